Context: an optimization exercise on an open-source flow, tuned for a short achievable clock period and few clock cycles. The choices shown serve that exercise and are no tape-out recipe. At most, simulation tests tie the RTL to the original design; equivalence was not proved. Runs are listed by start time; runs that overlapped did not see each other's results, and the first one shown may already differ from the original design. Not every run is shown, and edits may drop behaviour that the tests do not exercise. No functional check of the RTL was part of runs 1 to 5 and 7.

==> design/flow/run.sh <==
#!/bin/bash
# synth_recipe.tcl (not shown) runs the flow's synth.tcl, then flattens the netlist and writes it again
# the make line also repeats each setting of config.mk as NAME=value (left out here)
make -C /OpenROAD-flow-scripts/flow DESIGN_CONFIG=/design/flow/config.mk WORK_HOME=/design/flow/orfs CLKGATE_MAP_FILE= SYNTH_SCRIPT=/design/flow/synth_recipe.tcl finish
==> design/flow/design.v <==
module xca (
  input  wire        clk,
  input  wire        rst,           
  output wire        ready,
  input  wire        csr_we,
  input  wire [3:0]  csr_addr,
  input  wire [15:0] csr_wdata,
  output reg         fb_re,
  output reg  [11:0] fb_addr,
  input  wire [7:0]  fb_rdata,
  output wire        rt_we,
  output wire [6:0]  rt_idx,
  output wire [58:0] rt_wdata,
  output wire [2:0]  status,
  output reg  [3:0]  err,
  output reg  [15:0] infoa,
  output reg  [15:0] infob,
  output reg  [11:0] len,
  output reg  [7:0]  acc,
  output reg  [11:0] plen,
  output reg  [1:0]  ttype,
  output wire [15:0] comp,
  output reg  [11:0] cmdlen,
  output reg  [6:0]  count
);
  localparam [3:0] E_OK        = 4'd0,
                   E_SHORT     = 4'd1,
                   E_NOSTX     = 4'd2,
                   E_NOETX     = 4'd3,
                   E_CSUM      = 4'd4,
                   E_TYPE      = 4'd5,
                   E_LENGTH    = 4'd6,
                   E_FORMAT    = 4'd10,
                   E_ILLEGAL   = 4'd13;
  localparam [3:0] S_IDLE   = 4'd0,
                   S_AXB    = 4'd1,
                   S_SUM    = 4'd2,    
                   S_STX    = 4'd3,
                   S_ETX    = 4'd4,
                   S_TRH    = 4'd5,
                   S_TRL    = 4'd6,
                   S_TAG1   = 4'd7,
                   S_TAG2   = 4'd8,
                   S_DIG    = 4'd9,    
                   S_MDCHK  = 4'd10,   
                   S_MDDEC  = 4'd11,   
                   S_MDWR   = 4'd12;   
  reg  [3:0]  state;
  reg         have;         
  reg         gotv;
  reg  [1:0]  htype;
  reg         comp_p;
  reg  [9:0]  comp_val;
  reg         is_dec;       
  reg         is_csum;      
  reg  [11:0] idx;          
  reg  [11:0] lim;          
  reg  [7:0]  sum;
  reg  [7:0]  trh;          
  reg  [7:0]  tag1;
  reg  [1:0]  dig_n;        
  reg  [9:0]  dig_v;
  reg  [6:0]  mdn;          
  reg  [6:0]  blk;          
  reg  [11:0] base;         
  reg  [4:0]  off;          
  reg  [9:0]  f_comp;
  reg         f_vs;
  reg  [13:0] f_vm;
  reg         f_es;
  reg  [6:0]  f_ee;
  reg  [7:0]  f_ops;
  reg  [7:0]  f_ers;
  reg  [9:0]  f_ser;
  assign ready  = (state == S_IDLE);
  assign status = {gotv, htype};
  assign comp   = {comp_p, 5'd0, comp_val};
  wire [7:0] d       = fb_rdata;
  wire       is_dig  = (d >= 8'h30) && (d <= 8'h39);
  wire       is_hup  = (d >= 8'h41) && (d <= 8'h46);
  wire       is_hlo  = (d >= 8'h61) && (d <= 8'h66);
  wire       is_hexu = is_dig || is_hup;
  wire       is_hex  = is_hexu || is_hlo;
  wire       is_sign = (d == 8'h2B) || (d == 8'h2D);
  wire [3:0] dval    = d[3:0];
  wire [3:0] hval    = is_dig ? d[3:0] : (d[3:0] + 4'd9);
  wire       trh_ok  = ((trh >= 8'h30) && (trh <= 8'h39)) || ((trh >= 8'h41) && (trh <= 8'h46));
  wire [3:0] trh_val = (trh <= 8'h39) ? trh[3:0] : (trh[3:0] + 4'd9);
  wire [7:0] tr_val  = {trh_val, hval};
  localparam [1:0] C_SKIP = 2'd0, C_DIG = 2'd1, C_SIGN = 2'd2, C_HEX = 2'd3;
  reg [1:0] cls;
  always @(*) begin
    case (off)
      5'd0, 5'd1, 5'd2:              cls = C_DIG;    
      5'd4:                          cls = C_SIGN;   
      5'd5, 5'd6, 5'd7, 5'd8:        cls = C_DIG;    
      5'd9:                          cls = C_SIGN;   
      5'd10, 5'd11:                  cls = C_DIG;    
      5'd13, 5'd14:                  cls = C_HEX;    
      5'd16, 5'd17:                  cls = C_HEX;    
      5'd19, 5'd20, 5'd21:           cls = C_DIG;    
      default:                       cls = C_SKIP;
    endcase
  end
  wire cls_ok = (cls == C_DIG)  ? is_dig  :
                (cls == C_SIGN) ? is_sign :
                (cls == C_HEX)  ? is_hex  : 1'b1;
  always @(*) begin
    fb_addr = idx;
    case (state)
      S_STX:            fb_addr = 12'd0;
      S_ETX:            fb_addr = len - 12'd3;
      S_TRH:            fb_addr = len - 12'd2;
      S_TRL:            fb_addr = len - 12'd1;
      S_TAG1:           fb_addr = 12'd1;
      S_TAG2:           fb_addr = 12'd2;
      S_MDCHK, S_MDDEC: fb_addr = base + {7'd0, off};
      default:          fb_addr = idx;
    endcase
    case (state)
      S_AXB, S_STX, S_ETX, S_TRH, S_TRL, S_TAG1, S_TAG2:
                        fb_re = !have;
      S_SUM:            fb_re = !have && (idx != lim);
      S_DIG:            fb_re = !have && (dig_n != 2'd0);
      S_MDCHK, S_MDDEC: fb_re = !have && (cls != C_SKIP);
      default:          fb_re = 1'b0;
    endcase
  end
  assign rt_we    = (state == S_MDWR);
  assign rt_idx   = blk;
  assign rt_wdata = {f_ser, f_ers, f_ops, f_ee, f_es, f_vm, f_vs, f_comp};
  wire [11:0] plen_now = len - 12'd4;
  wire [11:0] md_exp   = 12'd5 + {5'd0, dig_v[6:0]} * 12'd30;
  wire [3:0]  w_op  = csr_wdata[15:12];
  wire [11:0] w_arg = csr_wdata[11:0];
  always @(posedge clk) begin
    if (rst) begin
      state    <= S_IDLE;
      have     <= 1'b0;
      gotv     <= 1'b0;
      htype    <= 2'd0;
      err      <= 4'd0;
      infoa    <= 16'd0;
      infob    <= 16'd0;
      len      <= 12'd0;
      acc      <= 8'd0;
      plen     <= 12'd0;
      ttype    <= 2'd0;
      comp_p   <= 1'b0;
      comp_val <= 10'd0;
      cmdlen   <= 12'd0;
      count    <= 7'd0;
    end else begin
      case (state)
        S_IDLE: begin
          have <= 1'b0;
          if (csr_we) begin
            case (csr_addr)
              4'h0: begin
                case (w_op)
                  4'h0: if (w_arg != 12'd0) illegal(csr_wdata);           
                  4'h1: if (w_arg != 12'd0) illegal(csr_wdata);           
                        else acc <= 8'd0;
                  4'h2: begin                                             
                    idx   <= w_arg;
                    state <= S_AXB;
                  end
                  4'h3: begin                                             
                    is_csum <= 1'b1;
                    idx     <= 12'd0;
                    lim     <= w_arg;
                    sum     <= 8'd0;
                    state   <= S_SUM;
                  end
                  4'h4, 4'h5: begin                                       
                    if (w_arg != 12'd0) illegal(csr_wdata);
                    else begin
                      is_dec  <= w_op[0];
                      is_csum <= 1'b0;
                      gotv    <= 1'b0;
                      htype   <= 2'd0;
                      if (len < 12'd4)
                        frame_fail(w_op[0], E_SHORT, {4'd0, len}, 16'd0);
                      else
                        state <= S_STX;
                    end
                  end
                  default: illegal(csr_wdata);
                endcase
              end
              4'h5: len <= csr_wdata[11:0];
              4'h8: ttype <= csr_wdata[1:0];
              4'h9: begin comp_p <= csr_wdata[15]; comp_val <= csr_wdata[9:0]; end
              4'hA: cmdlen <= csr_wdata[11:0];
              4'hB: count <= csr_wdata[6:0];
              default: ;
            endcase
          end
        end
        S_AXB: begin
          if (!have) begin
            have    <= 1'b1;
          end else begin
            have  <= 1'b0;
            acc   <= acc ^ d;
            state <= S_IDLE;
          end
        end
        S_SUM: begin
          if (!have) begin
            if (idx == lim) begin
              acc <= sum;
              if (is_csum) state <= S_IDLE;
              else         state <= S_TRH;
            end else begin
              have    <= 1'b1;
            end
          end else begin
            have <= 1'b0;
            sum  <= sum ^ d;
            idx  <= idx + 12'd1;
          end
        end
        S_STX: begin
          if (!have) begin
            have    <= 1'b1;
          end else begin
            have <= 1'b0;
            if (d != 8'h02)
              frame_fail(is_dec, E_NOSTX, {8'd0, d}, 16'd0);
            else
              state <= S_ETX;
          end
        end
        S_ETX: begin
          if (!have) begin
            have    <= 1'b1;
          end else begin
            have <= 1'b0;
            if (d != 8'h03)
              frame_fail(is_dec, E_NOETX, {8'd0, d}, {4'd0, len - 12'd3});
            else begin
              idx   <= 12'd0;
              lim   <= len - 12'd2;
              sum   <= 8'd0;
              state <= S_SUM;
            end
          end
        end
        S_TRH: begin
          if (!have) begin
            have    <= 1'b1;
          end else begin
            have  <= 1'b0;
            trh   <= d;
            state <= S_TRL;
          end
        end
        S_TRL: begin
          if (!have) begin
            have    <= 1'b1;
          end else begin
            have <= 1'b0;
            if (!(trh_ok && is_hexu))
              frame_fail(is_dec, E_CSUM, {trh, d}, {8'd0, sum});
            else begin
              gotv <= 1'b1;
              if (tr_val != sum)
                frame_fail(is_dec, E_CSUM, {8'd0, tr_val}, {8'd0, sum});
              else begin
                plen <= plen_now;
                if (!is_dec) begin
                  succeed();
                  state <= S_IDLE;
                end else if (plen_now < 12'd2)
                  dec_fail(E_TYPE, 16'd0, {4'd0, plen_now});
                else
                  state <= S_TAG1;
              end
            end
          end
        end
        S_TAG1: begin
          if (!have) begin
            have    <= 1'b1;
          end else begin
            have  <= 1'b0;
            tag1  <= d;
            state <= S_TAG2;
          end
        end
        S_TAG2: begin
          if (!have) begin
            have    <= 1'b1;
          end else begin
            have  <= 1'b0;
            dig_v <= 10'd0;
            idx   <= 12'd3;
            if (tag1 == 8'h44 && d == 8'h41) begin                   
              htype <= 2'd1;
              if (plen == 12'd2) begin
                ttype    <= 2'd1;
                comp_p   <= 1'b0;
                comp_val <= 10'd0;
                cmdlen   <= 12'd0;
                count    <= 7'd0;
                succeed();
                state    <= S_IDLE;
              end else if (plen == 12'd5) begin
                dig_n <= 2'd3;
                state <= S_DIG;
              end else
                dec_fail(E_LENGTH, 16'd0, {4'd0, plen});
            end else if (tag1 == 8'h53 && d == 8'h54) begin          
              htype <= 2'd2;
              if (plen < 12'd6)
                dec_fail(E_LENGTH, 16'd6, {4'd0, plen});
              else begin
                dig_n <= 2'd3;
                state <= S_DIG;
              end
            end else if (tag1 == 8'h4D && d == 8'h44) begin          
              htype <= 2'd3;
              if (plen < 12'd4)
                dec_fail(E_LENGTH, 16'd5, {4'd0, plen});
              else begin
                dig_n <= 2'd2;
                state <= S_DIG;
              end
            end else
              dec_fail(E_TYPE, {tag1, d}, {4'd0, plen});
          end
        end
        S_DIG: begin
          if (!have) begin
            if (dig_n == 2'd0) begin
              case (htype)
                2'd1: begin                                           
                  ttype    <= 2'd1;
                  comp_p   <= 1'b1;
                  comp_val <= dig_v;
                  cmdlen   <= 12'd0;
                  count    <= 7'd0;
                  succeed();
                  state    <= S_IDLE;
                end
                2'd2: begin                                           
                  ttype    <= 2'd2;
                  comp_p   <= 1'b1;
                  comp_val <= dig_v;
                  cmdlen   <= plen - 12'd5;
                  count    <= 7'd0;
                  succeed();
                  state    <= S_IDLE;
                end
                default: begin                                        
                  if (plen != md_exp)
                    dec_fail(E_LENGTH, {4'd0, md_exp}, {4'd0, plen});
                  else begin
                    mdn  <= dig_v[6:0];
                    blk  <= 7'd0;
                    base <= 12'd6;
                    off  <= 5'd0;
                    if (dig_v[6:0] == 7'd0) md_done(7'd0);
                    else                    state <= S_MDCHK;
                  end
                end
              endcase
            end else begin
              have    <= 1'b1;
            end
          end else begin
            have <= 1'b0;
            if (!is_dig)
              dec_fail(E_FORMAT, {8'd0, d}, {4'd0, idx});
            else begin
              dig_v <= dig_v * 10'd10 + {6'd0, dval};
              dig_n <= dig_n - 2'd1;
              idx   <= idx + 12'd1;
            end
          end
        end
        S_MDCHK: begin
          if (!have) begin
            if (cls == C_SKIP)
              off <= off + 5'd1;
            else begin
              have    <= 1'b1;
            end
          end else begin
            have <= 1'b0;
            if (!cls_ok)
              dec_fail(E_FORMAT, {8'd0, d}, {4'd0, base + {7'd0, off}});
            else if (off == 5'd21) begin
              off <= 5'd0;
              if (blk == mdn - 7'd1) begin
                blk   <= 7'd0;
                base  <= 12'd6;
                state <= S_MDDEC;
              end else begin
                blk  <= blk + 7'd1;
                base <= base + 12'd30;
              end
            end else
              off <= off + 5'd1;
          end
        end
        S_MDDEC: begin
          if (!have) begin
            if (cls == C_SKIP)
              off <= off + 5'd1;
            else begin
              have    <= 1'b1;
            end
          end else begin
            have <= 1'b0;
            case (off)
              5'd0:                     f_comp <= {6'd0, dval};
              5'd1, 5'd2:               f_comp <= f_comp * 10'd10 + {6'd0, dval};
              5'd4:                     f_vs   <= (d == 8'h2D);
              5'd5:                     f_vm   <= {10'd0, dval};
              5'd6, 5'd7, 5'd8:         f_vm   <= f_vm * 14'd10 + {10'd0, dval};
              5'd9:                     f_es   <= (d == 8'h2D);
              5'd10:                    f_ee   <= {3'd0, dval};
              5'd11:                    f_ee   <= f_ee * 7'd10 + {3'd0, dval};
              5'd13:                    f_ops  <= {4'd0, hval};
              5'd14:                    f_ops  <= {f_ops[3:0], hval};
              5'd16:                    f_ers  <= {4'd0, hval};
              5'd17:                    f_ers  <= {f_ers[3:0], hval};
              5'd19:                    f_ser  <= {6'd0, dval};
              5'd20, 5'd21:             f_ser  <= f_ser * 10'd10 + {6'd0, dval};
              default: ;
            endcase
            if (off == 5'd21) state <= S_MDWR;
            else              off   <= off + 5'd1;
          end
        end
        S_MDWR: begin
          off      <= 5'd0;
          if (blk == mdn - 7'd1)
            md_done(mdn);
          else begin
            blk   <= blk + 7'd1;
            base  <= base + 12'd30;
            state <= S_MDDEC;
          end
        end
        default: state <= S_IDLE;
      endcase
    end
  end
  task illegal(input [15:0] w);
    begin
      err   <= E_ILLEGAL;
      infoa <= w;
      infob <= 16'd0;
      gotv  <= 1'b0;
      htype <= 2'd0;
      state <= S_IDLE;
    end
  endtask
  task frame_fail(input dec, input [3:0] code, input [15:0] a, input [15:0] b);
    begin
      err   <= code;
      infoa <= a;
      infob <= b;
      htype <= 2'd0;
      plen  <= 12'd0;
      if (dec) begin
        ttype    <= 2'd0;
        comp_p   <= 1'b0;
        comp_val <= 10'd0;
        cmdlen   <= 12'd0;
        count    <= 7'd0;
      end
      state <= S_IDLE;
    end
  endtask
  task dec_fail(input [3:0] code, input [15:0] a, input [15:0] b);
    begin
      err      <= code;
      infoa    <= a;
      infob    <= b;
      ttype    <= 2'd0;
      comp_p   <= 1'b0;
      comp_val <= 10'd0;
      cmdlen   <= 12'd0;
      count    <= 7'd0;
      if (code == E_TYPE) htype <= 2'd0;
      state    <= S_IDLE;
    end
  endtask
  task succeed;
    begin
      err   <= E_OK;
      infoa <= 16'd0;
      infob <= 16'd0;
    end
  endtask
  task md_done(input [6:0] n);
    begin
      ttype    <= 2'd3;
      comp_p   <= 1'b0;
      comp_val <= 10'd0;
      cmdlen   <= 12'd0;
      count    <= n;
      succeed();
      state    <= S_IDLE;
    end
  endtask
endmodule
==> design/flow/config.mk <==
export PLATFORM = sky130hd
export DESIGN_NAME = xca
export DESIGN_NICKNAME = xca
export VERILOG_FILES = /design/flow/design.v
export SDC_FILE = /design/flow/constraint.sdc
export NUM_CORES = 4
export LEC_CHECK = 0
export CAP_MARGIN = 20
export CORE_MARGIN = 2
export CORE_UTILIZATION = 40
export SLEW_MARGIN = 20
==> design/flow/constraint.sdc <==
create_clock -name core_clock -period 6.5 [get_ports {clk}]
set_input_delay 1.3000 -clock core_clock [delete_from_list [all_inputs] [get_ports {clk}]]
set_output_delay 1.3000 -clock core_clock [all_outputs]
set_load 0.01 [all_outputs]
==> run_results.csv, run 1 <==
group,metric,value,unit
finish,area_growth,20.0,%
sta,setup_slack,0.526,ns
routing,wl_met3,4830,um
clocking,clockBufferDepth,3,
run_status,outcome,"timing/DRC/antenna clean",
clocking,h-tree-depth,1,
die,coreArea,46500,um2
setup_path,critPathCaptureType,"register",
logic_synthesis,synthFlopType,"edfxtp_1",
setup_path,r2r-end,"cls[0]",
routing,via_per_inst,5.87,
global_route,grt_usage,0.264,
logic_synthesis,synth_seq_area_share,0.354,
routing,wl_met2,30300,um
routing,drtPass1Iterations,6,
logic_synthesis,ys_types,100,
sta,min_period_over_period,0.919,
setup_path,crit_chain,"inv_1 -> fa_1 -> fa_1 -> inv_1 -> ha_1 -> and3_1 -> a221oi_2 -> xnor2_1 -> nand3_2 -> xnor2_1 -> a211oi_1 -> o211ai_2 -> a21o_1 -> inv_1 -> nor2_1 -> a21oi_1 -> ha_1 -> o21a_1 -> o211ai_1 -> o211ai_1",
sta,setup_violations,0,
routing,highest_layer,"met4",
clocking,clk_pin_slew_worst_paths,0.06,ns
clocking,cts_setup_buffers,0,
clocking,cts_tree,"built",
logic_synthesis,synth_simple_gate_area_frac,0.186,
logic_synthesis,ys_ff_latch,257,
placement,dp_slack,0.605,ns
logic_synthesis,ys_warn_count,1,
placement,place.detailed.hpwl,50700,um
setup_path,reg2reg_from,"dig_v[4]",
logic_synthesis,async_flop_share,0,
global_route,grt_pass1_wl,101000,um
logic_synthesis,synth_xor_area_frac,0.0986,
sta,max_freq,167,MHz
routing,drc_errors,0,
setup_path,arrival,6.42,ns
clocking,clk-insertion-delay-late,0.59,ns
global_route,antenna_found_initial,0,
logic_synthesis,synthCells,2103,
global_route,grt.overflow.total,0,
min_path,hp-class,"reg -> reg",
setup_path,slowest_stage,"fa_1",
run,maxCapViolCount,0,
logic_synthesis,synth_comb_area_leader,"compound AO/OA/AOI/OAI gates",
die,num_io_pins,220,
sta,maxSlewHeadroom,0.203,
finish,diodes,0,
sta,finalHoldViolCount,0,
clocking,clock-sinks,257,
clocking,cts_resized,0,
logic_synthesis,syn_area,18800,um2
finish,layout-drive-gt1-share,0.0663,
global_route,grt_start_max_net_pins,59,
placement,io_buffers,210,
routing,ant_nets,0,
logic_synthesis,synth_fa_ha_area_frac,0.107,
sta,report.final.slew_viol_count,0,
sta,rsz0062_at_grt,"false",
setup_path,cp_slowest_stage_delay,0.54,ns
sta,worst_pin_slew,1.19,ns
clocking,root_buffer,"clkbuf_16",
setup_path,reg2reg_depth,20,
logic_synthesis,synthMuxAreaShare,0.0172,
sta,fin_crit,5.97,ns
placement,placed_area,21500,um2
clocking,cts_made_buffers,31,
sta,tns,0,ns
die,die-area,48800,um2
setup_path,reg2reg_slack,0.53,ns
logic_synthesis,avgSynthCellArea,8.95,um2
setup_path,path_class,"reg -> reg",
placement,gp_congestion,0.955,
min_path,hold_end,"comp_val[2]",
logic_synthesis,synth_compound_area_frac,0.187,
routing,wl_met1,28700,um
finish,fin_area,22600,um2
die,die_x,221,um
global_route,grt_pass1_vias,16600,
setup_path,cpMostUsedCell,"inv_1",
setup_path,cp-start-kind,"register",
clocking,cts_hold_buf,0,
sta,clock_skew,0.0197,ns
min_path,hold_depth,1,
routing,wl_per_cell,23.1,um
finish,final_nets,2445,
die,die_y,221,um
logic_synthesis,synth_edf_count,151,
routing,drt_iter0_markers,1468,
routing,routed_wl,67000,um
die,rows,79,
setup_path,crit_fanout,9,
routing,via_count,17000,
setup_path,worstPathRequired,6.94,ns
min_path,min-delay-start,"comp_val[2]",
die,initial_core_util,0.405,
-- area by class of cell --
class | count | area [um2]
Fill cell | 4401 | 23900
Timing Repair Buffer | 257 | 2450
Multi-Input combinational cell | 1620 | 11300
Clock inverter | 19 | 203
Inverter | 99 | 372
Tap cell | 607 | 759
Sequential cell | 257 | 6660
Clock buffer | 39 | 870
-- flip-flops by register name (all words and copies together), names as in the netlist, 8 cells and up --
| name | cells |
|---|---|
| sum | 8 |
| infoa | 16 |
| base | 11 |
| dig_v | 10 |
| f_comp | 10 |
| plen | 12 |
| acc | 8 |
| idx | 12 |
| f_ers | 8 |
| cmdlen | 12 |
| f_vm | 14 |
| tag1 | 8 |
| lim | 12 |
| comp_val | 10 |
| infob | 12 |
| trh | 8 |
| len | 12 |
| f_ops | 8 |
| f_ser | 10 |
-- cells in the final DEF (no fill, tap or decap), types with 24 or more instances in the layout --
cell type | Yosys | routed
xnor2_1 | 118 | 118
clkbuf_16 | 0 | 34
inv_1 | 96 | 96
xor2_1 | 86 | 86
edfxtp_1 | 151 | 151
a21o_1 | 24 | 24
nand3_1 | 53 | 53
nor2_1 | 236 | 236
ha_1 | 127 | 127
nor2b_1 | 25 | 25
dfxtp_1 | 106 | 106
nand2_1 | 157 | 157
o21ai_0 | 109 | 109
nor3_1 | 49 | 47
nand2b_1 | 27 | 27
o2bb2ai_1 | 31 | 31
clkdlybuf4s50_1 | 0 | 209
buf_4 | 16 | 47
a21oi_1 | 142 | 141
-- kinds of logic after synthesis --
family / count (synthesis)
compound gates: 517
xor+xnor: 207
fa+ha+maj: 148
buf+inv: 234
flops: 257
mux: 31
other cells: 1
simple gates: 708
-- cells in the mapped netlist, types with 53 or more instances --
cell	count	area (um2)
a21oi_1	142	711
clkbuf_1	95	357
dfxtp_1	106	2120
edfxtp_1	151	4530
ha_1	127	1590
inv_1	96	360
nand2_1	157	589
nand3_1	53	265
nor2_1	236	886
o21ai_0	109	546
xnor2_1	118	1030
xor2_1	86	753
-- how the worst max path moves through the flow --
stage	start	endpoint	slack [ns]
floorplan	dig_v[2]	base[10]	0.98
global placement	dig_v[4]	cls[0]	0.79
global route	dig_v[4]	cls[1]	0.17
CTS	dig_v[4]	cls[0]	0.56
detailed placement	dig_v[4]	cls[0]	0.61
finish	dig_v[4]	cls[0]	0.53
-- critical path: cells and delay by family (launching register included) --
| kind | cells | cell delay (ns) |
|---|---|---|
| flops | 1 | 0.48 |
| compound gates | 8 | 1.98 |
| simple gates | 3 | 0.53 |
| buf+inv | 3 | 0.65 |
| fa+ha+maj | 4 | 1.70 |
| xor+xnor | 2 | 0.48 |
-- metrics by stage --
step           hold slack (ns)  cells  utilization
6_report                 0.467   2898        0.486
5_1_grt                  0.480   2898        0.486
4_1_cts                  0.465   2898        0.486
3_5_place_dp             0.447   2840        0.463
3_3_place_gp             0.450   2840        0.463
2_1_floorplan            0.434   2111            -
-- metal layers --
metal / up-vias / track usage
met1: 8247 / 0.354
met3: 168 / 0.0457
met5: - / 0
met4: 0 / 0.112
met2: 720 / 0.420
li1: 7874 / -
Power of run 1 is not shown: the default activity estimate is doubtful for this run.
==> run 2, diff against run 1 <==
==> design/flow/design.v (replaced) <==
module xca (
  input  wire        clk,
  input  wire        rst,           
  output wire        ready,
  input  wire        csr_we,
  input  wire [3:0]  csr_addr,
  input  wire [15:0] csr_wdata,
  output reg         fb_re,
  output reg  [11:0] fb_addr,
  input  wire [7:0]  fb_rdata,
  output reg         rt_we,
  output reg  [6:0]  rt_idx,
  output reg  [58:0] rt_wdata,
  output wire [2:0]  status,
  output reg  [3:0]  err,
  output reg  [15:0] infoa,
  output reg  [15:0] infob,
  output reg  [11:0] len,
  output reg  [7:0]  acc,
  output reg  [11:0] plen,
  output reg  [1:0]  ttype,
  output wire [15:0] comp,
  output reg  [11:0] cmdlen,
  output reg  [6:0]  count
);
  localparam [3:0] E_OK      = 4'd0,
                   E_SHORT   = 4'd1,
                   E_NOSTX   = 4'd2,
                   E_NOETX   = 4'd3,
                   E_CSUM    = 4'd4,
                   E_TYPE    = 4'd5,
                   E_LENGTH  = 4'd6,
                   E_FORMAT  = 4'd10,
                   E_ILLEGAL = 4'd13;
  reg         ready_r;
  reg         gotv;
  reg  [1:0]  htype;
  reg         comp_p;
  reg  [9:0]  comp_val;
  assign ready  = ready_r;
  assign status = {gotv, htype};
  assign comp   = {comp_p, 5'd0, comp_val};
  wire [3:0]  w_op   = csr_wdata[15:12];
  wire [11:0] w_arg  = csr_wdata[11:0];
  wire        arg_nz = |w_arg;
  wire        wr     = csr_we & ready_r;
  wire        wr_cmd = wr & (csr_addr == 4'h0);
  wire        len_lt4 = ~|len[11:2];
  wire c_aclr  = wr_cmd & (w_op == 4'h1) & ~arg_nz;
  wire c_axb   = wr_cmd & (w_op == 4'h2);
  wire c_csum  = wr_cmd & (w_op == 4'h3);
  wire c_frame = wr_cmd & ((w_op == 4'h4) | (w_op == 4'h5)) & ~arg_nz;
  wire c_ill   = wr_cmd & ~(((w_op == 4'h0) | (w_op == 4'h1) | (w_op == 4'h4) | (w_op == 4'h5)) & ~arg_nz)
                        & (w_op != 4'h2) & (w_op != 4'h3);
  wire c_short = c_frame & len_lt4;
  wire c_sweep = c_axb | (c_csum & arg_nz) | (c_frame & ~len_lt4);
  reg  [11:0] p_r;          
  reg  [11:0] pm5_r;        
  reg         p_lt2, p_eq2, p_eq5, p_lt6, p_lt4;
  always @(posedge clk) begin
    p_r   <= len - 12'd4;
    pm5_r <= len - 12'd9;
    p_lt2 <= (len < 12'd6);
    p_eq2 <= (len == 12'd6);
    p_eq5 <= (len == 12'd9);
    p_lt6 <= (len < 12'd10);
    p_lt4 <= (len < 12'd8);
  end
  reg         m_frame, m_dec, m_axb;
  reg  [11:0] rem;          
  wire        rem1 = (rem == 12'd1);
  wire        rem2 = (rem == 12'd2);
  wire        rem3 = (rem == 12'd3);
  reg         v1, last1, etx1, trh1;
  reg  [11:0] a1;
  reg         v2, last2, etx2, trh2;
  reg  [11:0] a2;
  reg  [7:0]  d2;
  wire       is_dig  = (d2 >= 8'h30) && (d2 <= 8'h39);
  wire       is_hup  = (d2 >= 8'h41) && (d2 <= 8'h46);
  wire       is_hlo  = (d2 >= 8'h61) && (d2 <= 8'h66);
  wire       is_hexu = is_dig | is_hup;
  wire       is_hex  = is_hexu | is_hlo;
  wire       is_sign = (d2 == 8'h2B) || (d2 == 8'h2D);
  wire [3:0] hv      = d2[6] ? (d2[3:0] + 4'd9) : d2[3:0];
  reg  [35:0] pos;
  wire [29:0] ring = pos[35:6];
  wire c_dig  = ring[0] | ring[1] | ring[2] | ring[5] | ring[6] | ring[7] | ring[8] |
                ring[10] | ring[11] | ring[19] | ring[20] | ring[21];
  wire c_sign = ring[4] | ring[9];
  wire c_hex  = ring[13] | ring[14] | ring[16] | ring[17];
  reg         etx_seen;
  wire        blk_on = v2 & m_frame & ~etx_seen & ~etx2;
  wire        blk_bad = blk_on & ((c_dig & ~is_dig) | (c_sign & ~is_sign) | (c_hex & ~is_hex));
  wire        stx_abort = v2 & m_frame & pos[0] & (d2 != 8'h02);
  reg  [7:0]  csum;
  reg  [7:0]  stx_b, etx_b, th, tl, t1, t2, d3b, d4b, d5b;
  reg         stx_bad, etx_bad, th_ok, tl_ok, geq;
  reg  [3:0]  thv;
  reg         bad3, bad4, bad5;
  reg         berr;
  reg  [7:0]  berr_b;
  reg  [11:0] berr_i;
  reg         fin;
  reg  [3:0]  rc0, rc1, rc2, rv0, rv1, rv2, rv3, re0, re1, rs0, rs1, rs2;
  reg         rvs, res;
  reg  [7:0]  rops, rers;
  reg         cv1, cv2, cv3;
  reg  [9:0]  pc0, ps0;
  reg  [6:0]  pc1, ps1;
  reg  [3:0]  pc2, ps2;
  reg  [13:0] pv0;
  reg  [9:0]  pv1;
  reg  [6:0]  pv2;
  reg  [3:0]  pv3;
  reg  [6:0]  pe0;
  reg  [3:0]  pe1;
  reg  [9:0]  qc, qs;
  reg  [13:0] qva;
  reg  [7:0]  qvb;
  reg  [6:0]  qe;
  always @(posedge clk) begin
    if (v2 & m_frame) begin
      if (ring[0])  rc0 <= d2[3:0];
      if (ring[1])  rc1 <= d2[3:0];
      if (ring[2])  rc2 <= d2[3:0];
      if (ring[4])  rvs <= d2[2];
      if (ring[5])  rv0 <= d2[3:0];
      if (ring[6])  rv1 <= d2[3:0];
      if (ring[7])  rv2 <= d2[3:0];
      if (ring[8])  rv3 <= d2[3:0];
      if (ring[9])  res <= d2[2];
      if (ring[10]) re0 <= d2[3:0];
      if (ring[11]) re1 <= d2[3:0];
      if (ring[13]) rops[7:4] <= hv;
      if (ring[14]) rops[3:0] <= hv;
      if (ring[16]) rers[7:4] <= hv;
      if (ring[17]) rers[3:0] <= hv;
      if (ring[19]) rs0 <= d2[3:0];
      if (ring[20]) rs1 <= d2[3:0];
      if (ring[21]) rs2 <= d2[3:0];
    end
    cv1 <= blk_on & ring[21];
    cv2 <= cv1;
    cv3 <= cv2;
    pc0 <= rc0 * 10'd100;  pc1 <= rc1 * 7'd10;  pc2 <= rc2;
    ps0 <= rs0 * 10'd100;  ps1 <= rs1 * 7'd10;  ps2 <= rs2;
    pv0 <= rv0 * 14'd1000; pv1 <= rv1 * 10'd100; pv2 <= rv2 * 7'd10; pv3 <= rv3;
    pe0 <= re0 * 7'd10;    pe1 <= re1;
    qc  <= pc0 + {3'd0, pc1} + {6'd0, pc2};
    qs  <= ps0 + {3'd0, ps1} + {6'd0, ps2};
    qva <= pv0 + {4'd0, pv1};
    qvb <= {1'b0, pv2} + {4'd0, pv3};
    qe  <= pe0 + {3'd0, pe1};
  end
  wire [58:0] entry = {qs, rers, rops, qe, res, qva + {6'd0, qvb}, rvs, qc};
  localparam integer SD = 99;
  reg  [SD*59-1:0] stk;
  reg         pop_en;
  reg  [6:0]  pop_idx;
  always @(posedge clk) begin
    if (cv3)
      stk <= {stk[(SD-1)*59-1:0], entry};
    else if (pop_en)
      stk <= {59'd0, stk[SD*59-1:59]};
  end
  reg  [6:0]  nval, nm1;
  reg  [11:0] e_v;
  reg         eq_e;
  reg  [9:0]  cvv;
  reg  [1:0]  tag_k;        
  reg  [3:0]  dz_err;
  reg  [15:0] dz_a, dz_b;
  reg  [1:0]  dz_ht, dz_tt;
  reg         dz_cp;
  reg  [9:0]  dz_cv;
  reg  [11:0] dz_cl;
  reg  [6:0]  dz_cnt;
  reg         dz_pop;
  wire        dig_bad   = bad3 | bad4 | bad5;
  wire [7:0]  dig_b     = bad3 ? d3b : (bad4 ? d4b : d5b);
  wire [11:0] dig_i     = bad3 ? 12'd3 : (bad4 ? 12'd4 : 12'd5);
  wire        dig_bad34 = bad3 | bad4;
  always @(posedge clk) begin
    nval  <= d3b[3:0] * 7'd10 + {3'd0, d4b[3:0]};
    nm1   <= d3b[3:0] * 7'd10 + {3'd0, d4b[3:0]} - 7'd1;
    e_v   <= d3b[3:0] * 12'd300 + d4b[3:0] * 12'd30 + 12'd5;
    eq_e  <= (e_v == p_r);
    cvv   <= d3b[3:0] * 10'd100 + d4b[3:0] * 10'd10 + {6'd0, d5b[3:0]};
    tag_k <= (t1 == 8'h44 && t2 == 8'h41) ? 2'd1 :
             (t1 == 8'h53 && t2 == 8'h54) ? 2'd2 :
             (t1 == 8'h4D && t2 == 8'h44) ? 2'd3 : 2'd0;
    dz_err <= E_OK;  dz_a <= 16'd0;  dz_b <= 16'd0;
    dz_ht  <= tag_k; dz_tt <= 2'd0;  dz_cp <= 1'b0;  dz_cv <= 10'd0;
    dz_cl  <= 12'd0; dz_cnt <= 7'd0; dz_pop <= 1'b0;
    if (p_lt2) begin
      dz_err <= E_TYPE; dz_b <= {4'd0, p_r}; dz_ht <= 2'd0;
    end else begin
      case (tag_k)
        2'd1: begin
          if (p_eq2) begin
            dz_tt <= 2'd1;
          end else if (p_eq5) begin
            if (dig_bad) begin
              dz_err <= E_FORMAT; dz_a <= {8'd0, dig_b}; dz_b <= {4'd0, dig_i};
            end else begin
              dz_tt <= 2'd1; dz_cp <= 1'b1; dz_cv <= cvv;
            end
          end else begin
            dz_err <= E_LENGTH; dz_b <= {4'd0, p_r};
          end
        end
        2'd2: begin
          if (p_lt6) begin
            dz_err <= E_LENGTH; dz_a <= 16'd6; dz_b <= {4'd0, p_r};
          end else if (dig_bad) begin
            dz_err <= E_FORMAT; dz_a <= {8'd0, dig_b}; dz_b <= {4'd0, dig_i};
          end else begin
            dz_tt <= 2'd2; dz_cp <= 1'b1; dz_cv <= cvv; dz_cl <= pm5_r;
          end
        end
        2'd3: begin
          if (p_lt4) begin
            dz_err <= E_LENGTH; dz_a <= 16'd5; dz_b <= {4'd0, p_r};
          end else if (dig_bad34) begin
            dz_err <= E_FORMAT; dz_a <= {8'd0, bad3 ? d3b : d4b}; dz_b <= bad3 ? 16'd3 : 16'd4;
          end else if (!eq_e) begin
            dz_err <= E_LENGTH; dz_a <= {4'd0, e_v}; dz_b <= {4'd0, p_r};
          end else if (berr) begin
            dz_err <= E_FORMAT; dz_a <= {8'd0, berr_b}; dz_b <= {4'd0, berr_i};
          end else begin
            dz_tt <= 2'd3; dz_cnt <= nval; dz_pop <= (nval != 7'd0);
          end
        end
        default: begin
          dz_err <= E_TYPE; dz_a <= {t1, t2}; dz_b <= {4'd0, p_r};
        end
      endcase
    end
  end
  wire fc_early = stx_bad | etx_bad;
  wire fc_fail  = fc_early | ~(th_ok & tl_ok) | ~geq;
  always @(posedge clk) begin
    v1    <= fb_re & ~stx_abort;
    last1 <= rem1;
    etx1  <= m_frame & rem3;
    trh1  <= m_frame & rem2;
    a1    <= fb_addr;
    v2    <= v1 & ~stx_abort;
    last2 <= last1;
    etx2  <= etx1;
    trh2  <= trh1;
    a2    <= a1;
    d2    <= fb_rdata;
    fin   <= 1'b0;
    rt_we <= 1'b0;
    if (fb_re) begin
      fb_addr <= fb_addr + 12'd1;
      rem     <= rem - 12'd1;
      if (rem1 | stx_abort) fb_re <= 1'b0;
    end
    if (v2) begin
      pos <= {pos[34:6], pos[35] | pos[5], pos[4:0], 1'b0};
      if (m_frame) begin
        if (!etx_seen) csum <= csum ^ d2;
        if (pos[0]) begin stx_b <= d2; stx_bad <= (d2 != 8'h02); end
        if (pos[1]) t1 <= d2;
        if (pos[2]) t2 <= d2;
        if (pos[3]) begin d3b <= d2; bad3 <= ~is_dig; end
        if (pos[4]) begin d4b <= d2; bad4 <= ~is_dig; end
        if (pos[5]) begin d5b <= d2; bad5 <= ~is_dig; end
        if (etx2) begin etx_b <= d2; etx_bad <= (d2 != 8'h03); etx_seen <= 1'b1; end
        if (trh2) begin th <= d2; th_ok <= is_hexu; thv <= hv; end
        if (last2) begin
          tl    <= d2;
          tl_ok <= is_hexu;
          geq   <= ({thv, hv} == csum);
        end
        if (blk_bad & ~berr) begin berr <= 1'b1; berr_b <= d2; berr_i <= a2; end
        if (last2 | stx_abort) fin <= 1'b1;
      end else begin
        csum <= csum ^ d2;
        if (last2) begin
          acc     <= m_axb ? (acc ^ d2) : (csum ^ d2);
          ready_r <= 1'b1;
        end
      end
    end
    if (fin) begin
      if (!fc_early) acc <= csum;
      gotv <= ~fc_early & th_ok & tl_ok;
      plen <= fc_fail ? 12'd0 : p_r;
      if (fc_fail | ~m_dec) begin
        htype <= 2'd0;
        infob <= 16'd0;
        if (stx_bad) begin
          err <= E_NOSTX; infoa <= {8'd0, stx_b};
        end else if (etx_bad) begin
          err <= E_NOETX; infoa <= {8'd0, etx_b}; infob <= {4'd0, len - 12'd3};
        end else if (!(th_ok & tl_ok)) begin
          err <= E_CSUM; infoa <= {th, tl}; infob <= {8'd0, csum};
        end else if (!geq) begin
          err <= E_CSUM; infoa <= {8'd0, thv, tl[6] ? (tl[3:0] + 4'd9) : tl[3:0]}; infob <= {8'd0, csum};
        end else begin
          err <= E_OK; infoa <= 16'd0;
        end
        if (m_dec) begin
          ttype <= 2'd0; comp_p <= 1'b0; comp_val <= 10'd0; cmdlen <= 12'd0; count <= 7'd0;
        end
        ready_r <= 1'b1;
      end else begin
        err      <= dz_err;
        infoa    <= dz_a;
        infob    <= dz_b;
        htype    <= dz_ht;
        ttype    <= dz_tt;
        comp_p   <= dz_cp;
        comp_val <= dz_cv;
        cmdlen   <= dz_cl;
        count    <= dz_cnt;
        if (dz_pop) begin
          pop_en  <= 1'b1;
          pop_idx <= nm1;
        end else
          ready_r <= 1'b1;
      end
    end
    if (pop_en) begin
      rt_we    <= 1'b1;
      rt_idx   <= pop_idx;
      rt_wdata <= stk[58:0];
      pop_idx  <= pop_idx - 7'd1;
      if (pop_idx == 7'd0) pop_en <= 1'b0;
    end
    if (rt_we & ~pop_en) ready_r <= 1'b1;
    if (wr) begin
      case (csr_addr)
        4'h5: len <= csr_wdata[11:0];
        4'h8: ttype <= csr_wdata[1:0];
        4'h9: begin comp_p <= csr_wdata[15]; comp_val <= csr_wdata[9:0]; end
        4'hA: cmdlen <= csr_wdata[11:0];
        4'hB: count <= csr_wdata[6:0];
        default: ;
      endcase
      if (c_aclr | (c_csum & ~arg_nz)) acc <= 8'd0;
      if (c_ill) begin
        err <= E_ILLEGAL; infoa <= csr_wdata; infob <= 16'd0; gotv <= 1'b0; htype <= 2'd0;
      end
      if (c_short) begin
        err <= E_SHORT; infoa <= {4'd0, len}; infob <= 16'd0; gotv <= 1'b0; htype <= 2'd0;
        plen <= 12'd0;
        if (w_op[0]) begin
          ttype <= 2'd0; comp_p <= 1'b0; comp_val <= 10'd0; cmdlen <= 12'd0; count <= 7'd0;
        end
      end
      if (c_sweep) begin
        ready_r  <= 1'b0;
        fb_re    <= 1'b1;
        fb_addr  <= c_axb ? w_arg : 12'd0;
        rem      <= c_axb ? 12'd1 : (c_csum ? w_arg : len);
        m_frame  <= c_frame;
        m_dec    <= w_op[0];
        m_axb    <= c_axb;
        csum     <= 8'd0;
        pos      <= 36'd1;
        etx_seen <= 1'b0;
        berr     <= 1'b0;
      end
    end
    if (rst) begin
      ready_r  <= 1'b1;
      fb_re    <= 1'b0;
      v1       <= 1'b0;
      v2       <= 1'b0;
      fin      <= 1'b0;
      pop_en   <= 1'b0;
      rt_we    <= 1'b0;
      gotv     <= 1'b0;
      htype    <= 2'd0;
      err      <= 4'd0;
      infoa    <= 16'd0;
      infob    <= 16'd0;
      len      <= 12'd0;
      acc      <= 8'd0;
      plen     <= 12'd0;
      ttype    <= 2'd0;
      comp_p   <= 1'b0;
      comp_val <= 10'd0;
      cmdlen   <= 12'd0;
      count    <= 7'd0;
    end
  end
endmodule
==> run 2 against run 1 <==
Effect of this change: still clean; flip-flop and latch count is 6306 higher; cell count grew to 8.6 times the previous value; wire length grew to 6.4 times the previous value; register-to-register slack better by 1.7 ns.
==> run_results.csv, run 2 <==
group,metric,value,unit
clocking,clock-sinks,6563,
logic_synthesis,yosysMostFrequentCell,"edfxtp_1",
die,rows,303,
clocking,clockBufferDepth,4,
setup_path,cp_slowest_stage_delay,0.73,ns
setup_path,reg2reg_slack,2.19,ns
sta,worst_pin_slew,1.15,ns
routing,routed_wl,428000,um
die,num_io_pins,220,
clocking,cts_hold_buf,0,
setup_path,reg2reg_depth,16,
finish,n_fill_cell,58600,
setup_path,critPathCaptureType,"register",
sta,maxSlewHeadroom,0.233,
finish,area_growth,12.5,%
sta,fin_crit,4.31,ns
setup_path,crit_fanout,13,
routing,via_count,124000,
run_status,outcome,"timing/DRC/antenna clean",
finish,final_cell_mix,"edfxtp_1 (6087), mux2_2 (5781), clkbuf_16 (699)",
die,initial_core_util,0.401,
sta,report.final.slew_viol_count,0,
routing,via_per_inst,5.00,
die,die-area,689000,um2
clocking,cts_made_buffers,688,
logic_synthesis,synth_top_area_share,0.670,
setup_path,cp-start-kind,"register",
logic_synthesis,synthCells,14900,
die,die_x,830,um
global_route,grt_pass1_wl,696000,um
routing,drc_errors,0,
sta,tns,0,ns
setup_path,path_class,"reg -> reg",
placement,gp_congestion,0.833,
sta,finalHoldViolCount,0,
global_route,grt_pass1_vias,130000,
global_route,grt_usage,0.119,
sta,clock_skew,0.0973,ns
logic_synthesis,synth_edf_count,6087,
clocking,cts_setup_buffers,0,
sta,max_freq,232,MHz
finish,multi_input_area,77200,um2
logic_synthesis,synth_commonest_cells,"edfxtp_1 (6087), mux2_2 (5781), clkbuf_1 (733)",
setup_path,r2r-end,"e_v[11]",
logic_synthesis,ys_warn_count,1,
finish,final_nets,15500,
run,maxCapViolCount,0,
logic_synthesis,ys_types,83,
finish,regArea,192000,um2
clocking,clk_pin_slew_worst_paths,0.06,ns
logic_synthesis,async_flop_share,0,
setup_path,cpMostUsedCell,"fa_1",
setup_path,slowest_stage,"edfxtp_1",
setup_path,worstPathRequired,7.47,ns
setup_path,reg2reg_from,"d4b[2]",
min_path,hp-class,"reg -> reg",
sta,setup_violations,0,
sta,min_period_over_period,0.663,
die,coreArea,681000,um2
setup_path,cp-startpoint,"d4b[2]",
logic_synthesis,synth_area_leader_cell,"edfxtp_1",
setup_path,crit_end,"e_v[11]",
sta,rsz0062_at_grt,"false",
global_route,grt_start_max_net_pins,217,
routing,ant_nets,0,
logic_synthesis,avgSynthCellArea,18.3,um2
finish,top_register,"stk",
clocking,cts_resized,0,
die,die_y,830,um
setup_path,cp_num_cells,16,
setup_path,arrival,5.28,ns
clocking,clk-insertion-delay-late,1.06,ns
setup_path,crit_chain,"fa_1 -> fa_1 -> inv_1 -> fa_1 -> inv_1 -> a21o_1 -> a21oi_1 -> xnor2_1 -> ha_1 -> ha_1 -> nand2_1 -> o21ai_0 -> o21a_1 -> o21a_1 -> o21ai_0 -> xnor2_1",
finish,layout-drive-gt1-share,0.440,
routing,drt_iter0_markers,8559,
logic_synthesis,synthFlopType,"edfxtp_1",
clocking,root_buffer,"clkbuf_16",
finish,largest_reg_flops,5841,
global_route,antenna_found_initial,14,
routing,wl_per_cell,17.3,um
setup_path,critPathBufInv,2,
setup_path,crit_family,"adder cells",
placement,place.detailed.hpwl,254000,um
finish,layout_commonest_cell,"edfxtp_1",
logic_synthesis,synth_area_leaders,"edfxtp_1 (67%), mux2_2 (24%), dfxtp_1 (3.5%)",
clocking,cts_tree,"built",
placement,io_buffers,214,
clocking,h-tree-depth,6,
global_route,grt.overflow.total,0,
logic_synthesis,synth_seq_area_share,0.705,
finish,largestRegisters,"stk x5841, rt_wdata x59, pos x36",
logic_synthesis,syn_area,273000,um2
logic_synthesis,ys_ff_latch,6563,
routing,drtPass1Iterations,6,
[run 2: cell count changes in the layout (fill, tap and decap cells not counted), sizes merged, moves of 35 or more]
| cell | previous run | this run |
|---|---|---|
| ha | 127 | 173 |
| o21ai | 113 | 70 |
| a22oi | 23 | 58 |
| clkbuf | 39 | 900 |
| edfxtp | 151 | 6087 |
| and2 | 19 | 99 |
| buf | 48 | 192 |
| mux2 | 8 | 5781 |
| inv | 99 | 149 |
| dfxtp | 106 | 476 |
| clkinv | 14 | 263 |
[run 2: worst min path at each step]
stage	startpoint	endpoint	slack (ns)	cells after the start
after global routing	a1[4]	a2[4]	0.33	0
final	a1[8]	a2[8]	0.32	0
after CTS	last1	last2	0.33	0
after floorplan	a1[0]	a2[0]	0.31	0
after detailed placement	last1	last2	0.31	0
after global placement	cv1	cv2	0.31	0
[run 2: kinds of logic after synthesis]
kind of cell / share of synthesized area
AO/OA/AOI/OAI: 0.0111
XOR/XNOR: 0.00529
adder cells (fa/ha/maj): 0.0107
multiplexers: 0.240
AND/OR/NAND/NOR: 0.0151
buffers and inverters: 0.0128
flip-flops: 0.705
other: 0.0000137
[run 2: per-stage QoR]
step                      hold WS [ns]  cells  setup slack (ns)  utilization  cell area, um2
after floorplan                  0.310  14900            -37.25            -          273000
after global placement           0.313  23500              1.89        0.420          286000
after detailed placement         0.312  23500              1.91        0.420          286000
after CTS                        0.326  24800              2.19        0.451          307000
after global routing             0.333  24800              1.85        0.451          307000
final                            0.322  24800              2.19        0.451          307000
[run 2: per-layer routing]
metal / wire [um] / global-route usage / vias up
li1: - / - / 58800
met1: 200000 / 0.166 / 62800
met2: 202000 / 0.194 / 1428
met3: 15400 / 0.0188 / 774
met4: 11000 / 0.0330 / 4
met5: 20 / 0 / -
[run 2: cell type report]
class                           count  area share
Timing Repair Buffer              406      0.0147
Tap cell                         8997      0.0367
Clock buffer                      900      0.0600
Antenna cell                        3   0.0000245
Inverter                          118     0.00145
Multi-Input combinational cell   7463       0.251
Sequential cell                  6563       0.626
Clock inverter                    334     0.00913
Power of run 2 is not shown: the default activity estimate is doubtful for this run.
==> run 3, diff against run 2 <==
--- a/design/flow/config.mk
+++ b/design/flow/config.mk
@@ -6,6 +6,8 @@
 export NUM_CORES = 4
 export LEC_CHECK = 0
+export ABC_CLOCK_PERIOD_IN_PS = 2500
 export CAP_MARGIN = 20
 export CORE_MARGIN = 2
-export CORE_UTILIZATION = 40
+export CORE_UTILIZATION = 50
+export SETUP_SLACK_MARGIN = 4.0
 export SLEW_MARGIN = 20
==> run 3 against run 2 <==
Effect of this change: setup slack better by 0.48 ns; cell count down 5.9%; critical endpoint unchanged; hold slack better by 0.0027 ns; clock skew down 0.038 ns; maximum frequency up 13%; die area down 20%.
==> run_results.csv, run 3 <==
group,metric,value,unit
logic_synthesis,async_flop_share,0,
setup_path,reg2reg_slack,2.67,ns
global_route,grt_pass1_vias,136000,
die,coreArea,544000,um2
global_route,grt_usage,0.170,
global_route,gr-usage-met3,0.0241,
die,num_io_pins,220,
global_route,busiest_layer,"met2",
logic_synthesis,ys_warn_count,1,
setup_path,cp-start-kind,"register",
finish,layout-drive-gt1-share,0.483,
clocking,clk-insertion-delay-late,1.06,ns
sta,min_period_over_period,0.589,
clocking,cts_made_buffers,692,
logic_synthesis,syn_area,273000,um2
routing,ant_nets,0,
global_route,met2_usage,0.299,
setup_path,path_class,"reg -> reg",
logic_synthesis,yosysMostFrequentCell,"edfxtp_1",
finish,largestRegisters,"stk x5841, rt_wdata x59, pos x36",
routing,drtPass1Iterations,6,
global_route,grt.overflow.total,0,
sta,worst_pin_slew,1.10,ns
die,rows,271,
finish,final_nets,15800,
finish,largest_reg_flops,5841,
global_route,grt_start_max_net_pins,191,
sta,setup_slack,2.67,ns
clocking,h-tree-depth,6,
die,die_x,743,um
run,maxCapViolCount,0,
finish,area_growth,14.4,%
die,initial_core_util,0.502,
logic_synthesis,synth_top_area_share,0.670,
routing,drt_iter0_markers,7782,
placement,gp_congestion,0.812,
sta,report.final.slew_viol_count,0,
placement,dp_slack,1.74,ns
clocking,clk_pin_slew_worst_paths,0.06,ns
logic_synthesis,ys_ff_latch,6563,
run_status,outcome,"timing/DRC/antenna clean",
die,die_y,743,um
routing,wl_per_cell,21.1,um
finish,top_register,"stk",
setup_path,worstPathRequired,7.48,ns
global_route,use_met1,0.224,
routing,via_count,127000,
sta,clock_skew,0.0594,ns
setup_path,critPathCaptureType,"register",
sta,fin_crit,3.83,ns
finish,n_fill_cell,40500,
clocking,cts_tree,"built",
finish,fin_util,0.574,
sta,tns,0,ns
routing,via_per_inst,5.46,
sta,finalHoldViolCount,0,
clocking,cts_hold_buf,0,
clocking,clock-sinks,6563,
placement,dp.cells,21800,
logic_synthesis,synth_seq_area_share,0.705,
finish,layout_commonest_cell,"edfxtp_1",
global_route,antenna_found_initial,14,
die,die-area,552000,um2
finish,final_cell_mix,"edfxtp_1 (6087), mux2_2 (5781), clkbuf_16 (741)",
clocking,clockBufferDepth,4,
sta,maxSlewHeadroom,0.259,
global_route,grt_pass1_wl,761000,um
setup_path,crit_fanout,3,
placement,io_buffers,214,
clocking,root_buffer,"clkbuf_16",
logic_synthesis,synthCells,14900,
logic_synthesis,synth_area_leaders,"edfxtp_1 (67%), mux2_2 (24%), dfxtp_1 (3.5%)",
sta,max_freq,261,MHz
logic_synthesis,avgSynthCellArea,18.3,um2
routing,drc_errors,0,
logic_synthesis,synthFlopType,"edfxtp_1",
logic_synthesis,synth_area_leader_cell,"edfxtp_1",
finish,fin_cells,23300,
placement,place.detailed.hpwl,290000,um
logic_synthesis,synth_edf_count,6087,
sta,rsz0062_at_grt,"true",
logic_synthesis,synth_commonest_cells,"edfxtp_1 (6087), mux2_2 (5781), clkbuf_1 (733)",
min_path,hp-class,"reg -> reg",
setup_path,arrival,4.81,ns
routing,routed_wl,492000,um
logic_synthesis,ys_types,83,
sta,setup_violations,0,
run 3: layer usage:
metal | routed length, um | part of all wire
met1 | 215000 | 0.44
met2 | 250000 | 0.51
met5 | 0 | 0
met4 | 10600 | 0.021
met3 | 17000 | 0.035
run 3: worst paths after layout:
check,from,endpoint,depth (start not counted)
setup / recovery,d4b[0],e_v[11],14
hold / removal,a1[5],a2[5],0
setup reg to reg,d4b[0],e_v[11],14
hold reg to reg,a1[5],a2[5],0
run 3: critical path, cell delays in order (launching register included):
cell and delay, ns:
edfxtp_1 0.45, fa_1 0.55, fa_1 0.60, inv_2 0.05, fa_2 0.34, buf_4 0.14, xnor2_1 0.12, ha_1 0.32
ha_4 0.25, a21oi_4 0.19, o21ai_4 0.07, o21a_1 0.18, o21a_1 0.19, o21ai_2 0.16, xnor2_1 0.13
run 3: stage by stage:
stage                     cell area, um2  hold slack [ns]
after global placement            284000            0.312
after detailed placement          284000            0.312
after global routing              312000            0.328
after floorplan                   273000            0.310
final                             312000            0.325
after CTS                         310000            0.324
run 3: logic make-up after synthesis:
logic type,count (synthesis),synth area share
compound gates,460,0.0111
xor+xnor,165,0.00529
fa+ha+maj,211,0.0107
buf+inv,891,0.0128
flops,6563,0.705
mux,5835,0.240
other cells,1,0.0000137
simple gates,787,0.0151
run 3: layout make-up:
type                       instances  area (um2)  area share
inverter                         118         482     0.00154
timing repair buffer             680        9780      0.0313
tap                             7234        9050      0.0290
clock inverter                   359        2860     0.00917
multi-input combinational       7475       78800       0.252
antenna                            2        5.00   0.0000160
clock buffer                     898       18500      0.0593
sequential                      6563      193000       0.617
timing repair inverter             4        60.1    0.000192
run 3: repair_timing:
item,in CTS,in global routing
pin swaps,89,69
setup buffers,120,40
gates resized for setup,1485,273
gates cloned,65,51
endpoints found under the setup margin,11300,4835
Power of run 3 is not shown: the default activity estimate is doubtful for this run.
==> run 4, diff against run 3 <==
--- a/design/flow/design.v
+++ b/design/flow/design.v
@@ -159,11 +159,22 @@
   reg         pop_en;
   reg  [6:0]  pop_idx;
+  wire        fc_early = stx_bad | etx_bad;
+  wire        fc_fail  = fc_early | ~(th_ok & tl_ok) | ~geq;
+  wire        pop_go   = pop_en | (fin & m_dec & dz_pop & ~fc_fail);
+  wire [6:0]  pop_cur  = pop_en ? pop_idx : nm1;
   always @(posedge clk) begin
     if (cv3)
       stk <= {stk[(SD-1)*59-1:0], entry};
-    else if (pop_en)
+    else if (pop_go)
       stk <= {59'd0, stk[SD*59-1:59]};
   end
   reg  [6:0]  nval, nm1;
+  reg  [6:0]  n3;           
+  reg  [3:0]  n4;           
+  reg  [11:0] e3;           
+  reg  [8:0]  e4;           
+  reg  [9:0]  c3;           
+  reg  [6:0]  c4;           
+  reg  [3:0]  c5;           
   reg  [11:0] e_v;
   reg         eq_e;
@@ -183,9 +194,9 @@
   wire        dig_bad34 = bad3 | bad4;
   always @(posedge clk) begin
-    nval  <= d3b[3:0] * 7'd10 + {3'd0, d4b[3:0]};
-    nm1   <= d3b[3:0] * 7'd10 + {3'd0, d4b[3:0]} - 7'd1;
-    e_v   <= d3b[3:0] * 12'd300 + d4b[3:0] * 12'd30 + 12'd5;
+    nval  <= n3 + {3'd0, n4};
+    nm1   <= nval - 7'd1;
+    e_v   <= e3 + {3'd0, e4};
     eq_e  <= (e_v == p_r);
-    cvv   <= d3b[3:0] * 10'd100 + d4b[3:0] * 10'd10 + {6'd0, d5b[3:0]};
+    cvv   <= c3 + {3'd0, c4} + {6'd0, c5};
     tag_k <= (t1 == 8'h44 && t2 == 8'h41) ? 2'd1 :
              (t1 == 8'h53 && t2 == 8'h54) ? 2'd2 :
@@ -239,6 +250,4 @@
     end
   end
-  wire fc_early = stx_bad | etx_bad;
-  wire fc_fail  = fc_early | ~(th_ok & tl_ok) | ~geq;
   always @(posedge clk) begin
     v1    <= fb_re & ~stx_abort;
@@ -267,7 +276,13 @@
         if (pos[1]) t1 <= d2;
         if (pos[2]) t2 <= d2;
-        if (pos[3]) begin d3b <= d2; bad3 <= ~is_dig; end
-        if (pos[4]) begin d4b <= d2; bad4 <= ~is_dig; end
-        if (pos[5]) begin d5b <= d2; bad5 <= ~is_dig; end
+        if (pos[3]) begin
+          d3b <= d2; bad3 <= ~is_dig;
+          n3 <= d2[3:0] * 7'd10; e3 <= d2[3:0] * 12'd300; c3 <= d2[3:0] * 10'd100;
+        end
+        if (pos[4]) begin
+          d4b <= d2; bad4 <= ~is_dig;
+          n4 <= d2[3:0]; e4 <= d2[3:0] * 9'd30 + 9'd5; c4 <= d2[3:0] * 7'd10;
+        end
+        if (pos[5]) begin d5b <= d2; bad5 <= ~is_dig; c5 <= d2[3:0]; end
         if (etx2) begin etx_b <= d2; etx_bad <= (d2 != 8'h03); etx_seen <= 1'b1; end
         if (trh2) begin th <= d2; th_ok <= is_hexu; thv <= hv; end
@@ -319,17 +334,13 @@
         cmdlen   <= dz_cl;
         count    <= dz_cnt;
-        if (dz_pop) begin
-          pop_en  <= 1'b1;
-          pop_idx <= nm1;
-        end else
-          ready_r <= 1'b1;
+        if (!dz_pop) ready_r <= 1'b1;
       end
     end
-    if (pop_en) begin
+    if (pop_go) begin
       rt_we    <= 1'b1;
-      rt_idx   <= pop_idx;
+      rt_idx   <= pop_cur;
       rt_wdata <= stk[58:0];
-      pop_idx  <= pop_idx - 7'd1;
-      if (pop_idx == 7'd0) pop_en <= 1'b0;
+      pop_idx  <= pop_cur - 7'd1;
+      pop_en   <= (pop_cur != 7'd0);
     end
     if (rt_we & ~pop_en) ready_r <= 1'b1;
==> design/flow/config.mk (replaced) <==
export PLATFORM = sky130hd
export DESIGN_NAME = xca
export DESIGN_NICKNAME = xca
export VERILOG_FILES = /design/flow/design.v
export SDC_FILE = /design/flow/constraint.sdc
export NUM_CORES = 4
export LEC_CHECK = 0
export ABC_CLOCK_PERIOD_IN_PS = 2300
export CAP_MARGIN = 20
export CORE_MARGIN = 2
export CORE_UTILIZATION = 60
export CTS_CLUSTER_DIAMETER = 80
export CTS_CLUSTER_SIZE = 30
export SETUP_SLACK_MARGIN = 4.2
export SLEW_MARGIN = 20
==> run 4 against run 3 <==
Effect of this change: setup slack improved by 0.67 ns; utilization rose by 17 points; critical path type unchanged; first-iteration DRC count rose by 15%; synthesized area rose by 0.22%; die area fell by 16%; synthesized cell count barely moved.
==> run_results.csv, run 4 <==
group,metric,value,unit
run_status,outcome,"timing/DRC/antenna clean",
finish,area_growth,23.0,%
clocking,clock-sinks,6592,
routing,drc_errors,0,
global_route,grt_pass1_wl,835000,um
sta,tns,0,ns
routing,routed_wl,557000,um
die,rows,247,
setup_path,crit_fanout,7,
global_route,grt_start_max_net_pins,186,
clocking,cts_tree,"built",
setup_path,reg2reg_slack,3.35,ns
placement,io_buffers,214,
placement,place.detailed.hpwl,278000,um
finish,final_cell_mix,"edfxtp_1 (6116), mux2_2 (5780), buf_16 (1001)",
logic_synthesis,ys_warn_count,1,
sta,max_freq,317,MHz
finish,largestRegisters,"stk x5841, rt_wdata x59, pos x36",
sta,report.final.slew_viol_count,0,
logic_synthesis,synthCells,14900,
sta,clock_skew,0.0327,ns
logic_synthesis,synthFlopType,"edfxtp_1",
finish,top_register,"stk",
logic_synthesis,avgSynthCellArea,18.3,um2
sta,rsz0062_at_grt,"true",
finish,layout-drive-gt1-share,0.521,
global_route,grt.overflow.total,0,
finish,n_fill_cell,25400,
sta,worst_pin_slew,0.923,ns
finish,layout_commonest_cell,"edfxtp_1",
logic_synthesis,synth_edf_count,6116,
finish,largest_reg_flops,5841,
setup_path,arrival,3.86,ns
clocking,root_buffer,"clkbuf_16",
routing,via_count,135000,
logic_synthesis,syn_area,274000,um2
sta,setup_violations,0,
die,die_x,679,um
global_route,grt_pass1_vias,143000,
sta,maxSlewHeadroom,0.384,
logic_synthesis,yosysMostFrequentCell,"edfxtp_1",
global_route,grt_usage,0.229,
routing,ant_nets,0,
clocking,h-tree-depth,5,
logic_synthesis,ys_ff_latch,6592,
logic_synthesis,async_flop_share,0,
sta,finalHoldViolCount,0,
logic_synthesis,synth_area_leaders,"edfxtp_1 (67%), mux2_2 (24%), dfxtp_1 (3.5%)",
routing,drtPass1Iterations,6,
global_route,antenna_found_initial,14,
die,initial_core_util,0.603,
logic_synthesis,synth_top_area_share,0.671,
finish,final_nets,17000,
clocking,clk_pin_slew_worst_paths,0.10,ns
sta,fin_crit,3.15,ns
logic_synthesis,synth_commonest_cells,"edfxtp_1 (6116), mux2_2 (5780), clkbuf_1 (722)",
logic_synthesis,ys_types,75,
logic_synthesis,synth_seq_area_share,0.706,
die,coreArea,453000,um2
min_path,hp-class,"reg -> reg",
setup_path,critPathCaptureType,"register",
sta,min_period_over_period,0.485,
setup_path,cp-start-kind,"register",
die,die-area,461000,um2
clocking,cts_made_buffers,281,
setup_path,path_class,"reg -> reg",
routing,via_per_inst,5.87,
routing,wl_per_cell,24.3,um
routing,drt_iter0_markers,8964,
run,maxCapViolCount,0,
logic_synthesis,synth_area_leader_cell,"edfxtp_1",
clocking,clk-insertion-delay-late,0.97,ns
die,die_y,679,um
placement,gp_congestion,0.848,
die,num_io_pins,220,
setup_path,worstPathRequired,7.20,ns
clocking,clockBufferDepth,4,
run 4: changes by cell type in the layout (fill, tap and decap cells not counted), sizes merged, moves of 11 or more:
| cell | change |
|---|---|
| a21oi | -13 |
| inv | +11 |
| mux2i | +18 |
| clkbuf | -478 |
| bufinv | -16 |
| nor2b | +15 |
| nor2 | -27 |
| buf | +1598 |
| clkdlybuf4s50 | -12 |
| nand2 | -21 |
| clkinv | -242 |
| edfxtp | +29 |
| a22o | +14 |
| ha | -13 |
run 4: final timing paths:
path,startpoint,to,cells past startpoint
max reg2reg,d2[0],e4[7],12
min,pe1[0],qe[0],0
min reg2reg,pe1[0],qe[0],0
max,d2[0],e4[7],12
run 4: through the flow:
| step | util | std cells | hold slack, ns | setup WS (ns) | area, um2 |
|---|---|---|---|---|---|
| 6_report | 0.742 | 22900 | 0.333 | 3.35 | 336000 |
| 5_1_grt | 0.742 | 22900 | 0.344 | 3.28 | 336000 |
| 4_1_cts | 0.726 | 22600 | 0.336 | 3.39 | 329000 |
| 3_5_place_dp | 0.624 | 20600 | 0.312 | 1.77 | 283000 |
| 3_3_place_gp | 0.624 | 20600 | 0.313 | 1.79 | 283000 |
| 2_1_floorplan | - | 14900 | 0.310 | -18.45 | 274000 |
run 4: cells by family (layout without fill, tap and decap cells):
group / count (synthesis) / count (layout) / synth area share
compound gates: 468 / 470 / 0.0114
xor+xnor: 170 / 170 / 0.00544
flops: 6592 / 6592 / 0.706
buf+inv: 903 / 2920 / 0.0127
fa+ha+maj: 197 / 197 / 0.0100
simple gates: 740 / 748 / 0.0136
mux: 5853 / 5853 / 0.241
other cells: 1 / 11 / 0.0000137
run 4: final cells by class:
class	count	area, um2	area share
clock inverter	100	1180	0.00352
timing repair buffer	2349	48000	0.143
clock buffer	338	7590	0.0226
multi-input combinational	7443	78100	0.232
inverter	133	537	0.00160
antenna	6	15.0	0.0000446
sequential	6592	193000	0.575
tap	5976	7480	0.0222
run 4: timing repair:
| item | CTS | global route |
|---|---|---|
| resized for setup | 3037 | 432 |
| setup buffers | 723 | 198 |
| hold buffers | 0 | 0 |
| setup endpoints to repair | 11500 | 8124 |
| cloned | 872 | 141 |
| pin swaps | 70 | 81 |
run 4: worst max-delay path, stage by stage (launching register included):
cell and delay, ns:
dfxtp_4 0.36, buf_12 0.14, fa_1 0.59, inv_2 0.05, fa_1 0.53, inv_2 0.06, ha_4 0.21, a21o_1 0.21
a21oi_4 0.17, buf_6 0.13, xnor2_4 0.13, nand4_1 0.15, xnor2_1 0.17
run 4: routing by layer:
metal / up-vias / global-route usage / routed length (um)
li1: 62000 / - / -
met1: 70500 / 0.294 / 228000
met2: 1649 / 0.424 / 299000
met3: 609 / 0.0181 / 15200
met4: 0 / 0.0519 / 14200
met5: - / 0 / 0
Power of run 4 is not shown: the default activity estimate is doubtful for this run.
==> run 5, diff against run 4 <==
--- a/design/flow/config.mk
+++ b/design/flow/config.mk
@@ -10,6 +10,6 @@
 export CORE_MARGIN = 2
 export CORE_UTILIZATION = 60
-export CTS_CLUSTER_DIAMETER = 80
-export CTS_CLUSTER_SIZE = 30
+export CTS_CLUSTER_DIAMETER = 60
+export CTS_CLUSTER_SIZE = 22
 export SETUP_SLACK_MARGIN = 4.2
 export SLEW_MARGIN = 20
==> run 5 against run 4 <==
Effect of this change: the layout now fails its checks (antenna rules); clock-buffer cell count is 265 higher; critical path depth stayed put; utilization is 2.4 points higher; wire length is 4.4% higher; via count is 2.5% higher; die area stayed put; register-to-register slack hardly changed; synthesized area stayed put; maximum frequency hardly changed; non-clock buffer count is 47 higher; critical path type unchanged; critical endpoint is now e4[8]; largest cell class unchanged.
==> run_results.csv, run 5 <==
group,metric,value,unit
clocking,cts_tree,"built",
sta,min_period_over_period,0.485,
routing,drtPass1Iterations,5,
clocking,clockBufferDepth,4,
logic_synthesis,synth_edf_count,6116,
logic_synthesis,synth_simple_gate_area_frac,0.0136,
logic_synthesis,async_flop_share,0,
finish,final_cell_mix,"edfxtp_1 (6116), mux2_2 (5779), buf_16 (1007)",
setup_path,cp-start-kind,"register",
setup_path,r2r-end,"e4[8]",
routing,via_count,138000,
clocking,clk_pin_slew_worst_paths,0.09,ns
clocking,h-tree-depth,6,
setup_path,worstPathRequired,7.30,ns
routing,ant_nets,1,
logic_synthesis,synth_comb_area_leader,"multiplexers",
placement,place.detailed.hpwl,278000,um
finish,largestRegisters,"stk x5841, rt_wdata x59, pos x36",
finish,layout_commonest_cell,"edfxtp_1",
global_route,grt_usage,0.237,
setup_path,crit_fanout,8,
logic_synthesis,synth_top_area_share,0.671,
logic_synthesis,synth_area_leader_cell,"edfxtp_1",
setup_path,arrival,3.96,ns
clocking,clk-insertion-delay-late,1.08,ns
run,maxCapViolCount,0,
placement,dp_slack,1.77,ns
logic_synthesis,synth_compound_area_frac,0.0114,
global_route,grt_pass1_wl,862000,um
die,die_y,679,um
sta,setup_slack,3.34,ns
global_route,grt_pass1_vias,146000,
setup_path,reg2reg_slack,3.34,ns
finish,final_nets,17300,
min_path,hold_end,"a2[8]",
die,rows,247,
routing,via_per_inst,5.87,
sta,finalHoldViolCount,0,
routing,routed_wl,581000,um
sta,fin_crit,3.16,ns
setup_path,reg2reg_from,"d2[0]",
logic_synthesis,synth_area_leaders,"edfxtp_1 (67%), mux2_2 (24%), dfxtp_1 (3.5%)",
logic_synthesis,synthMuxAreaShare,0.241,
global_route,grt_start_max_net_pins,149,
logic_synthesis,syn_area,274000,um2
logic_synthesis,avgSynthCellArea,18.3,um2
routing,drc_errors,0,
clocking,clock-sinks,6592,
min_path,min-delay-start,"a1[8]",
run_status,so.violations,"antenna rules",
finish,largest_reg_flops,5841,
clocking,root_buffer,"clkbuf_16",
logic_synthesis,synth_xor_area_frac,0.00544,
setup_path,cp-startpoint,"d2[0]",
global_route,antenna_found_initial,16,
placement,dp.cells,20600,
setup_path,reg2reg_depth,12,
setup_path,critPathCaptureType,"register",
sta,clock_skew,0.0441,ns
finish,area_growth,26.8,%
die,die_x,679,um
logic_synthesis,ys_types,75,
sta,setup_violations,0,
die,die-area,461000,um2
placement,io_buffers,214,
logic_synthesis,synthFlopType,"edfxtp_1",
sta,report.final.slew_viol_count,0,
die,coreArea,453000,um2
logic_synthesis,synth_fa_ha_area_frac,0.0100,
die,num_io_pins,220,
logic_synthesis,synth_seq_area_share,0.706,
routing,drt_iter0_markers,8577,
routing,wl_per_cell,24.7,um
min_path,hold_depth,0,
sta,maxSlewHeadroom,0.360,
sta,tns,0,ns
logic_synthesis,synthCells,14900,
die,initial_core_util,0.603,
logic_synthesis,yosysMostFrequentCell,"edfxtp_1",
finish,top_register,"stk",
sta,worst_pin_slew,0.960,ns
setup_path,path_class,"reg -> reg",
sta,worst_hold_slack,0.313,ns
logic_synthesis,synth_commonest_cells,"edfxtp_1 (6116), mux2_2 (5780), clkbuf_1 (722)",
sta,rsz0062_at_grt,"true",
finish,layout-drive-gt1-share,0.538,
min_path,hp-class,"reg -> reg",
run_status,outcome,"finished with violations",
logic_synthesis,ys_warn_count,1,
finish,fin_cells,23500,
sta,max_freq,317,MHz
logic_synthesis,ys_ff_latch,6592,
global_route,grt.overflow.total,0,
placement,gp_congestion,0.848,
clocking,cts_made_buffers,536,
[run 5: cell counts after synthesis]
No cell type changed its count.
[run 5: worst max-delay path by stage]
stage | end | slack, ns | depth (start not counted)
2_1_floorplan | stk[0] | -18.45 | 6
3_3_place_gp | infoa[7] | 1.79 | 7
3_5_place_dp | infoa[7] | 1.77 | 7
4_1_cts | rt_idx[1] | 3.28 | 1
5_1_grt | e4[8] | 3.26 | 12
6_report | e4[8] | 3.34 | 12
[run 5: routing by layer]
layer / up-vias / GRT usage / wire length (um)
met3: 760 / 0.0241 / 17500
met4: 6 / 0.0618 / 15800
met1: 72200 / 0.303 / 238000
li1: 63100 / - / -
met2: 2100 / 0.434 / 309000
met5: - / 0 / 39
[run 5: repair_timing]
action,4_1_cts,5_1_grt
gates cloned,883,177
setup buffers,728,195
endpoints found under the setup margin,11500,8212
gates resized for setup,3005,542
hold buffers,0,0
pin swaps,73,91
[run 5: cells by family (layout without fill, tap and decap cells)]
| logic type | Yosys count | after routing |
|---|---|---|
| AOI/OAI and AO/OA | 468 | 469 |
| DFF | 6592 | 6592 |
| xor gates and xnor gates | 170 | 170 |
| buffers and inverters | 903 | 3498 |
| and+or+nand+nor | 740 | 749 |
| other | 1 | 20 |
| muxes | 5853 | 5853 |
| adders and majority gates | 197 | 197 |
[run 5: cell type report]
cell class	instances	area (um2)
Antenna cell	15	37.5
Sequential cell	6592	193000
Timing Repair inverter	2	41.3
Clock buffer	603	14300
Inverter	133	557
Tap cell	5976	7480
Clock inverter	364	4320
Fill cell	24100	106000
Multi-Input combinational cell	7443	78200
Timing Repair Buffer	2396	48600
[run 5: critical path, cell delays in order (launching register included)]
cell and delay (ns):
dfxtp_4 0.36, buf_12 0.14, fa_1 0.58, inv_2 0.05
fa_1 0.53, inv_2 0.06, ha_4 0.21, a21o_1 0.21
a21oi_4 0.18, buf_6 0.13, xnor2_4 0.13, nand3b_1 0.15
xnor2_1 0.16
[run 5: stage by stage]
step / util / area, um2
after floorplan: - / 274000
after global placement: 0.624 / 283000
after detailed placement: 0.624 / 283000
after CTS: 0.748 / 339000
after global routing: 0.765 / 347000
final: 0.765 / 347000
Power of run 5 is not shown: the default activity estimate is doubtful for this run.
==> run 6, diff against run 5 <==
--- a/design/flow/design.v
+++ b/design/flow/design.v
@@ -33,4 +33,51 @@
                    E_FORMAT  = 4'd10,
                    E_ILLEGAL = 4'd13;
+  function [6:0] mul10(input [3:0] v);
+    case (v)
+      4'd0: mul10 = 7'd0;   4'd1: mul10 = 7'd10;  4'd2: mul10 = 7'd20;  4'd3: mul10 = 7'd30;
+      4'd4: mul10 = 7'd40;  4'd5: mul10 = 7'd50;  4'd6: mul10 = 7'd60;  4'd7: mul10 = 7'd70;
+      4'd8: mul10 = 7'd80;  4'd9: mul10 = 7'd90;  4'd10: mul10 = 7'd100; 4'd11: mul10 = 7'd110;
+      4'd12: mul10 = 7'd120; 4'd13: mul10 = 7'd122; 4'd14: mul10 = 7'd12; 4'd15: mul10 = 7'd22;
+    endcase
+  endfunction
+  function [9:0] mul100(input [3:0] v);
+    case (v)
+      4'd0: mul100 = 10'd0;   4'd1: mul100 = 10'd100; 4'd2: mul100 = 10'd200; 4'd3: mul100 = 10'd300;
+      4'd4: mul100 = 10'd400; 4'd5: mul100 = 10'd500; 4'd6: mul100 = 10'd600; 4'd7: mul100 = 10'd700;
+      4'd8: mul100 = 10'd800; 4'd9: mul100 = 10'd900; 4'd10: mul100 = 10'd1000; 4'd11: mul100 = 10'd76;
+      4'd12: mul100 = 10'd176; 4'd13: mul100 = 10'd276; 4'd14: mul100 = 10'd376; 4'd15: mul100 = 10'd476;
+    endcase
+  endfunction
+  function [13:0] mul1000(input [3:0] v);
+    case (v)
+      4'd0: mul1000 = 14'd0;    4'd1: mul1000 = 14'd1000; 4'd2: mul1000 = 14'd2000; 4'd3: mul1000 = 14'd3000;
+      4'd4: mul1000 = 14'd4000; 4'd5: mul1000 = 14'd5000; 4'd6: mul1000 = 14'd6000; 4'd7: mul1000 = 14'd7000;
+      4'd8: mul1000 = 14'd8000; 4'd9: mul1000 = 14'd9000; 4'd10: mul1000 = 14'd10000; 4'd11: mul1000 = 14'd11000;
+      4'd12: mul1000 = 14'd12000; 4'd13: mul1000 = 14'd13000; 4'd14: mul1000 = 14'd14000; 4'd15: mul1000 = 14'd15000;
+    endcase
+  endfunction
+  function [11:0] mul300(input [3:0] v);
+    case (v)
+      4'd0: mul300 = 12'd0;    4'd1: mul300 = 12'd300;  4'd2: mul300 = 12'd600;  4'd3: mul300 = 12'd900;
+      4'd4: mul300 = 12'd1200; 4'd5: mul300 = 12'd1500; 4'd6: mul300 = 12'd1800; 4'd7: mul300 = 12'd2100;
+      4'd8: mul300 = 12'd2400; 4'd9: mul300 = 12'd2700; 4'd10: mul300 = 12'd3000; 4'd11: mul300 = 12'd3300;
+      4'd12: mul300 = 12'd3600; 4'd13: mul300 = 12'd3900; 4'd14: mul300 = 12'd104; 4'd15: mul300 = 12'd404;
+    endcase
+  endfunction
+  function [8:0] mul30p5(input [3:0] v);    
+    case (v)
+      4'd0: mul30p5 = 9'd5;   4'd1: mul30p5 = 9'd35;  4'd2: mul30p5 = 9'd65;  4'd3: mul30p5 = 9'd95;
+      4'd4: mul30p5 = 9'd125; 4'd5: mul30p5 = 9'd155; 4'd6: mul30p5 = 9'd185; 4'd7: mul30p5 = 9'd215;
+      4'd8: mul30p5 = 9'd245; 4'd9: mul30p5 = 9'd275; 4'd10: mul30p5 = 9'd305; 4'd11: mul30p5 = 9'd335;
+      4'd12: mul30p5 = 9'd365; 4'd13: mul30p5 = 9'd395; 4'd14: mul30p5 = 9'd425; 4'd15: mul30p5 = 9'd455;
+    endcase
+  endfunction
+  function [11:0] inc12(input [11:0] a);
+    integer i;
+    begin
+      for (i = 0; i < 12; i = i + 1)
+        inc12[i] = a[i] ^ ((a & ((12'd1 << i) - 12'd1)) == ((12'd1 << i) - 12'd1));
+    end
+  endfunction
   reg         ready_r;
   reg         gotv;
@@ -68,8 +115,13 @@
   end
   reg         m_frame, m_dec, m_axb;
-  reg  [11:0] rem;          
-  wire        rem1 = (rem == 12'd1);
-  wire        rem2 = (rem == 12'd2);
-  wire        rem3 = (rem == 12'd3);
+  reg         m_single;     
+  reg  [11:0] ap1;          
+  reg  [11:0] rend;         
+  reg  [11:0] lm1, lm2;     
+  wire        is_last = m_single | (ap1 == rend);
+  always @(posedge clk) begin
+    lm1 <= len - 12'd1;
+    lm2 <= len - 12'd2;
+  end
   reg         v1, last1, etx1, trh1;
   reg  [11:0] a1;
@@ -144,8 +196,8 @@
     cv2 <= cv1;
     cv3 <= cv2;
-    pc0 <= rc0 * 10'd100;  pc1 <= rc1 * 7'd10;  pc2 <= rc2;
-    ps0 <= rs0 * 10'd100;  ps1 <= rs1 * 7'd10;  ps2 <= rs2;
-    pv0 <= rv0 * 14'd1000; pv1 <= rv1 * 10'd100; pv2 <= rv2 * 7'd10; pv3 <= rv3;
-    pe0 <= re0 * 7'd10;    pe1 <= re1;
+    pc0 <= mul100(rc0);  pc1 <= mul10(rc1);  pc2 <= rc2;
+    ps0 <= mul100(rs0);  ps1 <= mul10(rs1);  ps2 <= rs2;
+    pv0 <= mul1000(rv0); pv1 <= mul100(rv1); pv2 <= mul10(rv2); pv3 <= rv3;
+    pe0 <= mul10(re0);   pe1 <= re1;
     qc  <= pc0 + {3'd0, pc1} + {6'd0, pc2};
     qs  <= ps0 + {3'd0, ps1} + {6'd0, ps2};
@@ -158,4 +210,5 @@
   reg  [SD*59-1:0] stk;
   reg         pop_en;
+  reg         shift_dn;     
   reg  [6:0]  pop_idx;
   wire        fc_early = stx_bad | etx_bad;
@@ -166,15 +219,9 @@
     if (cv3)
       stk <= {stk[(SD-1)*59-1:0], entry};
-    else if (pop_go)
+    else if (shift_dn)
       stk <= {59'd0, stk[SD*59-1:59]};
   end
   reg  [6:0]  nval, nm1;
-  reg  [6:0]  n3;           
-  reg  [3:0]  n4;           
-  reg  [11:0] e3;           
-  reg  [8:0]  e4;           
-  reg  [9:0]  c3;           
-  reg  [6:0]  c4;           
-  reg  [3:0]  c5;           
+  reg  [3:0]  g3, g4, g5;   
   reg  [11:0] e_v;
   reg         eq_e;
@@ -194,9 +241,9 @@
   wire        dig_bad34 = bad3 | bad4;
   always @(posedge clk) begin
-    nval  <= n3 + {3'd0, n4};
+    nval  <= mul10(g3) + {3'd0, g4};
     nm1   <= nval - 7'd1;
-    e_v   <= e3 + {3'd0, e4};
+    e_v   <= mul300(g3) + {3'd0, mul30p5(g4)};
     eq_e  <= (e_v == p_r);
-    cvv   <= c3 + {3'd0, c4} + {6'd0, c5};
+    cvv   <= mul100(g3) + {3'd0, mul10(g4)} + {6'd0, g5};
     tag_k <= (t1 == 8'h44 && t2 == 8'h41) ? 2'd1 :
              (t1 == 8'h53 && t2 == 8'h54) ? 2'd2 :
@@ -252,7 +299,7 @@
   always @(posedge clk) begin
     v1    <= fb_re & ~stx_abort;
-    last1 <= rem1;
-    etx1  <= m_frame & rem3;
-    trh1  <= m_frame & rem2;
+    last1 <= is_last;
+    etx1  <= m_frame & (ap1 == lm2);
+    trh1  <= m_frame & (ap1 == lm1);
     a1    <= fb_addr;
     v2    <= v1 & ~stx_abort;
@@ -265,7 +312,7 @@
     rt_we <= 1'b0;
     if (fb_re) begin
-      fb_addr <= fb_addr + 12'd1;
-      rem     <= rem - 12'd1;
-      if (rem1 | stx_abort) fb_re <= 1'b0;
+      fb_addr <= ap1;
+      ap1     <= inc12(ap1);
+      if (is_last | stx_abort) fb_re <= 1'b0;
     end
     if (v2) begin
@@ -276,13 +323,7 @@
         if (pos[1]) t1 <= d2;
         if (pos[2]) t2 <= d2;
-        if (pos[3]) begin
-          d3b <= d2; bad3 <= ~is_dig;
-          n3 <= d2[3:0] * 7'd10; e3 <= d2[3:0] * 12'd300; c3 <= d2[3:0] * 10'd100;
-        end
-        if (pos[4]) begin
-          d4b <= d2; bad4 <= ~is_dig;
-          n4 <= d2[3:0]; e4 <= d2[3:0] * 9'd30 + 9'd5; c4 <= d2[3:0] * 7'd10;
-        end
-        if (pos[5]) begin d5b <= d2; bad5 <= ~is_dig; c5 <= d2[3:0]; end
+        if (pos[3]) begin d3b <= d2; bad3 <= ~is_dig; g3 <= d2[3:0]; end
+        if (pos[4]) begin d4b <= d2; bad4 <= ~is_dig; g4 <= d2[3:0]; end
+        if (pos[5]) begin d5b <= d2; bad5 <= ~is_dig; g5 <= d2[3:0]; end
         if (etx2) begin etx_b <= d2; etx_bad <= (d2 != 8'h03); etx_seen <= 1'b1; end
         if (trh2) begin th <= d2; th_ok <= is_hexu; thv <= hv; end
@@ -337,8 +378,9 @@
       end
     end
+    rt_idx   <= pop_cur;
+    rt_wdata <= shift_dn ? stk[117:59] : stk[58:0];
+    shift_dn <= pop_go;
     if (pop_go) begin
       rt_we    <= 1'b1;
-      rt_idx   <= pop_cur;
-      rt_wdata <= stk[58:0];
       pop_idx  <= pop_cur - 7'd1;
       pop_en   <= (pop_cur != 7'd0);
@@ -369,5 +411,7 @@
         fb_re    <= 1'b1;
         fb_addr  <= c_axb ? w_arg : 12'd0;
-        rem      <= c_axb ? 12'd1 : (c_csum ? w_arg : len);
+        ap1      <= 12'd1;
+        rend     <= c_csum ? w_arg : len;
+        m_single <= c_axb;
         m_frame  <= c_frame;
         m_dec    <= w_op[0];
@@ -386,4 +430,5 @@
       fin      <= 1'b0;
       pop_en   <= 1'b0;
+      shift_dn <= 1'b0;
       rt_we    <= 1'b0;
       gotv     <= 1'b0;
--- a/design/flow/config.mk
+++ b/design/flow/config.mk
@@ -10,6 +10,6 @@
 export CORE_MARGIN = 2
 export CORE_UTILIZATION = 60
-export CTS_CLUSTER_DIAMETER = 60
-export CTS_CLUSTER_SIZE = 22
+export CTS_CLUSTER_DIAMETER = 80
+export CTS_CLUSTER_SIZE = 30
 export SETUP_SLACK_MARGIN = 4.2
 export SLEW_MARGIN = 20
==> run 6 against run 5 <==
Effect of this change: now clean on timing, DRC and antenna; wire length is 18% lower; hold slack improved by 0.012 ns; maximum frequency grew 8.6%; die area grew 0.29%; synthesized cell count rose by 1.5%; cell area shrank 13%; critical path depth is 10 lower; global-route usage down 4.2 points; cell count is 8.5% lower; via count decreased by 8.7%; first-iteration DRC count shrank 2.9%; setup slack improved by 0.25 ns; critical path type is now reg -> out; critical endpoint is now fb_re; highest routed layer is now met4.
==> run_results.csv, run 6 <==
group,metric,value,unit
run_status,outcome,"timing/DRC/antenna clean",
finish,final_nets,15600,
placement,place.detailed.hpwl,277000,um
global_route,antenna_found_initial,11,
finish,multi_input_area,79100,um2
finish,layout-drive-gt1-share,0.474,
min_path,hp-class,"reg -> reg",
logic_synthesis,ys_warn_count,1,
clocking,h-tree-depth,5,
logic_synthesis,syn_area,274000,um2
routing,ant_nets,0,
setup_path,arrival,1.61,ns
logic_synthesis,synth_area_leader_cell,"edfxtp_1",
sta,max_freq,344,MHz
sta,finalHoldViolCount,0,
logic_synthesis,synth_area_leaders,"edfxtp_1 (66%), mux2_2 (24%), dfxtp_1 (4.3%)",
routing,wl_per_cell,22.0,um
global_route,grt_usage,0.195,
run,maxCapViolCount,0,
finish,largestRegisters,"stk x5841, rt_wdata x59, pos x36",
clocking,clockBufferDepth,4,
logic_synthesis,avgSynthCellArea,18.1,um2
die,rows,248,
sta,fin_crit,2.91,ns
placement,dp_slack,1.89,ns
finish,area_growth,9.54,%
global_route,grt_start_max_net_pins,149,
clocking,cts_tree,"built",
logic_synthesis,synthFlopType,"edfxtp_1",
clocking,cts_hold_buf,0,
sta,worst_pin_slew,0.959,ns
logic_synthesis,yosysMostFrequentCell,"edfxtp_1",
setup_path,path_class,"reg -> out",
die,coreArea,456000,um2
die,initial_core_util,0.602,
finish,final_cell_mix,"edfxtp_1 (6033), mux2_2 (5843), dfxtp_1 (410)",
finish,n_fill_cell,30400,
routing,drtPass1Iterations,6,
sta,setup_slack,3.59,ns
die,num_io_pins,220,
sta,rsz0062_at_grt,"true",
sta,report.final.slew_viol_count,0,
placement,gp_congestion,0.839,
logic_synthesis,async_flop_share,0,
die,die_x,680,um
die,die_y,680,um
setup_path,worstPathRequired,5.20,ns
finish,largest_reg_flops,5841,
logic_synthesis,ys_ff_latch,6629,
routing,routed_wl,475000,um
global_route,grt_pass1_wl,732000,um
sta,clock_skew,0.0424,ns
logic_synthesis,synthCells,15200,
routing,via_per_inst,5.85,
global_route,grt_pass1_vias,132000,
setup_path,reg2reg_slack,3.78,ns
finish,top_register,"stk",
logic_synthesis,ys_types,80,
sta,min_period_over_period,0.447,
finish,regArea,193000,um2
clocking,root_buffer,"clkbuf_16",
clocking,cts_made_buffers,281,
sta,maxSlewHeadroom,0.359,
die,die-area,463000,um2
finish,fin_util,0.659,
finish,layout_commonest_cell,"edfxtp_1",
logic_synthesis,synth_seq_area_share,0.704,
setup_path,cp-start-kind,"register",
sta,setup_violations,0,
routing,drc_errors,0,
placement,io_buffers,214,
clocking,clock-sinks,6629,
setup_path,critPathCaptureType,"primary output",
global_route,grt.overflow.total,0,
logic_synthesis,synth_commonest_cells,"edfxtp_1 (6033), mux2_2 (5843), clkbuf_1 (740)",
logic_synthesis,synth_edf_count,6033,
setup_path,crit_fanout,2,
logic_synthesis,synth_top_area_share,0.660,
clocking,clk-insertion-delay-late,0.97,ns
routing,drt_iter0_markers,8325,
routing,via_count,126000,
sta,tns,0,ns
clocking,clk_pin_slew_worst_paths,0.12,ns
==> run 6: cell count changes after synthesis, sizes merged, moves of 20 or more <==
cell	change
mux2	+62
o21ai	+38
fa	-22
edfxtp	-83
nor2	+37
ha	-28
dfxtp	+120
mux2i	+20
nand2	+79
==> run 6: worst paths after layout <==
check / cells past startpoint / startpoint / endpoint
setup / recovery: 2 / fb_re / fb_re
setup reg to reg: 11 / d2[1] / berr_i[8]
hold / removal: 0 / a1[5] / a2[5]
hold reg to reg: 0 / a1[5] / a2[5]
==> run 6: kinds of logic (layout without fill, tap and decap cells) <==
group | count (synthesis) | in the layout | synth area share
flops | 6629 | 6629 | 0.704
mux | 5935 | 5935 | 0.243
buf+inv | 922 | 1280 | 0.0130
simple gates | 834 | 843 | 0.0149
compound gates | 493 | 496 | 0.0118
xor+xnor | 194 | 194 | 0.00619
fa+ha+maj | 147 | 147 | 0.00711
other cells | 1 | 8 | 0.0000137
==> run 6: per-stage QoR <==
step / area [um2] / hold WS, ns / std cells
floorplan: 274000 / 0.310 / 15200
global placement: 283000 / 0.311 / 20700
detailed placement: 283000 / 0.312 / 20700
CTS: 298000 / 0.330 / 21400
global route: 301000 / 0.324 / 21500
finish: 301000 / 0.325 / 21500
==> run 6: critical path, cell delays in order, from the launching register on <==
cell,delay (ns)
dfxtp_4,0.37
buf_12,0.14
buf_6,0.12
==> run 6: routing by layer <==
metal | global-route usage | share of wire | vias up
met4 | 0.0467 | 0.024 | 0
met2 | 0.352 | 0.52 | 1439
met1 | 0.256 | 0.43 | 65200
met5 | 0 | 0 | -
li1 | - | - | 58900
met3 | 0.0188 | 0.028 | 543
==> run 6: what timing repair did <==
item | in CTS | in global routing
resized for setup | 1603 | 318
endpoints found under the hold margin | 0 | 0
endpoints found under the setup margin | 12100 | 4059
pin swaps | 55 | 115
cloned | 98 | 56
setup buffers | 141 | 57
==> run 6: layout make-up <==
| cell class | count | area share |
|---|---|---|
| Sequential cell | 6629 | 0.644 |
| Multi-Input combinational cell | 7620 | 0.263 |
| Timing Repair Buffer | 723 | 0.0373 |
| Clock buffer | 343 | 0.0252 |
| Tap cell | 6000 | 0.0250 |
| Clock inverter | 96 | 0.00387 |
| Inverter | 117 | 0.00163 |
| Antenna cell | 3 | 0.0000250 |
| Timing Repair inverter | 1 | 0.0000167 |
Testbench counts for the RTL of run 6, summed over its fixed seeds: cycles 200,999.
Power of run 6 is not shown: the default activity estimate is doubtful for this run.
==> run 7, diff against run 6 <==
--- a/design/flow/design.v
+++ b/design/flow/design.v
@@ -126,7 +126,7 @@
   reg         v1, last1, etx1, trh1;
   reg  [11:0] a1;
-  reg         v2, last2, etx2, trh2;
-  reg  [11:0] a2;
-  reg  [7:0]  d2;
+  wire        v2 = v1, last2 = last1, etx2 = etx1, trh2 = trh1;
+  wire [11:0] a2 = a1;
+  wire [7:0]  d2 = fb_rdata;
   wire       is_dig  = (d2 >= 8'h30) && (d2 <= 8'h39);
   wire       is_hup  = (d2 >= 8'h41) && (d2 <= 8'h46);
@@ -303,10 +303,4 @@
     trh1  <= m_frame & (ap1 == lm1);
     a1    <= fb_addr;
-    v2    <= v1 & ~stx_abort;
-    last2 <= last1;
-    etx2  <= etx1;
-    trh2  <= trh1;
-    a2    <= a1;
-    d2    <= fb_rdata;
     fin   <= 1'b0;
     rt_we <= 1'b0;
@@ -427,5 +421,4 @@
       fb_re    <= 1'b0;
       v1       <= 1'b0;
-      v2       <= 1'b0;
       fin      <= 1'b0;
       pop_en   <= 1'b0;
==> run 7 against run 6 <==
Effect of this change: setup slack better by 0.061 ns; sequential share of layout area is 0.55 points higher; cell count is 0.65% lower; clock-buffer cell count is 5 lower; critical path type unchanged; critical endpoint is now rt_we.
==> run_results.csv, run 7 <==
group,metric,value,unit
global_route,grt_usage,0.192,
global_route,gr-usage-met3,0.0172,
placement,io_buffers,214,
setup_path,cp_slowest_stage_delay,0.36,ns
sta,min_period_over_period,0.438,
logic_synthesis,syn_area,274000,um2
global_route,grt_pass1_wl,723000,um
logic_synthesis,ys_ff_latch,6605,
logic_synthesis,synth_area_leader_cell,"edfxtp_1",
finish,area_growth,8.48,%
sta,tns,0,ns
min_path,hp-class,"reg -> reg",
clocking,cts_made_buffers,279,
sta,rsz0062_at_grt,"true",
routing,drtPass1Iterations,7,
logic_synthesis,avgSynthCellArea,18.1,um2
finish,final_cell_mix,"edfxtp_1 (6033), mux2_2 (5859), dfxtp_1 (379)",
logic_synthesis,synthFlopType,"edfxtp_1",
die,coreArea,456000,um2
die,die_y,680,um
setup_path,worstPathRequired,5.20,ns
global_route,antenna_found_initial,13,
finish,largest_reg_flops,5841,
setup_path,path_class,"reg -> out",
sta,setup_violations,0,
finish,layout-drive-gt1-share,0.469,
placement,dp_slack,1.52,ns
routing,drc_errors,0,
clocking,clock-sinks,6605,
global_route,grt_pass1_vias,131000,
logic_synthesis,synth_top_area_share,0.661,
die,die-area,462000,um2
setup_path,crit_family,"flip-flops",
logic_synthesis,synth_edf_count,6033,
routing,wl_per_cell,21.7,um
logic_synthesis,async_flop_share,0,
logic_synthesis,ys_types,81,
setup_path,arrival,1.55,ns
sta,setup_slack,3.65,ns
global_route,met2_usage,0.344,
sta,fin_crit,2.85,ns
logic_synthesis,synth_commonest_cells,"edfxtp_1 (6033), mux2_2 (5859), clkbuf_1 (756)",
sta,clock_skew,0.0325,ns
setup_path,crit_chain,"buf_12 -> buf_6",
clocking,clk_pin_slew_worst_paths,0.11,ns
finish,layout_commonest_cell,"edfxtp_1",
clocking,root_buffer,"clkbuf_16",
run_status,outcome,"timing/DRC/antenna clean",
global_route,busiest_layer,"met2",
logic_synthesis,synthCells,15100,
clocking,h-tree-depth,5,
finish,final_nets,15400,
die,num_io_pins,220,
finish,fin_util,0.652,
setup_path,slowest_stage,"dfxtp_2",
global_route,grt.overflow.total,0,
logic_synthesis,synth_area_leaders,"edfxtp_1 (66%), mux2_2 (24%), dfxtp_1 (4.2%)",
routing,routed_wl,463000,um
logic_synthesis,ys_warn_count,1,
sta,finalHoldViolCount,0,
clocking,clockBufferDepth,4,
sta,maxSlewHeadroom,0.294,
sta,max_freq,351,MHz
routing,via_count,125000,
placement,gp_congestion,0.830,
routing,drt_iter0_markers,8402,
clocking,clk-insertion-delay-late,0.94,ns
routing,via_per_inst,5.84,
logic_synthesis,synth_seq_area_share,0.703,
finish,top_register,"stk",
sta,report.final.slew_viol_count,0,
setup_path,cp-start-kind,"register",
routing,ant_nets,0,
placement,place.detailed.hpwl,279000,um
global_route,grt_start_max_net_pins,173,
clocking,cts_tree,"built",
die,die_x,680,um
setup_path,critPathCaptureType,"primary output",
die,rows,248,
setup_path,crit_fanout,2,
global_route,use_met1,0.255,
finish,largestRegisters,"stk x5841, rt_wdata x59, pos x36",
setup_path,critPathBufInv,2,
run,maxCapViolCount,0,
logic_synthesis,yosysMostFrequentCell,"edfxtp_1",
sta,worst_pin_slew,1.06,ns
die,initial_core_util,0.601,
run 7: changes by cell type in the layout (fill, tap and decap cells not counted), moves of 30 or more:
cell,delta
a211oi_1,+32
clkbuf_16,-31
dfxtp_1,-31
dfxtp_2,+37
dfxtp_4,-30
nor2_4,-30
run 7: stage by stage:
| step | hold WS (ns) | std cells | area, um2 |
|---|---|---|---|
| final | 0.331 | 21400 | 297000 |
| after global routing | 0.340 | 21400 | 297000 |
| after CTS | 0.330 | 21300 | 296000 |
| after detailed placement | 0.312 | 20700 | 283000 |
| after global placement | 0.317 | 20700 | 283000 |
| after floorplan | 0.310 | 15100 | 274000 |
run 7: what timing repair did:
item	4_1_cts	5_1_grt
pin swaps	32	54
gates resized for setup	1532	153
setup buffers	94	49
hold buffers	0	0
gates cloned	68	24
setup endpoints to repair	11400	2606
run 7: path summary, 6_finish.rpt:
check            from  endpoint  slack [ns]  cells after the start
max reg2reg     th_ok  infoa[2]        4.08                      8
min               cv2       cv3        0.33                      0
max          shift_dn     rt_we        3.65                      2
min reg2reg       cv2       cv3        0.33                      0
run 7: worst register-to-register path: stages, from the launching register on:
cell and delay (ns):
edfxtp_1 0.47, nand3_4 0.18, nor4b_4 0.07, buf_6 0.13, buf_12 0.12, a222oi_1 0.75, o21ai_1 0.17, o31ai_1 0.28
a21oi_1 0.10
run 7: kinds of logic after synthesis:
group / share of synthesized area
xor gates and xnor gates: 0.00611
adders and majority gates: 0.00713
muxes: 0.244
and+or+nand+nor: 0.0148
buffers and inverters: 0.0129
AOI/OAI and AO/OA: 0.0116
DFF: 0.703
other: 0.0000137
run 7: per-layer routing:
metal,wire [um],vias up,share of wire
met3,12100,470,0.026
met1,202000,64600,0.44
li1,-,58600,-
met2,239000,1276,0.52
met5,13,-,0.000028
met4,10900,2,0.023
run 7: final cells by class:
type	count	area [um2]
fill	30600	158000
tap	6000	7510
multi-input combinational	7598	78600
antenna	5	12.5
timing repair buffer	638	9170
sequential	6605	193000
inverter	117	470
clock inverter	91	986
clock buffer	338	7440
Power of run 7 is not shown: the default activity estimate is doubtful for this run.
==> run 8, diff against run 7 <==
--- a/design/flow/design.v
+++ b/design/flow/design.v
@@ -98,8 +98,8 @@
   wire c_csum  = wr_cmd & (w_op == 4'h3);
   wire c_frame = wr_cmd & ((w_op == 4'h4) | (w_op == 4'h5)) & ~arg_nz;
-  wire c_ill   = wr_cmd & ~(((w_op == 4'h0) | (w_op == 4'h1) | (w_op == 4'h4) | (w_op == 4'h5)) & ~arg_nz)
-                        & (w_op != 4'h2) & (w_op != 4'h3);
-  wire c_short = c_frame & len_lt4;
   wire c_sweep = c_axb | (c_csum & arg_nz) | (c_frame & ~len_lt4);
+  wire c_stall = wr_cmd & ~(~arg_nz & ((w_op == 4'h0) | (w_op == 4'h1) | (w_op == 4'h3)));
+  reg         slow;         
+  reg  [15:0] wq;           
   reg  [11:0] p_r;          
   reg  [11:0] pm5_r;        
@@ -152,4 +152,7 @@
   reg         bad3, bad4, bad5;
   reg         berr;
+  reg         bad_q;
+  reg  [7:0]  bb_q;
+  reg  [11:0] bi_q;
   reg  [7:0]  berr_b;
   reg  [11:0] berr_i;
@@ -327,5 +330,4 @@
           geq   <= ({thv, hv} == csum);
         end
-        if (blk_bad & ~berr) begin berr <= 1'b1; berr_b <= d2; berr_i <= a2; end
         if (last2 | stx_abort) fin <= 1'b1;
       end else begin
@@ -337,4 +339,8 @@
       end
     end
+    bad_q <= blk_bad;
+    bb_q  <= d2;
+    bi_q  <= a2;
+    if (bad_q & ~berr) begin berr <= 1'b1; berr_b <= bb_q; berr_i <= bi_q; end
     if (fin) begin
       if (!fc_early) acc <= csum;
@@ -381,4 +387,36 @@
     end
     if (rt_we & ~pop_en) ready_r <= 1'b1;
+    if (slow) begin
+      slow    <= 1'b0;
+      ready_r <= 1'b1;
+      gotv    <= 1'b0;
+      htype   <= 2'd0;
+      infob   <= 16'd0;
+      if (((wq[15:12] == 4'h4) | (wq[15:12] == 4'h5)) & ~|wq[11:0]) begin
+        err   <= E_SHORT;
+        infoa <= {4'd0, len};
+        plen  <= 12'd0;
+        if (wq[12]) begin
+          ttype <= 2'd0; comp_p <= 1'b0; comp_val <= 10'd0; cmdlen <= 12'd0; count <= 7'd0;
+        end
+      end else begin
+        err   <= E_ILLEGAL;
+        infoa <= wq;
+      end
+    end
+    if (ready_r) begin
+      wq       <= csr_wdata;
+      fb_addr  <= (w_op == 4'h2) ? w_arg : 12'd0;
+      ap1      <= 12'd1;
+      rend     <= (w_op == 4'h3) ? w_arg : len;
+      m_frame  <= (w_op == 4'h4) | (w_op == 4'h5);
+      m_dec    <= w_op[0];
+      m_axb    <= (w_op == 4'h2);
+      m_single <= (w_op == 4'h2);
+      csum     <= 8'd0;
+      pos      <= 36'd1;
+      etx_seen <= 1'b0;
+      berr     <= 1'b0;
+    end
     if (wr) begin
       case (csr_addr)
@@ -391,29 +429,7 @@
       endcase
       if (c_aclr | (c_csum & ~arg_nz)) acc <= 8'd0;
-      if (c_ill) begin
-        err <= E_ILLEGAL; infoa <= csr_wdata; infob <= 16'd0; gotv <= 1'b0; htype <= 2'd0;
-      end
-      if (c_short) begin
-        err <= E_SHORT; infoa <= {4'd0, len}; infob <= 16'd0; gotv <= 1'b0; htype <= 2'd0;
-        plen <= 12'd0;
-        if (w_op[0]) begin
-          ttype <= 2'd0; comp_p <= 1'b0; comp_val <= 10'd0; cmdlen <= 12'd0; count <= 7'd0;
-        end
-      end
-      if (c_sweep) begin
-        ready_r  <= 1'b0;
-        fb_re    <= 1'b1;
-        fb_addr  <= c_axb ? w_arg : 12'd0;
-        ap1      <= 12'd1;
-        rend     <= c_csum ? w_arg : len;
-        m_single <= c_axb;
-        m_frame  <= c_frame;
-        m_dec    <= w_op[0];
-        m_axb    <= c_axb;
-        csum     <= 8'd0;
-        pos      <= 36'd1;
-        etx_seen <= 1'b0;
-        berr     <= 1'b0;
-      end
+      if (c_stall) ready_r <= 1'b0;
+      if (c_sweep) fb_re <= 1'b1;
+      if (c_stall & ~c_sweep) slow <= 1'b1;
     end
     if (rst) begin
@@ -422,4 +438,5 @@
       v1       <= 1'b0;
       fin      <= 1'b0;
+      slow     <= 1'b0;
       pop_en   <= 1'b0;
       shift_dn <= 1'b0;
==> run 8 against run 7 <==
Effect of this change: synthesized cell count increased by 0.54%; largest cell class unchanged; die area increased by 0.54%; still clean; wire length decreased by 1.6%; synthesized area increased by 0.54%.
==> run_results.csv, run 8 <==
group,metric,value,unit
die,die-area,464000,um2
die,coreArea,457000,um2
setup_path,cp_slowest_stage_delay,0.50,ns
logic_synthesis,synth_area_leaders,"edfxtp_1 (66%), mux2_2 (24%), dfxtp_1 (4.2%)",
sta,min_period_over_period,0.455,
sta,tns,0,ns
placement,gp_congestion,0.837,
setup_path,arrival,1.66,ns
setup_path,crit_fanout,2,
setup_path,slowest_stage,"edfxtp_1",
logic_synthesis,synth_edf_count,6060,
min_path,hp-class,"reg -> reg",
global_route,grt.overflow.total,0,
sta,report.final.slew_viol_count,0,
sta,rsz0062_at_grt,"true",
clocking,root_buffer,"clkbuf_16",
sta,worst_hold_slack,0.337,ns
clocking,cts_hold_buf,0,
setup_path,cp-start-kind,"register",
placement,place.detailed.hpwl,277000,um
sta,setup_violations,0,
logic_synthesis,ys_ff_latch,6638,
global_route,grt_start_max_net_pins,160,
logic_synthesis,synth_area_leader_cell,"edfxtp_1",
sta,setup_slack,3.54,ns
logic_synthesis,ys_warn_count,1,
die,die_x,682,um
logic_synthesis,avgSynthCellArea,18.1,um2
setup_path,reg2reg_slack,4.02,ns
sta,finalHoldViolCount,0,
logic_synthesis,synth_top_area_share,0.661,
routing,drtPass1Iterations,6,
finish,area_growth,7.91,%
sta,max_freq,338,MHz
setup_path,critPathBufInv,1,
sta,worst_pin_slew,1.05,ns
routing,routed_wl,456000,um
run_status,outcome,"timing/DRC/antenna clean",
logic_synthesis,synthFlopType,"edfxtp_1",
finish,largestRegisters,"stk x5841, rt_wdata x59, pos x36",
finish,largest_reg_flops,5841,
clocking,clockBufferDepth,4,
logic_synthesis,async_flop_share,0,
placement,dp_slack,2.57,ns
clocking,h-tree-depth,5,
finish,final_cell_mix,"edfxtp_1 (6060), mux2_2 (5850), dfxtp_1 (417)",
setup_path,path_class,"reg -> out",
global_route,grt_usage,0.188,
die,die_y,682,um
global_route,grt_pass1_vias,131000,
setup_path,worstPathRequired,5.20,ns
finish,layout-drive-gt1-share,0.457,
logic_synthesis,synth_commonest_cells,"edfxtp_1 (6060), mux2_2 (5850), dfxtp_1 (578)",
sta,maxSlewHeadroom,0.300,
sta,clock_skew,0.0406,ns
logic_synthesis,synthCells,15200,
setup_path,crit_family,"flip-flops",
routing,via_count,125000,
routing,ant_nets,0,
finish,fin_util,0.651,
logic_synthesis,ys_types,88,
die,initial_core_util,0.603,
finish,n_fill_cell,30800,
clocking,clk_pin_slew_worst_paths,0.11,ns
routing,drc_errors,0,
finish,final_nets,15400,
setup_path,crit_chain,"buf_2",
routing,wl_per_cell,21.2,um
die,num_io_pins,220,
routing,drt_iter0_markers,8336,
sta,fin_crit,2.96,ns
logic_synthesis,synth_seq_area_share,0.703,
logic_synthesis,syn_area,275000,um2
clocking,cts_made_buffers,283,
routing,via_per_inst,5.81,
die,rows,248,
finish,layout_commonest_cell,"edfxtp_1",
setup_path,critPathCaptureType,"primary output",
global_route,antenna_found_initial,9,
logic_synthesis,yosysMostFrequentCell,"edfxtp_1",
finish,top_register,"stk",
clocking,clk-insertion-delay-late,0.97,ns
placement,io_buffers,210,
run,maxCapViolCount,0,
clocking,clock-sinks,6638,
global_route,grt_pass1_wl,713000,um
clocking,cts_tree,"built",
==> run 8: cell count changes after synthesis, sizes merged, moves of 25 or more <==
cell    delta
a211oi    -26
edfxtp    +27
a21oi     +27
clkbuf   -322
buf      +320
o22ai     +25
nand3     +28
==> run 8: cell type report <==
type / count / area [um2] / share of cell area
Sequential cell: 6638 / 194000 / 0.652
Clock buffer: 336 / 7600 / 0.0256
Timing Repair Buffer: 558 / 8030 / 0.0270
Clock inverter: 110 / 1310 / 0.00441
Antenna cell: 5 / 12.5 / 0.0000421
Inverter: 124 / 484 / 0.00163
Multi-Input combinational cell: 7636 / 78300 / 0.263
Timing Repair inverter: 1 / 5.00 / 0.0000168
Tap cell: 6125 / 7660 / 0.0258
==> run 8: metrics by stage <==
stage	area (um2)	instances
after floorplan	275000	15200
after global placement	284000	20900
after detailed placement	284000	20900
after CTS	296000	21500
after global routing	297000	21500
final	297000	21500
==> run 8: per-layer routing <==
layer,track usage,share of wire,wire length [um],up-vias
li1,-,-,-,58700
met1,0.251,0.44,198000,64500
met2,0.335,0.51,234000,1369
met3,0.0176,0.028,12800,479
met4,0.0416,0.022,10200,2
met5,0,0.000029,13,-
==> run 8: final timing paths <==
path	cells past startpoint	to	start
setup reg to reg	9	cvv[8]	g5[2]
setup / recovery	1	fb_addr[3]	fb_addr[3]
hold / removal	0	bi_q[3]	a1[3]
hold reg to reg	0	bi_q[3]	a1[3]
==> run 8: logic make-up (layout without fill, tap and decap cells) <==
family                     Yosys count  after routing  synth area share
AOI/OAI and AO/OA                  526            526            0.0122
xor gates and xnor gates           188            188           0.00601
adders and majority gates          146            146           0.00704
buffers and inverters              922           1129            0.0145
DFF                               6638           6638             0.703
muxes                             5932           5932             0.242
other                                1             14         0.0000136
and+or+nand+nor                    834            835            0.0153
==> run 8: repair_timing <==
item | 4_1_cts | 5_1_grt
pin swaps | 15 | 5
gates resized for setup | 1247 | 121
setup buffers | 69 | 26
gates cloned | 47 | 23
endpoints found under the setup margin | 11300 | 3119
Testbench counts for the RTL of run 8, summed over its fixed seeds: cycles 200,509.
Power of run 8 is not shown: the default activity estimate is doubtful for this run.
==> run 9, diff against run 8 <==
--- a/design/flow/design.v
+++ b/design/flow/design.v
@@ -93,5 +93,7 @@
   wire        wr     = csr_we & ready_r;
   wire        wr_cmd = wr & (csr_addr == 4'h0);
-  wire        len_lt4 = ~|len[11:2];
+  reg  [11:0] len_n;        
+  wire [11:0] leni    = ~len_n;
+  wire        len_lt4 = ~|leni[11:2];
   wire c_aclr  = wr_cmd & (w_op == 4'h1) & ~arg_nz;
   wire c_axb   = wr_cmd & (w_op == 4'h2);
@@ -104,13 +106,15 @@
   reg  [11:0] p_r;          
   reg  [11:0] pm5_r;        
+  reg  [11:0] lm3;          
   reg         p_lt2, p_eq2, p_eq5, p_lt6, p_lt4;
   always @(posedge clk) begin
-    p_r   <= len - 12'd4;
-    pm5_r <= len - 12'd9;
-    p_lt2 <= (len < 12'd6);
-    p_eq2 <= (len == 12'd6);
-    p_eq5 <= (len == 12'd9);
-    p_lt6 <= (len < 12'd10);
-    p_lt4 <= (len < 12'd8);
+    p_r   <= leni - 12'd4;
+    pm5_r <= leni - 12'd9;
+    lm3   <= leni - 12'd3;
+    p_lt2 <= (leni < 12'd6);
+    p_eq2 <= (leni == 12'd6);
+    p_eq5 <= (leni == 12'd9);
+    p_lt6 <= (leni < 12'd10);
+    p_lt4 <= (leni < 12'd8);
   end
   reg         m_frame, m_dec, m_axb;
@@ -121,6 +125,6 @@
   wire        is_last = m_single | (ap1 == rend);
   always @(posedge clk) begin
-    lm1 <= len - 12'd1;
-    lm2 <= len - 12'd2;
+    lm1 <= leni - 12'd1;
+    lm2 <= leni - 12'd2;
   end
   reg         v1, last1, etx1, trh1;
@@ -214,4 +218,5 @@
   reg         pop_en;
   reg         shift_dn;     
+  reg         wr_last;      
   reg  [6:0]  pop_idx;
   wire        fc_early = stx_bad | etx_bad;
@@ -353,5 +358,5 @@
           err <= E_NOSTX; infoa <= {8'd0, stx_b};
         end else if (etx_bad) begin
-          err <= E_NOETX; infoa <= {8'd0, etx_b}; infob <= {4'd0, len - 12'd3};
+          err <= E_NOETX; infoa <= {8'd0, etx_b}; infob <= {4'd0, lm3};
         end else if (!(th_ok & tl_ok)) begin
           err <= E_CSUM; infoa <= {th, tl}; infob <= {8'd0, csum};
@@ -381,4 +386,5 @@
     rt_wdata <= shift_dn ? stk[117:59] : stk[58:0];
     shift_dn <= pop_go;
+    wr_last  <= pop_go & (pop_cur == 7'd0);
     if (pop_go) begin
       rt_we    <= 1'b1;
@@ -386,5 +392,5 @@
       pop_en   <= (pop_cur != 7'd0);
     end
-    if (rt_we & ~pop_en) ready_r <= 1'b1;
+    if (wr_last) ready_r <= 1'b1;
     if (slow) begin
       slow    <= 1'b0;
@@ -395,5 +401,5 @@
       if (((wq[15:12] == 4'h4) | (wq[15:12] == 4'h5)) & ~|wq[11:0]) begin
         err   <= E_SHORT;
-        infoa <= {4'd0, len};
+        infoa <= {4'd0, leni};
         plen  <= 12'd0;
         if (wq[12]) begin
@@ -409,5 +415,5 @@
       fb_addr  <= (w_op == 4'h2) ? w_arg : 12'd0;
       ap1      <= 12'd1;
-      rend     <= (w_op == 4'h3) ? w_arg : len;
+      rend     <= (w_op == 4'h3) ? w_arg : leni;
       m_frame  <= (w_op == 4'h4) | (w_op == 4'h5);
       m_dec    <= w_op[0];
@@ -421,5 +427,5 @@
     if (wr) begin
       case (csr_addr)
-        4'h5: len <= csr_wdata[11:0];
+        4'h5: begin len <= csr_wdata[11:0]; len_n <= ~csr_wdata[11:0]; end
         4'h8: ttype <= csr_wdata[1:0];
         4'h9: begin comp_p <= csr_wdata[15]; comp_val <= csr_wdata[9:0]; end
@@ -441,4 +447,5 @@
       pop_en   <= 1'b0;
       shift_dn <= 1'b0;
+      wr_last  <= 1'b0;
       rt_we    <= 1'b0;
       gotv     <= 1'b0;
@@ -448,4 +455,5 @@
       infob    <= 16'd0;
       len      <= 12'd0;
+      len_n    <= 12'hFFF;
       acc      <= 8'd0;
       plen     <= 12'd0;
==> run 9 against run 8 <==
Effect of this change: still clean on timing, DRC and antenna; sequential share of layout area about the same; global-route usage up 0.12 points; utilization down 0.14 points; clock skew about the same; non-clock buffer count up 24; flip-flop and latch count up 24; register-to-register slack worse by 0.06 ns; maximum frequency up 2.3%; die area up 0.35%; wire length up 0.47%; critical path type unchanged; highest routed layer is now met4.
==> run_results.csv, run 9 <==
group,metric,value,unit
die,initial_core_util,0.602,
setup_path,critPathCaptureType,"primary output",
logic_synthesis,ys_warn_count,1,
logic_synthesis,synth_seq_area_share,0.702,
routing,ant_nets,0,
placement,io_buffers,210,
logic_synthesis,yosysMostFrequentCell,"edfxtp_1",
routing,drc_errors,0,
logic_synthesis,synth_area_leader_cell,"edfxtp_1",
die,num_io_pins,220,
die,rows,249,
global_route,grt_pass1_wl,719000,um
run,maxCapViolCount,0,
routing,drtPass1Iterations,6,
logic_synthesis,ys_types,100,
finish,area_growth,7.88,%
routing,via_count,125000,
setup_path,arrival,1.59,ns
finish,top_register,"stk",
sta,fin_crit,2.89,ns
placement,gp_congestion,0.850,
die,die-area,466000,um2
clocking,clk_pin_slew_worst_paths,0.11,ns
finish,layout_commonest_cell,"edfxtp_1",
logic_synthesis,synth_edf_count,6060,
clocking,clock-sinks,6662,
setup_path,crit_family,"flip-flops",
min_path,hp-class,"reg -> reg",
run_status,outcome,"timing/DRC/antenna clean",
logic_synthesis,syn_area,276000,um2
sta,setup_slack,3.61,ns
setup_path,slowest_stage,"edfxtp_1",
setup_path,cp-start-kind,"register",
clocking,cts_made_buffers,283,
clocking,cts_hold_buf,0,
global_route,antenna_found_initial,7,
finish,final_nets,15500,
clocking,clockBufferDepth,4,
sta,min_period_over_period,0.445,
logic_synthesis,synthCells,15200,
logic_synthesis,avgSynthCellArea,18.2,um2
setup_path,critPathBufInv,1,
global_route,grt_pass1_vias,131000,
logic_synthesis,async_flop_share,0,
finish,fin_cells,21600,
sta,setup_violations,0,
sta,worst_pin_slew,1.01,ns
logic_synthesis,synth_commonest_cells,"edfxtp_1 (6060), mux2_2 (5843), buf_2 (636)",
global_route,grt.overflow.total,0,
logic_synthesis,synthFlopType,"edfxtp_1",
placement,dp.cells,21000,
global_route,grt_start_max_net_pins,184,
setup_path,crit_chain,"buf_2",
global_route,grt_usage,0.189,
setup_path,worstPathRequired,5.20,ns
clocking,clk-insertion-delay-late,0.95,ns
logic_synthesis,synth_top_area_share,0.658,
sta,max_freq,346,MHz
clocking,cts_tree,"built",
die,coreArea,459000,um2
routing,via_per_inst,5.79,
finish,largest_reg_flops,5841,
sta,clock_skew,0.0406,ns
routing,wl_per_cell,21.2,um
clocking,root_buffer,"clkbuf_16",
sta,report.final.slew_viol_count,0,
setup_path,path_class,"reg -> out",
routing,routed_wl,458000,um
sta,maxSlewHeadroom,0.326,
finish,layout-drive-gt1-share,0.457,
finish,final_cell_mix,"edfxtp_1 (6060), mux2_2 (5843), dfxtp_1 (434)",
setup_path,cp_slowest_stage_delay,0.47,ns
placement,place.detailed.hpwl,280000,um
setup_path,crit_fanout,2,
die,die_x,683,um
clocking,h-tree-depth,5,
sta,tns,0,ns
sta,finalHoldViolCount,0,
sta,rsz0062_at_grt,"true",
routing,drt_iter0_markers,8376,
finish,largestRegisters,"stk x5841, rt_wdata x59, pos x36",
logic_synthesis,ys_ff_latch,6662,
die,die_y,683,um
logic_synthesis,synth_area_leaders,"edfxtp_1 (66%), mux2_2 (24%), dfxtp_1 (4.4%)",
placement,dp_slack,2.48,ns
-- run 9: cell types whose count changed after synthesis, sizes merged, moves of 11 or more --
cell    before  now
nor2       224  236
a221oi      10   29
o21ai      123  137
a21oi      132  103
buf        363  671
mux2i       82   69
a211oi      18   29
dfxtp      578  602
nand2      197  220
clkbuf     434  128
-- run 9: worst paths after layout --
kind                                  from          to  slack (ns)  depth (start not counted)
worst min-delay path                   cv1         cv2        0.34                          0
worst max-delay path            fb_addr[8]  fb_addr[8]        3.61                          1
worst max register to register      d5b[3]      cvv[9]        3.96                          8
worst min register to register         cv1         cv2        0.34                          0
-- run 9: final cells by class --
type	count	area, um2
well taps	6149	7690
clock inverters	107	1260
diodes	13	32.5
inverters	131	502
flip-flops and latches	6662	194000
multi-input cells	7643	78200
clock buffers	346	7690
fillers	31300	161000
repair buffers	582	8430
-- run 9: routing by layer --
metal  vias to the layer above  wire, um  track usage
met5                         -         0            0
met4                         0     11200       0.0461
met3                       508     12600       0.0170
met2                      1420    236000        0.335
met1                     64500    199000        0.253
li1                      58900         -            -
-- run 9: metrics by stage --
step                utilization  instance area [um2]  hold WS [ns]
floorplan                     -               276000         0.310
detailed placement        0.620               285000         0.315
global placement          0.620               285000         0.313
global route              0.649               298000         0.354
CTS                       0.646               297000         0.340
finish                    0.649               298000         0.338
-- run 9: cell families (layout without fill, tap and decap cells) --
logic type,count (synthesis),in the layout,synth area share
muxes,5913,5913,0.241
AOI/OAI and AO/OA,530,530,0.0126
buffers and inverters,930,1166,0.0159
other,1,22,0.0000136
and+or+nand+nor,847,850,0.0153
xor gates and xnor gates,193,193,0.00612
adders and majority gates,148,148,0.00711
DFF,6662,6662,0.702
-- run 9: timing repair --
item,in CTS,in global routing
gates cloned,47,27
setup endpoints to repair,10900,3456
resized for setup,1281,139
pin swaps,21,9
setup buffers,73,26
Testbench counts for the RTL of run 9, summed over its fixed seeds: cycles 200,509.
Power of run 9 is not shown: the default activity estimate is doubtful for this run.
==> run 10, diff against run 9 <==
--- a/design/flow/design.v
+++ b/design/flow/design.v
@@ -313,6 +313,6 @@
     fin   <= 1'b0;
     rt_we <= 1'b0;
+    fb_addr <= ready_r ? ((w_op == 4'h2) ? w_arg : 12'd0) : ap1;
     if (fb_re) begin
-      fb_addr <= ap1;
       ap1     <= inc12(ap1);
       if (is_last | stx_abort) fb_re <= 1'b0;
@@ -413,5 +413,4 @@
     if (ready_r) begin
       wq       <= csr_wdata;
-      fb_addr  <= (w_op == 4'h2) ? w_arg : 12'd0;
       ap1      <= 12'd1;
       rend     <= (w_op == 4'h3) ? w_arg : leni;
@@ -446,5 +445,4 @@
       slow     <= 1'b0;
       pop_en   <= 1'b0;
-      shift_dn <= 1'b0;
       wr_last  <= 1'b0;
       rt_we    <= 1'b0;
==> run 10 against run 9 <==
Effect of this change: still clean on timing, DRC and antenna; clock skew rose by 0.010 ns; non-clock buffer count decreased by 26; global-route usage shrank 0.10 points; clock-buffer cell count decreased by 10; highest routed layer is now met5.
==> run_results.csv, run 10 <==
group,metric,value,unit
setup_path,path_class,"reg -> out",
setup_path,r2r-end,"qs[9]",
global_route,grt_start_max_net_pins,132,
global_route,grt_pass1_wl,715000,um
logic_synthesis,synth_edf_count,6048,
clocking,clockBufferDepth,4,
setup_path,worstPathRequired,5.20,ns
finish,largest_reg_flops,5841,
logic_synthesis,synthCells,15200,
routing,wl_per_cell,21.4,um
setup_path,critPathBufInv,1,
routing,routed_wl,461000,um
setup_path,crit_fanout,1,
sta,setup_violations,0,
finish,layout_commonest_cell,"edfxtp_1",
run,maxCapViolCount,0,
setup_path,reg2reg_slack,4.15,ns
die,die_y,683,um
routing,ant_nets,0,
sta,tns,0,ns
min_path,hold_end,"bi_q[10]",
global_route,grt_usage,0.188,
clocking,h-tree-depth,5,
finish,final_cell_mix,"edfxtp_1 (6048), mux2_2 (5843), dfxtp_1 (436)",
sta,worst_pin_slew,1.11,ns
die,rows,249,
min_path,hold_depth,0,
routing,drtPass1Iterations,6,
setup_path,slowest_stage,"dfxtp_4",
logic_synthesis,synth_commonest_cells,"edfxtp_1 (6048), mux2_2 (5843), buf_2 (618)",
logic_synthesis,yosysMostFrequentCell,"edfxtp_1",
routing,via_per_inst,5.83,
setup_path,cp_num_cells,1,
die,die_x,683,um
finish,largestRegisters,"stk x5841, rt_wdata x59, pos x36",
logic_synthesis,ys_warn_count,1,
global_route,grt_pass1_vias,132000,
clocking,clk_pin_slew_worst_paths,0.11,ns
finish,final_nets,15500,
placement,io_buffers,210,
logic_synthesis,syn_area,276000,um2
setup_path,crit_chain,"buf_6",
min_path,hp-class,"reg -> reg",
logic_synthesis,synth_area_leaders,"edfxtp_1 (66%), mux2_2 (24%), dfxtp_1 (4.5%)",
sta,setup_slack,3.68,ns
min_path,min-delay-start,"a1[10]",
run_status,outcome,"timing/DRC/antenna clean",
setup_path,critPathCaptureType,"primary output",
placement,gp_congestion,0.874,
clocking,clock-sinks,6663,
placement,dp_slack,2.51,ns
logic_synthesis,synth_area_leader_cell,"edfxtp_1",
clocking,cts_tree,"built",
finish,top_register,"stk",
sta,rsz0062_at_grt,"true",
finish,area_growth,7.79,%
setup_path,cp-start-kind,"register",
global_route,grt.overflow.total,0,
setup_path,reg2reg_depth,7,
setup_path,arrival,1.52,ns
logic_synthesis,synthFlopType,"edfxtp_1",
global_route,antenna_found_initial,13,
setup_path,crit_family,"flip-flops",
placement,place.detailed.hpwl,279000,um
sta,clock_skew,0.0506,ns
die,initial_core_util,0.602,
sta,fin_crit,2.82,ns
routing,drc_errors,0,
sta,finalHoldViolCount,0,
logic_synthesis,avgSynthCellArea,18.1,um2
logic_synthesis,synth_seq_area_share,0.702,
finish,layout-drive-gt1-share,0.454,
sta,report.final.slew_viol_count,0,
sta,max_freq,355,MHz
sta,maxSlewHeadroom,0.263,
routing,via_count,126000,
setup_path,reg2reg_from,"ps0[3]",
logic_synthesis,ys_types,93,
logic_synthesis,async_flop_share,0,
clocking,cts_made_buffers,279,
die,coreArea,459000,um2
routing,drt_iter0_markers,9237,
setup_path,cp_slowest_stage_delay,0.43,ns
clocking,root_buffer,"clkbuf_16",
logic_synthesis,ys_ff_latch,6663,
logic_synthesis,synth_top_area_share,0.657,
die,die-area,466000,um2
sta,min_period_over_period,0.433,
die,num_io_pins,220,
clocking,clk-insertion-delay-late,0.98,ns
-- run 10: changes by cell type in the layout (fill, tap and decap cells not counted), moves of 12 or more --
cell      before   now
a21oi_1       96   126
buf_4        158   128
nand2_1      212   184
o22ai_1       40    17
buf_16        85   104
o32ai_1        8    23
nor3_1        39    53
edfxtp_1    6060  6048
nand3_1       56    68
-- run 10: layout make-up --
| cell class | count | area (um2) |
|---|---|---|
| sequential | 6663 | 194000 |
| inverter | 124 | 473 |
| fill | 31300 | 161000 |
| multi-input combinational | 7665 | 78300 |
| timing repair buffer | 556 | 8500 |
| clock buffer | 336 | 7510 |
| antenna | 4 | 10.0 |
| clock inverter | 94 | 1010 |
| tap | 6149 | 7690 |
-- run 10: how the worst max path moves through the flow --
stage	from	endpoint	slack [ns]
final	rt_wdata[26]	rt_wdata[26]	3.68
after detailed placement	fb_rdata[1]	register	2.51
after CTS	rt_wdata[31]	rt_wdata[31]	3.57
after global routing	rt_wdata[26]	rt_wdata[26]	3.61
after floorplan	cv3	stk[0]	-37.14
after global placement	fb_rdata[1]	register	2.44
-- run 10: logic make-up (layout without fill, tap and decap cells) --
kind of cell | Yosys count | count (layout) | share of synthesized area
XOR/XNOR | 192 | 192 | 0.00609
adder cells (fa/ha/maj) | 146 | 146 | 0.00702
AO/OA/AOI/OAI | 551 | 551 | 0.0130
buffers and inverters | 927 | 1110 | 0.0157
other | 1 | 13 | 0.0000136
AND/OR/NAND/NOR | 850 | 854 | 0.0154
multiplexers | 5913 | 5913 | 0.241
flip-flops | 6663 | 6663 | 0.702
-- run 10: routing by layer --
| metal | GRT usage | part of all wire |
|---|---|---|
| met2 | 0.336 | 0.52 |
| met4 | 0.0359 | 0.018 |
| met5 | 0 | 0.000028 |
| met3 | 0.0227 | 0.032 |
| met1 | 0.249 | 0.43 |
-- run 10: per-stage QoR --
stage | hold WS [ns] | util | cells | instance area (um2)
after global routing | 0.327 | 0.648 | 21600 | 298000
after detailed placement | 0.312 | 0.620 | 21000 | 285000
after global placement | 0.314 | 0.620 | 21000 | 285000
final | 0.327 | 0.648 | 21600 | 298000
after floorplan | 0.310 | - | 15300 | 276000
after CTS | 0.322 | 0.645 | 21500 | 296000
-- run 10: what timing repair did --
item / in CTS / in global routing
gates resized for setup: 1287 / 109
setup buffers: 59 / 24
pin swaps: 14 / 21
gates cloned: 50 / 37
hold buffers: 0 / 0
setup endpoints to repair: 11400 / 4618
Testbench counts for the RTL of run 10, summed over its fixed seeds: cycles 200,509.
Power of run 10 is not shown: the default activity estimate is doubtful for this run.
==> run 11, diff against run 10 <==
--- a/design/flow/config.mk
+++ b/design/flow/config.mk
@@ -9,7 +9,8 @@
 export CAP_MARGIN = 20
 export CORE_MARGIN = 2
-export CORE_UTILIZATION = 60
+export CORE_UTILIZATION = 68
 export CTS_CLUSTER_DIAMETER = 80
 export CTS_CLUSTER_SIZE = 30
-export SETUP_SLACK_MARGIN = 4.2
+export PLACE_DENSITY = 0.74
+export SETUP_SLACK_MARGIN = 4.4
 export SLEW_MARGIN = 20
==> run 11 against run 10 <==
Effect of this change: still clean; die area decreased by 12%; non-clock buffer count is 130 higher; critical path type unchanged; via count is 1.4% higher; maximum frequency down 0.44%; synthesized area is the same.
==> run_results.csv, run 11 <==
group,metric,value,unit
finish,area_growth,8.24,%
setup_path,cp-start-kind,"register",
clocking,clk-insertion-delay-late,0.96,ns
setup_path,cp_slowest_stage_delay,0.45,ns
global_route,grt_usage,0.219,
setup_path,crit_family,"flip-flops",
logic_synthesis,synth_edf_count,6048,
logic_synthesis,ys_ff_latch,6663,
run,maxCapViolCount,0,
logic_synthesis,yosysMostFrequentCell,"edfxtp_1",
routing,via_count,128000,
routing,drc_errors,0,
routing,drtPass1Iterations,5,
routing,wl_per_cell,22.8,um
clocking,clock-sinks,6663,
sta,maxSlewHeadroom,0.239,
sta,setup_violations,0,
clocking,h-tree-depth,5,
setup_path,path_class,"reg -> out",
logic_synthesis,synth_area_leader_cell,"edfxtp_1",
clocking,clockBufferDepth,4,
finish,layout-drive-gt1-share,0.460,
logic_synthesis,synth_seq_area_share,0.702,
logic_synthesis,synthCells,15200,
setup_path,crit_fanout,1,
setup_path,worstPathRequired,5.20,ns
clocking,clk_pin_slew_worst_paths,0.11,ns
sta,tns,0,ns
logic_synthesis,syn_area,276000,um2
finish,top_register,"stk",
setup_path,r2r-end,"cvv[8]",
min_path,hp-class,"reg -> reg",
finish,final_nets,15600,
setup_path,crit_chain,"buf_6",
run_status,outcome,"timing/DRC/antenna clean",
sta,clock_skew,0.0292,ns
logic_synthesis,ys_warn_count,1,
setup_path,reg2reg_from,"g5[2]",
sta,rsz0062_at_grt,"true",
routing,drt_iter0_markers,9995,
clocking,cts_tree,"built",
finish,regArea,194000,um2
logic_synthesis,avgSynthCellArea,18.1,um2
clocking,cts_made_buffers,267,
die,rows,234,
logic_synthesis,synthFlopType,"edfxtp_1",
finish,fin_util,0.738,
placement,io_buffers,210,
logic_synthesis,synth_commonest_cells,"edfxtp_1 (6048), mux2_2 (5843), buf_2 (618)",
logic_synthesis,async_flop_share,0,
die,die_x,641,um
finish,layout_commonest_cell,"edfxtp_1",
logic_synthesis,ys_types,93,
min_path,hold_end,"cv3",
die,die_y,641,um
placement,place.detailed.hpwl,276000,um
die,coreArea,405000,um2
die,num_io_pins,220,
sta,worst_hold_slack,0.339,ns
logic_synthesis,synth_area_leaders,"edfxtp_1 (66%), mux2_2 (24%), dfxtp_1 (4.5%)",
min_path,hold_depth,0,
clocking,cts_hold_buf,0,
placement,gp_congestion,0.879,
setup_path,critPathBufInv,1,
routing,ant_nets,0,
sta,min_period_over_period,0.435,
min_path,min-delay-start,"cv2",
global_route,grt_pass1_vias,132000,
finish,largest_reg_flops,5841,
setup_path,reg2reg_depth,9,
clocking,root_buffer,"clkbuf_16",
sta,finalHoldViolCount,0,
global_route,grt_start_max_net_pins,144,
global_route,grt.overflow.total,0,
routing,routed_wl,478000,um
finish,final_cell_mix,"edfxtp_1 (6048), mux2_2 (5843), dfxtp_1 (438)",
die,die-area,411000,um2
sta,worst_pin_slew,1.14,ns
global_route,antenna_found_initial,15,
sta,report.final.slew_viol_count,0,
finish,multi_input_area,78500,um2
finish,largestRegisters,"stk x5841, rt_wdata x59, pos x36",
sta,max_freq,354,MHz
global_route,grt_pass1_wl,727000,um
setup_path,reg2reg_slack,4.17,ns
sta,fin_crit,2.83,ns
logic_synthesis,synth_top_area_share,0.657,
routing,via_per_inst,6.10,
setup_path,critPathCaptureType,"primary output",
setup_path,arrival,1.53,ns
die,initial_core_util,0.682,
setup_path,slowest_stage,"dfxtp_4",
finish,n_fill_cell,23300,
run 11: per-layer routing:
metal  GRT usage  vias up  share of wire
met4      0.0576        0          0.027
met2       0.387     1780           0.52
met3      0.0202      534          0.032
met5           0        -              0
li1            -    59200              -
met1       0.295    66300           0.43
run 11: cell type report:
type	instances	area share
flip-flops and latches	6663	0.650
well taps	5428	0.0227
clock inverters	40	0.00136
repair inverters	1	0.0000251
diodes	12	0.000100
multi-input cells	7663	0.263
repair buffers	686	0.0371
clock buffers	338	0.0248
inverters	124	0.00164
run 11: worst max-delay path by stage:
stage	startpoint	to	slack (ns)	cells after the start
after global routing	ready_r	ready	3.62	1
after floorplan	cv3	stk[0]	-37.14	5
after CTS	rt_wdata[23]	rt_wdata[23]	3.57	1
after detailed placement	fb_rdata[1]	register	2.33	9
after global placement	fb_rdata[1]	register	2.32	9
final	rt_wdata[23]	rt_wdata[23]	3.67	1
run 11: cells by family (layout without fill, tap and decap cells):
| logic type | after synthesis | in the layout | share of synthesized area |
|---|---|---|---|
| AOI/OAI and AO/OA | 551 | 551 | 0.0130 |
| xor gates and xnor gates | 192 | 192 | 0.00609 |
| adders and majority gates | 146 | 146 | 0.00702 |
| buffers and inverters | 927 | 1189 | 0.0157 |
| DFF | 6663 | 6663 | 0.702 |
| muxes | 5913 | 5913 | 0.241 |
| other | 1 | 21 | 0.0000136 |
| and+or+nand+nor | 850 | 852 | 0.0154 |
run 11: timing repair:
action	CTS	global route
resized for setup	1436	131
gates cloned	99	74
setup endpoints to repair	12000	4352
pin swaps	26	9
setup buffers	89	31
run 11: metrics by stage:
step                std cells  area [um2]  setup WS [ns]
finish                  21000      299000           3.67
global route            20900      299000           3.62
CTS                     20800      297000           3.57
detailed placement      20300      284000           2.33
global placement        20300      283000           2.32
floorplan               15300      276000         -37.14
Power of run 11 is not shown: the default activity estimate is doubtful for this run.
==> run 12, diff against run 11 <==
--- a/design/flow/design.v
+++ b/design/flow/design.v
@@ -219,4 +219,8 @@
   reg         shift_dn;     
   reg         wr_last;      
+  reg         wr_last2;     
+  reg         rq_we;
+  reg  [6:0]  rq_idx;
+  reg  [58:0] rq_wdata;
   reg  [6:0]  pop_idx;
   wire        fc_early = stx_bad | etx_bad;
@@ -312,5 +316,4 @@
     a1    <= fb_addr;
     fin   <= 1'b0;
-    rt_we <= 1'b0;
     fb_addr <= ready_r ? ((w_op == 4'h2) ? w_arg : 12'd0) : ap1;
     if (fb_re) begin
@@ -383,14 +386,18 @@
       end
     end
-    rt_idx   <= pop_cur;
-    rt_wdata <= shift_dn ? stk[117:59] : stk[58:0];
+    rq_idx   <= pop_cur;
+    rq_wdata <= shift_dn ? stk[117:59] : stk[58:0];
+    rq_we    <= pop_go;
+    rt_idx   <= rq_idx;
+    rt_wdata <= rq_wdata;
+    rt_we    <= rq_we;
     shift_dn <= pop_go;
     wr_last  <= pop_go & (pop_cur == 7'd0);
+    wr_last2 <= wr_last;
     if (pop_go) begin
-      rt_we    <= 1'b1;
       pop_idx  <= pop_cur - 7'd1;
       pop_en   <= (pop_cur != 7'd0);
     end
-    if (wr_last) ready_r <= 1'b1;
+    if (wr_last2) ready_r <= 1'b1;
     if (slow) begin
       slow    <= 1'b0;
@@ -446,4 +453,6 @@
       pop_en   <= 1'b0;
       wr_last  <= 1'b0;
+      wr_last2 <= 1'b0;
+      rq_we    <= 1'b0;
       rt_we    <= 1'b0;
       gotv     <= 1'b0;
--- a/design/flow/config.mk
+++ b/design/flow/config.mk
@@ -9,8 +9,7 @@
 export CAP_MARGIN = 20
 export CORE_MARGIN = 2
-export CORE_UTILIZATION = 68
+export CORE_UTILIZATION = 60
 export CTS_CLUSTER_DIAMETER = 80
 export CTS_CLUSTER_SIZE = 30
-export PLACE_DENSITY = 0.74
-export SETUP_SLACK_MARGIN = 4.4
+export SETUP_SLACK_MARGIN = 4.2
 export SLEW_MARGIN = 20
==> run 12 against run 11 <==
Effect of this change: still clean; cell count grew 3.7%; clock skew grew 0.0089 ns; clock-buffer cell count is 8 higher; via count down 1.3%; critical path depth did not move; hold slack worse by 0.0094 ns.
==> run_results.csv, run 12 <==
group,metric,value,unit
logic_synthesis,ys_ff_latch,6731,
setup_path,cp_slowest_stage_delay,0.44,ns
logic_synthesis,synth_seq_area_share,0.703,
sta,max_freq,357,MHz
finish,largestRegisters,"stk x5841, rq_wdata x59, rt_wdata x59",
routing,routed_wl,467000,um
clocking,h-tree-depth,5,
sta,fin_crit,2.80,ns
clocking,root_buffer,"clkbuf_16",
routing,via_count,126000,
logic_synthesis,synth_area_leader_cell,"edfxtp_1",
sta,tns,0,ns
global_route,antenna_found_initial,11,
sta,clock_skew,0.0381,ns
sta,finalHoldViolCount,0,
setup_path,critPathBufInv,1,
global_route,grt_start_max_net_pins,167,
die,initial_core_util,0.603,
die,rows,249,
finish,layout_commonest_cell,"edfxtp_1",
sta,worst_pin_slew,0.980,ns
logic_synthesis,synthFlopType,"edfxtp_1",
global_route,grt_usage,0.190,
logic_synthesis,yosysMostFrequentCell,"edfxtp_1",
finish,final_cell_mix,"edfxtp_1 (6048), mux2_2 (5842), dfxtp_1 (510)",
finish,largest_reg_flops,5841,
clocking,clock-sinks,6731,
setup_path,arrival,1.50,ns
sta,setup_violations,0,
setup_path,crit_fanout,1,
routing,via_per_inst,5.81,
die,num_io_pins,220,
finish,area_growth,8.10,%
sta,maxSlewHeadroom,0.347,
finish,layout-drive-gt1-share,0.453,
finish,final_nets,15600,
setup_path,path_class,"reg -> out",
logic_synthesis,ys_types,96,
finish,top_register,"stk",
die,die_x,684,um
clocking,clk-insertion-delay-late,0.96,ns
logic_synthesis,syn_area,278000,um2
sta,report.final.slew_viol_count,0,
routing,wl_per_cell,21.5,um
global_route,grt_pass1_wl,729000,um
global_route,grt.overflow.total,0,
global_route,grt_pass1_vias,132000,
logic_synthesis,ys_warn_count,1,
clocking,cts_tree,"built",
die,die_y,684,um
placement,io_buffers,210,
finish,fin_util,0.652,
setup_path,slowest_stage,"dfxtp_4",
clocking,clockBufferDepth,4,
routing,ant_nets,0,
routing,drt_iter0_markers,8731,
placement,placed_area,286000,um2
setup_path,reg2reg_slack,4.16,ns
setup_path,cp-start-kind,"register",
run,maxCapViolCount,0,
sta,rsz0062_at_grt,"true",
logic_synthesis,async_flop_share,0,
placement,gp_congestion,0.873,
logic_synthesis,synth_area_leaders,"edfxtp_1 (65%), mux2_2 (24%), dfxtp_1 (4.9%)",
min_path,hp-class,"reg -> reg",
setup_path,worstPathRequired,5.20,ns
clocking,clk_pin_slew_worst_paths,0.11,ns
logic_synthesis,synth_top_area_share,0.654,
die,die-area,469000,um2
logic_synthesis,synthCells,15300,
clocking,cts_made_buffers,286,
finish,fin_area,300000,um2
sta,min_period_over_period,0.431,
routing,drtPass1Iterations,6,
run_status,outcome,"timing/DRC/antenna clean",
logic_synthesis,synth_edf_count,6048,
setup_path,crit_chain,"buf_6",
sta,worst_hold_slack,0.330,ns
routing,drc_errors,0,
placement,place.detailed.hpwl,281000,um
logic_synthesis,avgSynthCellArea,18.1,um2
setup_path,critPathCaptureType,"primary output",
logic_synthesis,synth_commonest_cells,"edfxtp_1 (6048), mux2_2 (5842), dfxtp_1 (683)",
setup_path,crit_family,"flip-flops",
die,coreArea,460000,um2
clocking,cts_hold_buf,0,
## run 12: cell count changes after synthesis, sizes merged, moves of 11 or more
cell | previous run | this run
dfxtp | 615 | 683
a22o | 10 | 51
and3 | 32 | 52
a21oi | 131 | 112
o32ai | 23 | 5
nand3 | 72 | 58
nor2b | 30 | 44
and2 | 98 | 85
a211oi | 20 | 31
nand2 | 189 | 200
nand2b | 44 | 33
## run 12: final cells by class
cell class,count,area (um2)
Fill cell,31000,160000
Timing Repair Buffer,567,9030
Antenna cell,19,47.5
Clock inverter,106,1200
Inverter,134,512
Clock buffer,346,7740
Tap cell,6149,7690
Multi-Input combinational cell,7671,78500
Sequential cell,6731,196000
## run 12: final timing paths
| check | startpoint | endpoint | cells past startpoint |
|---|---|---|---|
| max | rt_wdata[25] | rt_wdata[25] | 1 |
| min | rq_wdata[49] | rt_wdata[49] | 0 |
| max reg2reg | g5[2] | cvv[8] | 9 |
| min reg2reg | rq_wdata[49] | rt_wdata[49] | 0 |
## run 12: kinds of logic after synthesis
group                    count (synthesis)  share of synthesized area
AO/OA/AOI/OAI                          555                     0.0133
XOR/XNOR                               186                    0.00586
adder cells (fa/ha/maj)                147                    0.00703
buffers and inverters                  934                     0.0158
flip-flops                            6731                      0.703
multiplexers                          5913                      0.239
other                                    1                  0.0000135
AND/OR/NAND/NOR                        860                     0.0156
## run 12: metrics by stage
stage	worst slack, ns	instances
after floorplan	-37.11	15300
after global placement	2.32	21100
after detailed placement	2.40	21100
after CTS	3.57	21600
after global routing	3.63	21700
final	3.70	21700
## run 12: metal layers
metal	track usage	vias up	wire, um
met1	0.256	65100	204000
met2	0.337	1333	240000
li1	-	59200	-
met3	0.0180	487	12400
met4	0.0452	0	10900
met5	0	-	0
## run 12: timing repair
| action | in CTS | in global routing |
|---|---|---|
| endpoints found under the setup margin | 10700 | 4952 |
| cloned | 69 | 41 |
| pin swaps | 11 | 6 |
| setup buffers | 50 | 25 |
| resized for setup | 1381 | 110 |
Testbench counts for the RTL of run 12, summed over its fixed seeds: cycles 200,732.
Power of run 12 is not shown: the default activity estimate is doubtful for this run.

[re-timing with driven ports]
In the flow no input, the clock included, has a driving cell. The finished layouts below were timed again as built, in two steps. Step 1 (the two cells are an assumption about what drives the block):
set clk [get_ports {clk}]
set_driving_cell -lib_cell sky130_fd_sc_hd__clkbuf_16 $clk
set_driving_cell -lib_cell sky130_fd_sc_hd__buf_2 [delete_from_list [all_inputs] $clk]
Step 2 moves the port delays by t, midway between the first and last clock arrival at a register: inputs arrive t later, outputs are due t later. That takes back most of the time a late clock gives input paths. Slacks: ideal ports / drivers / drivers and shift; pairs: ideal ports / drivers.
run	t (ns)	setup slack, ns	hold slack, ns	latest minus earliest clock arrival (ns)
run 1	0.635	0.526 / 0.526 / 0.526	0.467 / 0.467 / 0.467	0.022 / 0.022
run 2	1.142	2.187 / 2.187 / 1.851	0.322 / 0.322 / 0.322	0.106 / 0.106
run 3	1.149	2.672 / 2.672 / 2.672	0.325 / 0.325 / 0.325	0.077 / 0.077
run 4	1.067	3.346 / 3.346 / 3.029	0.333 / 0.333 / 0.333	0.049 / 0.049
run 5	1.164	3.345 / 3.294 / 2.762	0.313 / 0.313 / 0.313	0.061 / 0.061
run 6	1.057	3.594 / 3.483 / 2.991	0.325 / 0.325 / 0.325	0.051 / 0.050
run 7	1.040	3.654 / 3.545 / 2.742	0.331 / 0.331 / 0.331	0.050 / 0.050
run 8	1.058	3.542 / 3.435 / 3.196	0.337 / 0.337 / 0.337	0.061 / 0.060
run 9	1.048	3.607 / 3.492 / 3.208	0.338 / 0.338 / 0.338	0.047 / 0.047
run 10	1.065	3.685 / 3.577 / 3.196	0.327 / 0.327 / 0.327	0.056 / 0.057
run 11	1.054	3.672 / 3.564 / 3.316	0.339 / 0.339 / 0.339	0.035 / 0.035
run 12	1.054	3.701 / 3.587 / 3.184	0.330 / 0.330 / 0.330	0.047 / 0.047
The setup slack of run 7, which loses most, moves by -0.109 ns with the drivers and by -0.912 ns with both steps.
